What follows belongs to an exercise in optimizing a design on an open flow for small area, a short achievable clock period and few clock cycles; a production flow would make more cautious choices.
In this exercise RTL edits were held to simulation tests only and were not proved equivalent to the original.
The runs stand in the order in which they began. Some may have run side by side, so a run need not build on the results above it, and the first need not be the original design.
Some runs may be left out. An edit can pass the tests and still lose a function that they never use.

--- flow/run.sh ---
#!/bin/bash
# synth_recipe.tcl (not shown) runs the flow's synth.tcl, then flattens the netlist and writes it again
# the make line also repeats each setting of config.mk as NAME=value (left out here)
make -C /OpenROAD-flow-scripts/flow DESIGN_CONFIG=/design/flow/config.mk WORK_HOME=/design/flow/orfs CLKGATE_MAP_FILE= SYNTH_SCRIPT=/design/flow/synth_recipe.tcl finish
--- flow/config.mk ---
export PLATFORM = sky130hd
export DESIGN_NAME = rsd_block
export DESIGN_NICKNAME = rsd_block
export VERILOG_FILES = /design/flow/design.v
export SDC_FILE = /design/flow/constraint.sdc
export NUM_CORES = 4
export LEC_CHECK = 0
export CAP_MARGIN = 20
export CORE_MARGIN = 2
export CORE_UTILIZATION = 40
export PLACE_DENSITY = 0.6
export SLEW_MARGIN = 20
--- flow/constraint.sdc ---
create_clock -name core_clock -period 10.0 [get_ports {clk}]
set_input_delay 2.0000 -clock core_clock [delete_from_list [all_inputs] [get_ports {clk}]]
set_output_delay 2.0000 -clock core_clock [all_outputs]
set_load 0.01 [all_outputs]
--- flow/design.v ---
module rsd_block #(
    parameter CAP    = 64,           
    parameter OUTCAP = 32            
) (
    input             clk,
    input             rst,           
    input             req,
    input             we,
    input      [1:0]  sel,
    input      [15:0] addr,
    input      [15:0] wdata,
    output reg        busy,
    output reg        rvalid,
    output reg [15:0] rdata
);
    localparam AW  = $clog2(CAP);
    localparam OAW = $clog2(OUTCAP);
    localparam ERR_OK       = 2'd0;
    localparam ERR_NOSYNC   = 2'd1;
    localparam ERR_OPERAND  = 2'd2;
    localparam ERR_COMMAND  = 2'd3;
    localparam S_IDLE     = 3'd0;
    localparam S_EXPAND   = 3'd1;
    localparam S_AL_LOAD  = 3'd2;    
    localparam S_AL_SCAN  = 3'd3;    
    localparam S_AL_PRIME = 3'd4;    
    localparam S_AL_MOVE  = 3'd5;    
    localparam S_DEC_ODD  = 3'd6;    
    localparam S_DEC_EVEN = 3'd7;    
    reg [7:0] raw_mem  [0:CAP-1];
    reg [7:0] bits_mem [0:CAP-1];
    reg [7:0] out_mem  [0:OUTCAP-1];
    reg [1:0]  err;
    reg [15:0] rawlen, bitlen, syncoff, src, dst, blen;
    reg [2:0]  syncsh;
    reg [2:0]  state;
    reg [AW+2:0] cp;                 
    reg [10:0]   acc;
    reg [3:0]    nacc;
    reg [AW:0]   olen;
    reg [AW:0]   len;                
    reg [AW:0]   off;                
    reg [2:0]    sh;                 
    reg [3:0]    ldcnt;              
    reg [71:0]   win;                
    reg [AW:0]   mvi;                
    reg [AW:0]   newlen;
    reg [7:0]    prev;
    reg          dstsel;
    reg [AW:0]   di;
    reg [7:0]    odd;
    function match64(input [63:0] w);
        match64 = (w[62:0] == 63'h2AAAAAAA_44894489);
    endfunction
    function [7:0] decode_byte(input [7:0] o, input [7:0] e);
        decode_byte = ((o & 8'h55) << 1) | (e & 8'h55);
    endfunction
    wire [7:0]  exp_byte = raw_mem[cp[AW+1:2]];
    wire [1:0]  exp_code = exp_byte >> (3'd6 - {cp[1:0], 1'b0});
    wire [2:0]  exp_w    = {1'b0, exp_code} + 3'd1;
    wire [10:0] exp_acc  = (acc << exp_w) | 11'd1;
    wire [3:0]  exp_nacc = nacc + {1'b0, exp_w};
    wire [7:0]  exp_out  = exp_acc >> (exp_nacc - 4'd8);
    wire [63:0] sh_win   = win[71 - sh -: 64];
    wire [17:0] dec_src_end = {2'b0, src} + {1'b0, blen, 1'b0};
    wire [16:0] dec_dst_end = {1'b0, dst} + {1'b0, blen};
    wire        dec_ok_b    = (bitlen <= CAP) && (dec_src_end <= {2'b0, bitlen}) &&
                              (dec_dst_end <= {1'b0, bitlen});
    wire        dec_ok_o    = (bitlen <= CAP) && (dec_src_end <= {2'b0, bitlen}) &&
                              (dec_dst_end <= OUTCAP);
    wire        host_acc = req && !busy;
    reg [15:0] reg_rd;
    always @(*) begin
        case (addr[3:0])
            4'd1:    reg_rd = {14'd0, err};
            4'd2:    reg_rd = rawlen;
            4'd3:    reg_rd = bitlen;
            4'd4:    reg_rd = syncoff;
            4'd5:    reg_rd = {13'd0, syncsh};
            4'd6:    reg_rd = src;
            4'd7:    reg_rd = dst;
            4'd8:    reg_rd = blen;
            default: reg_rd = 16'd0;
        endcase
    end
    always @(posedge clk) begin
        if (rst) begin
            rvalid <= 1'b0;
            rdata  <= 16'd0;
        end else begin
            rvalid <= host_acc && !we;
            if (host_acc && !we) begin
                case (sel)
                    2'd0: rdata <= reg_rd;
                    2'd1: rdata <= {8'd0, raw_mem[addr[AW-1:0]]};
                    2'd2: rdata <= {8'd0, bits_mem[addr[AW-1:0]]};
                    2'd3: rdata <= {8'd0, out_mem[addr[OAW-1:0]]};
                endcase
            end
        end
    end
    reg          bits_we;
    reg [AW-1:0] bits_wa;
    reg [7:0]    bits_wd;
    reg          out_we;
    reg [OAW-1:0] out_wa;
    reg [7:0]    out_wd;
    reg [AW-1:0] bits_ra;            
    wire [7:0]   bits_rd = bits_mem[bits_ra];
    always @(*) begin
        bits_we = 1'b0;
        bits_wa = addr[AW-1:0];
        bits_wd = wdata[7:0];
        out_we  = 1'b0;
        out_wa  = addr[OAW-1:0];
        out_wd  = wdata[7:0];
        bits_ra = off[AW-1:0] + ldcnt;
        case (state)
            S_IDLE: begin
                bits_we = host_acc && we && (sel == 2'd2);
                out_we  = host_acc && we && (sel == 2'd3);
            end
            S_EXPAND: begin
                bits_wa = olen[AW-1:0];
                bits_wd = exp_out;
                bits_we = (cp != {rawlen[AW:0], 2'b00}) && (exp_code != 2'd0) &&
                          (exp_nacc >= 4'd8) && (olen != CAP);
            end
            S_AL_LOAD: bits_ra = off[AW-1:0] + ldcnt;
            S_AL_SCAN: bits_ra = off[AW-1:0] + 9;
            S_AL_PRIME: bits_ra = off[AW-1:0];
            S_AL_MOVE: begin
                bits_ra = off[AW-1:0] + mvi[AW-1:0] + 1'b1;
                bits_wa = mvi[AW-1:0];
                bits_wd = (sh == 3'd0) ? prev : ((prev << sh) | (bits_rd >> (4'd8 - sh)));
                bits_we = 1'b1;
            end
            S_DEC_ODD: bits_ra = src[AW-1:0] + di[AW-1:0];
            S_DEC_EVEN: begin
                bits_ra = src[AW-1:0] + blen[AW-1:0] + di[AW-1:0];
                bits_wa = dst[AW-1:0] + di[AW-1:0];
                bits_wd = decode_byte(odd, bits_rd);
                out_wa  = dst[OAW-1:0] + di[OAW-1:0];
                out_wd  = decode_byte(odd, bits_rd);
                bits_we = !dstsel;
                out_we  = dstsel;
            end
            default: ;
        endcase
    end
    always @(posedge clk) begin
        if (host_acc && we && sel == 2'd1)
            raw_mem[addr[AW-1:0]] <= wdata[7:0];
        if (bits_we)
            bits_mem[bits_wa] <= bits_wd;
        if (out_we)
            out_mem[out_wa] <= out_wd;
    end
    always @(posedge clk) begin
        if (rst) begin
            state   <= S_IDLE;
            busy    <= 1'b0;
            err     <= ERR_OK;
            rawlen  <= 16'd0;
            bitlen  <= 16'd0;
            syncoff <= 16'd0;
            syncsh  <= 3'd0;
            src     <= 16'd0;
            dst     <= 16'd0;
            blen    <= 16'd0;
        end else begin
            case (state)
            S_IDLE: begin
                if (host_acc && we && sel == 2'd0) begin
                    case (addr)
                    16'd0: begin
                        case (wdata)
                        16'h0001: begin                          
                            if (rawlen > CAP) begin
                                err <= ERR_OPERAND;
                            end else begin
                                cp    <= 0;
                                acc   <= 11'd0;
                                nacc  <= 4'd0;
                                olen  <= 0;
                                state <= S_EXPAND;
                                busy  <= 1'b1;
                            end
                        end
                        16'h0002: begin                          
                            if (bitlen > CAP) begin
                                err <= ERR_OPERAND;
                            end else if (bitlen < 16'd9) begin
                                err <= ERR_NOSYNC;
                            end else begin
                                len   <= bitlen[AW:0];
                                off   <= 0;
                                sh    <= 3'd0;
                                ldcnt <= 4'd0;
                                state <= S_AL_LOAD;
                                busy  <= 1'b1;
                            end
                        end
                        16'h0003, 16'h0007: begin                
                            if (wdata[2] ? !dec_ok_o : !dec_ok_b) begin
                                err <= ERR_OPERAND;
                            end else if (blen == 16'd0) begin
                                err <= ERR_OK;
                            end else begin
                                dstsel <= wdata[2];
                                di     <= 0;
                                state  <= S_DEC_ODD;
                                busy   <= 1'b1;
                            end
                        end
                        default: err <= ERR_COMMAND;
                        endcase
                    end
                    16'd2: rawlen <= wdata;
                    16'd3: bitlen <= wdata;
                    16'd6: src    <= wdata;
                    16'd7: dst    <= wdata;
                    16'd8: blen   <= wdata;
                    default: ;
                    endcase
                end
            end
            S_EXPAND: begin
                if (cp == {rawlen[AW:0], 2'b00} || exp_code == 2'd0 ||
                    (exp_nacc >= 4'd8 && olen == CAP)) begin
                    bitlen <= {{(15-AW){1'b0}}, olen};
                    err    <= ERR_OK;
                    state  <= S_IDLE;
                    busy   <= 1'b0;
                end else begin
                    cp <= cp + 1'b1;
                    if (exp_nacc >= 4'd8) begin
                        olen <= olen + 1'b1;
                        nacc <= exp_nacc - 4'd8;
                        acc  <= exp_acc & ((11'd1 << (exp_nacc - 4'd8)) - 11'd1);
                    end else begin
                        nacc <= exp_nacc;
                        acc  <= exp_acc;
                    end
                end
            end
            S_AL_LOAD: begin
                win   <= {win[63:0], bits_rd};
                ldcnt <= ldcnt + 4'd1;
                if (ldcnt == 4'd8)
                    state <= S_AL_SCAN;
            end
            S_AL_SCAN: begin
                if (match64(sh_win)) begin
                    newlen <= (sh == 3'd0) ? (len - off) : (len - off - 1'b1);
                    state  <= S_AL_PRIME;
                end else if (sh != 3'd7) begin
                    sh <= sh + 3'd1;
                end else if (off == len - 9) begin
                    err   <= ERR_NOSYNC;
                    state <= S_IDLE;
                    busy  <= 1'b0;
                end else begin
                    win <= {win[63:0], bits_rd};
                    off <= off + 1'b1;
                    sh  <= 3'd0;
                end
            end
            S_AL_PRIME: begin
                prev  <= bits_rd;
                mvi   <= 0;
                state <= S_AL_MOVE;
            end
            S_AL_MOVE: begin
                prev <= bits_rd;
                mvi  <= mvi + 1'b1;
                if (mvi == newlen - 1'b1) begin
                    bitlen  <= {{(15-AW){1'b0}}, newlen};
                    syncoff <= {{(15-AW){1'b0}}, off};
                    syncsh  <= sh;
                    err     <= ERR_OK;
                    state   <= S_IDLE;
                    busy    <= 1'b0;
                end
            end
            S_DEC_ODD: begin
                odd   <= bits_rd;
                state <= S_DEC_EVEN;
            end
            S_DEC_EVEN: begin
                di <= di + 1'b1;
                if (di == blen[AW:0] - 1'b1) begin
                    err   <= ERR_OK;
                    state <= S_IDLE;
                    busy  <= 1'b0;
                end else begin
                    state <= S_DEC_ODD;
                end
            end
            endcase
        end
    end
endmodule
==> results of run 1 <==
==> layer usage <==
layer | up-vias | wire [µm] | global-route usage [%]
li1 | 21900 | - | -
met1 | 26600 | 99700 | 33.7
met2 | 2651 | 115000 | 38.3
met3 | 402 | 21600 | 4.22
met4 | 6 | 8570 | 8.24
met5 | - | 35 | 0
==> registers in the layout, summed over array words and instances, names as in the netlist, 8 cells and up, named ones only <==
name,cells
acc,11
bitlen,16
bits_mem,512
blen,16
cp,9
dst,16
out_mem,256
prev,8
raw_mem,512
rawlen,16
rdata,16
src,16
win,72
==> cell type report <==
| class | count | area (µm²) | share of cell area, % |
|---|---|---|---|
| tap | 2640 | 3300 | 3.74 |
| multi-input combinational | 3477 | 31800 | 36.0 |
| inverter | 95 | 357 | 0.404 |
| antenna | 3 | 7.51 | 0.00851 |
| sequential | 1557 | 45600 | 51.7 |
| clock buffer | 190 | 4330 | 4.91 |
| clock inverter | 118 | 1190 | 1.35 |
| timing repair buffer | 185 | 1670 | 1.89 |
==> synthesized netlist by cell type, types with 88 or more instances <==
cell type	number	area [µm²]
sky130_fd_sc_hd__nand3_1	109	546
sky130_fd_sc_hd__dfxtp_1	119	2380
sky130_fd_sc_hd__edfxtp_1	1438	43200
sky130_fd_sc_hd__mux2i_1	334	3340
sky130_fd_sc_hd__inv_1	88	330
sky130_fd_sc_hd__ha_1	115	1440
sky130_fd_sc_hd__nor2_1	427	1600
sky130_fd_sc_hd__a22oi_1	137	1030
sky130_fd_sc_hd__a21oi_1	328	1640
sky130_fd_sc_hd__nand2_1	532	2000
sky130_fd_sc_hd__clkbuf_1	217	815
sky130_fd_sc_hd__mux4_2	563	12700
==> path summary, 6_finish.rpt <==
check,start,end,slack [ps],cells past startpoint
worst max-delay path,flip-flop,bits_mem[55][2]$_DFFE_PP_,1650,17
worst min-delay path,win[0]$_DFFE_PP_,win[8]$_DFFE_PP_,450,0
worst min register to register,win[0]$_DFFE_PP_,win[8]$_DFFE_PP_,450,0
worst max register to register,flip-flop,bits_mem[55][2]$_DFFE_PP_,1650,17
==> cell families after synthesis <==
family,Yosys count
AOI/OAI and AO/OA,883
and+or+nand+nor,1417
adders and majority gates,129
muxes,931
DFF,1557
xor gates and xnor gates,116
other,1
buffers and inverters,452
==> worst max-delay path: stages (launching register included) <==
cell and delay, ps:
sky130_fd_sc_hd__dfxtp_4 790, sky130_fd_sc_hd__buf_4 510, sky130_fd_sc_hd__mux4_2 580, sky130_fd_sc_hd__mux4_2 500
sky130_fd_sc_hd__mux4_2 600, sky130_fd_sc_hd__mux4_2 580, sky130_fd_sc_hd__inv_1 80, sky130_fd_sc_hd__ha_1 540
sky130_fd_sc_hd__inv_1 380, sky130_fd_sc_hd__fa_1 1070, sky130_fd_sc_hd__inv_1 390, sky130_fd_sc_hd__o211ai_1 200
sky130_fd_sc_hd__o31ai_1 110, sky130_fd_sc_hd__nand3_1 110, sky130_fd_sc_hd__o311ai_0 170, sky130_fd_sc_hd__a21oi_1 240
sky130_fd_sc_hd__nand3_2 630, sky130_fd_sc_hd__buf_4 500
==> per-stage QoR <==
stage          setup slack (ps)  hold WS, ps  util (%)
2_1_floorplan               440          421         -
3_3_place_gp               1770          446      41.9
3_5_place_dp               1680          450      42.0
4_1_cts                    1660          457      44.8
5_1_grt                    1080          465      44.8
6_report                   1650          446      44.8
==> flow_summary.rst, run 1 <==
.. list-table::
   :header-rows: 1

   * - Metric
     - Value
   * - Status
     - timing/DRC/antenna clean
   * - Compound-Gate Fraction of Synth Area
     - under 10%
   * - Final Net Count
     - 5651
   * - Type of the setup path with the least slack
     - flip-flop to flip-flop
   * - Placed Area
     - 82600 µm²
   * - Area fraction in and, or, nand and nor cells after synthesis
     - between 8 and 9%
   * - Final std cells w/o fill
     - between 8000 and 9000
   * - Wire length of the first global-routing pass
     - 354 mm
   * - Ys Warns
     - 2
   * - Die Footprint
     - 201000 µm²
   * - H-tree depth
     - 4
   * - CTS sink cnt
     - roughly 1600
   * - HP Class
     - flip-flop to flip-flop
   * - Routed wire per std cell
     - 29.7 µm
   * - Xor-xnor portion of the synthesized cell area
     - under 10%
   * - Number of top-level pins
     - 56
   * - Core footprint
     - just under 200000 µm²
   * - Horizontal extent of the die
     - 448 µm
   * - Number of instances in the synthesized netlist
     - approximately 5500
   * - Largest net degree at the start of global routing
     - between 100 and 150
   * - Vias in the first global route
     - a little under 50000
   * - Antenna-violating nets left
     - 0
   * - Slew headroom
     - 17.3%
   * - Root buffer selected by CTS
     - sky130_fd_sc_hd__clkbuf_16
   * - Most frequent standard cell in the layout excluding fill and tap cells
     - sky130_fd_sc_hd__edfxtp_1
   * - Leftover overflow at the end of global routing
     - 0
   * - Worst Setup Start Kind
     - flip-flop
   * - Final critical-path required period
     - roughly 8300 ps
   * - Number of maximum-capacitance violations
     - 0
   * - Number of hold buffers added after cts
     - 0
   * - Final setup skew
     - 57.6 ps
   * - DIE HEIGHT
     - 448 µm
   * - Most used cells in the layout excluding fill and tap cells
     - 1438 x sky130_fd_sc_hd__edfxtp_1, 563 x sky130_fd_sc_hd__mux4_2, 526 x sky130_fd_sc_hd__nand2_1
   * - F_max
     - about 120 MHz
   * - Source-to-sink clock delay at the later pin of the worst-skew pair
     - approximately 840 ps
   * - Fraction of the mapped netlist area in adder cells
     - 2.18%
   * - # Post-CTS Setup Buffers
     - 0
   * - Number of fillers in the final layout
     - 17300
   * - Max-slew violation total from the final report
     - 0
   * - Critical-path maximum fanout
     - 31
   * - Final Cycle Share
     - 83.5%
   * - Placer Congestion
     - 0.938
   * - Dominant combinational cell family by area after synthesis
     - multiplexers
   * - Kind of end point of the critical path
     - flip-flop
   * - Number of setup violations in the final report
     - 0
   * - Count of cell types in the netlist
     - 94
   * - Fraction of registers with async set/reset
     - 0%
   * - Final Hold Fails
     - 0
   * - Worst-case clock buffer depth
     - 3
   * - Initial DRC Count
     - between 6000 and 7000
   * - Net count of the mapped netlist
     - 5653
   * - Clock Pin Slew Worst Setup and Hold Paths
     - 60 ps
   * - Number of instances in the placed design
     - 7950
   * - Placement row count
     - 163
   * - IO buf count
     - between 50 and 60
   * - Routed vias/inst
     - ~6.2
   * - Clock tree from TritonCTS
     - built
   * - Unrepaired setup endpoints after global routing
     - false
   * - DRC errors left
     - 0
   * - Vias post-DR
     - 51500
   * - Top flip-flop cell by instance count after synthesis
     - sky130_fd_sc_hd__edfxtp_1
   * - Fraction of final layout cells with drive strength greater than 1
     - 18.9%
   * - Antenna violations before repair
     - 5
   * - Setup Total Neg Slack
     - 0 ps
   * - Post-synthesis to final-layout area growth
     - 11.7%
   * - Clock buffer count from CTS
     - 168
   * - Total routing usage reported by global routing
     - 24.2%
   * - Count of state elements after synthesis
     - 1557
   * - Total wirelength of the detailed-routed design
     - roughly 250 mm
   * - First-pass iteration count of the detailed router
     - 6
   * - Arrival time at the worst endpoint
     - 8890 ps
   * - Starting density of the core
     - 40.1%
   * - Post-synthesis mux area share
     - 20.9%
   * - Detailed Place HPWL
     - 163 mm
   * - Critical Path RT
     - 10540 ps
   * - Cell area after technology mapping
     - around 79000 µm²
   * - Number of enable flip-flop cells after synthesis
     - ~1400
   * - CTS-repair resized insts
     - 0
   * - Final standard cell area without fillers
     - 88200 µm²
   * - Measured slew at the worst slew-check pin
     - 1240 ps
   * - Avg Synthesized Cell Area
     - approximately 14 µm²
   * - Portion of the post-synthesis area used by sequential elements
     - 57.7%
Testbench counts, summed over its fixed seeds: cycles 20,900.
Power of run 1 is not shown: the default activity estimate is doubtful for this run.
==> run 2, diff against run 1 <==
==> flow/design.v (replaced) <==
module rsd_block #(
    parameter CAP    = 64,           
    parameter OUTCAP = 32            
) (
    input             clk,
    input             rst,           
    input             req,
    input             we,
    input      [1:0]  sel,
    input      [15:0] addr,
    input      [15:0] wdata,
    output reg        busy,
    output reg        rvalid,
    output reg [15:0] rdata
);
    localparam ERR_OK       = 2'd0;
    localparam ERR_NOSYNC   = 2'd1;
    localparam ERR_OPERAND  = 2'd2;
    localparam ERR_COMMAND  = 2'd3;
    localparam S_IDLE  = 3'd0;
    localparam S_EXP   = 3'd1;
    localparam S_AWAIT = 3'd2;       
    localparam S_MOVE  = 3'd5;       
    localparam S_DEC   = 3'd6;       
    reg [8*64-1:0] raw_q;
    reg [8*64-1:0] bits_q;
    reg [8*32-1:0] out_q;
    reg [1:0]  err;
    reg [15:0] rawlen, bitlen, src, dst, blen;
    reg [5:0]  syncoff;
    reg [2:0]  syncsh;
    reg [2:0]  state;
    reg [6:0]  rpa;                  
    reg [15:0] xa_w;                 
    reg        xa_v0, xa_v1;         
    reg        xa_last;              
    reg        xb_ok;                
    reg [31:0] xb_cc;                
    reg [5:0]  xb_l;                 
    reg        xb_stop;              
    reg [6:0]  acc;                  
    reg [2:0]  nacc;
    reg [6:0]  olen;
    localparam Q_LD0 = 3'd0, Q_LD1 = 3'd1, Q_RUN = 3'd2, Q_FOUND = 3'd3, Q_NONE = 3'd4,
               Q_PRIME = 3'd5;
    reg [2:0]  sq;                   
    reg [5:0]  fo;                   
    reg [2:0]  blk;                  
    reg [2:0]  j;                    
    reg [2:0]  sh;
    reg [127:0] w;                   
    reg [5:0]  mra;                  
    reg [2:0]  mv;                   
    reg [6:0]  mrem;                 
    reg [6:0]  newlen;
    reg        dstsel;
    reg [5:0]  dra1, dra2, dwa;      
    reg [5:0]  drem;                 
    reg [3:0]  dw;                   
    wire host_acc = req && !busy;
    wire host_wr  = host_acc && we;
    wire host_rd  = host_acc && !we;
    function [21:0] chunk(input [7:0] b);
        integer i;
        reg [4:0]  pos;
        reg        st;
        reg [15:0] ch;
        reg [1:0]  c;
        begin
            pos = 5'd0; st = 1'b0; ch = 16'd0;
            for (i = 0; i < 4; i = i + 1) begin
                c = b[7 - 2*i -: 2];
                if (!st) begin
                    if (c == 2'd0) st = 1'b1;
                    else begin
                        pos = pos + {3'd0, c} + 5'd1;
                        ch[5'd16 - pos] = 1'b1;
                    end
                end
            end
            chunk = {st, pos, ch};
        end
    endfunction
    wire [6:0]  rp_cur   = busy ? rpa : 7'd0;
    wire [4:0]  raw_ra   = busy ? rpa[5:1] : ((sel == 2'd0) ? 5'd0 : addr[5:1]);
    wire [15:0] raw_word = raw_q[16*raw_ra +: 16];               
    wire [21:0] f0 = chunk(xa_v0 ? xa_w[7:0]  : 8'd0);
    wire [21:0] f1 = chunk(xa_v1 ? xa_w[15:8] : 8'd0);
    wire        st0 = f0[21];
    wire [31:0] xcc = {f0[15:0], 16'd0} | (st0 ? 32'd0 : ({f1[15:0], 16'd0} >> f0[20:16]));
    wire [5:0]  xl  = {1'b0, f0[20:16]} + (st0 ? 6'd0 : {1'b0, f1[20:16]});
    wire [39:0] ev    = {acc, 33'd0} | ({xb_cc, 8'd0} >> nacc);
    wire [5:0]  et    = {3'd0, nacc} + xb_l;
    wire [2:0]  enb   = et[5:3];
    wire [6:0]  eroom = 7'd64 - olen;
    wire [2:0]  enbe  = ({4'd0, enb} > eroom) ? eroom[2:0] : enb;
    wire [39:0] erest = ev << {enb, 3'b000};
    wire        edone = xb_stop || (olen + {4'd0, enb} >= 7'd64);
    reg  [5:0]  ra1;
    wire [5:0]  ra2 = dra2;
    wire [63:0] p1;                  
    wire [63:0] p2;                  
    genvar g, b;
    generate
        for (b = 0; b < 8; b = b + 1) begin : rd_bank
            wire [2:0] row1 = ra1[5:3] + ((b < ra1[2:0]) ? 3'd1 : 3'd0);
            wire [2:0] row2 = ra2[5:3] + ((b < ra2[2:0]) ? 3'd1 : 3'd0);
            wire [7:0] d1 = bits_q[8*(8*row1 + b) +: 8];
            wire [7:0] d2 = bits_q[8*(8*row2 + b) +: 8] & 8'h55;
        end
        for (b = 0; b < 8; b = b + 1) begin : rd_lane
            wire [2:0] bk1 = ra1[2:0] + b;
            wire [2:0] bk2 = ra2[2:0] + b;
            reg  [7:0] d1, d2;
            always @(*) begin
                case (bk1)
                    3'd0: d1 = rd_bank[0].d1; 3'd1: d1 = rd_bank[1].d1;
                    3'd2: d1 = rd_bank[2].d1; 3'd3: d1 = rd_bank[3].d1;
                    3'd4: d1 = rd_bank[4].d1; 3'd5: d1 = rd_bank[5].d1;
                    3'd6: d1 = rd_bank[6].d1; default: d1 = rd_bank[7].d1;
                endcase
                case (bk2)
                    3'd0: d2 = rd_bank[0].d2; 3'd1: d2 = rd_bank[1].d2;
                    3'd2: d2 = rd_bank[2].d2; 3'd3: d2 = rd_bank[3].d2;
                    3'd4: d2 = rd_bank[4].d2; 3'd5: d2 = rd_bank[5].d2;
                    3'd6: d2 = rd_bank[6].d2; default: d2 = rd_bank[7].d2;
                endcase
            end
            assign p1[8*b +: 8] = d1;
            assign p2[8*b +: 8] = d2;
        end
    endgenerate
    wire [63:0] blkrd = {p1[7:0], p1[15:8], p1[23:16], p1[31:24],
                         p1[39:32], p1[47:40], p1[55:48], p1[63:56]};
    wire [71:0]  w72  = w[127:56];
    reg  [7:0]   smatch;
    integer s;
    always @(*)
        for (s = 0; s < 8; s = s + 1)
            smatch[s] = (w72[70 - s -: 63] == 63'h2AAAAAAA_44894489);
    reg  [2:0]   sfirst;
    always @(*) begin
        casez (smatch)
            8'b???????1: sfirst = 3'd0;
            8'b??????10: sfirst = 3'd1;
            8'b?????100: sfirst = 3'd2;
            8'b????1000: sfirst = 3'd3;
            8'b???10000: sfirst = 3'd4;
            8'b??100000: sfirst = 3'd5;
            8'b?1000000: sfirst = 3'd6;
            default:     sfirst = 3'd7;
        endcase
    end
    wire [63:0] mvout = w72[71 - sh -: 64];          
    wire [5:0]  off   = {blk, j};
    wire        mvlast = (mrem <= 7'd8);
    wire        expanding = (state == S_EXP);
    wire [6:0]  slim  = expanding ? olen : bitlen[6:0];
    wire        sbad  = !expanding && (bitlen > 16'd64);
    wire        stest = ({1'b0, off} + 7'd9 <= slim);
    function can_load(input [3:0] x);
        can_load = !expanding || (olen >= {x, 3'b000} + 7'd8);
    endfunction
    wire        host_p1 = (state == S_IDLE) && host_acc && (sel == 2'd2);
    wire        srun  = (state == S_IDLE) || (state == S_EXP) || (state == S_AWAIT);
    wire        srestart = (state == S_IDLE && host_wr &&
                            (sel == 2'd2 || (sel == 2'd0 && addr[3:0] == 4'd3) ||
                             (sel == 2'd0 && addr[3:0] == 4'd0 && wdata == 16'h0001))) ||
                           (state == S_DEC && !dstsel) || (state == S_MOVE && mvlast);
    wire [3:0] dn   = ({2'd0, drem} < {2'd0, dw}) ? drem[3:0] : dw;    
    wire [63:0] dval;
    generate
        for (b = 0; b < 8; b = b + 1) begin : dec_lane
            assign dval[8*b +: 8] = ((p1[8*b +: 8] & 8'h55) << 1) | p2[8*b +: 8];
        end
    endgenerate
    wire [6:0] dd1 = dst[6:0] - src[6:0];
    wire [6:0] dd2 = dst[6:0] - src[6:0] - blen[6:0];
    wire [3:0] dw1 = (dd1 != 7'd0 && dd1 < 7'd8) ? dd1[3:0] : 4'd8;
    wire [3:0] dw2 = (dd2 != 7'd0 && dd2 < 7'd8) ? dd2[3:0] : 4'd8;
    wire [3:0] dwb = (dw1 < dw2) ? dw1 : dw2;
    wire [17:0] dec_src_end = {2'b0, src} + {1'b0, blen, 1'b0};
    wire [16:0] dec_dst_end = {1'b0, dst} + {1'b0, blen};
    wire        dec_ok_b    = (bitlen <= 16'd64) && (dec_src_end <= {2'b0, bitlen}) &&
                              (dec_dst_end <= {1'b0, bitlen});
    wire        dec_ok_o    = (bitlen <= 16'd64) && (dec_src_end <= {2'b0, bitlen}) &&
                              (dec_dst_end <= 17'd32);
    reg  [5:0]  bwa;                 
    reg  [7:0]  ble;                 
    reg  [63:0] bld;                 
    reg  [4:0]  owa;
    reg  [7:0]  ole;
    always @(*) begin
        case (state)
            S_DEC:  ra1 = dra1;
            S_MOVE: ra1 = mra;
            default:
                case (sq)
                    Q_LD0:   ra1 = 6'd0;
                    Q_LD1:   ra1 = 6'd8;
                    Q_PRIME: ra1 = fo + 6'd8;
                    default: ra1 = {blk + 3'd2, 3'd0};
                endcase
        endcase
        if (host_p1)
            ra1 = addr[5:0];
        bwa = addr[5:0];
        ble = 8'd0;
        bld = {56'd0, wdata[7:0]};
        owa = addr[4:0];
        ole = 8'd0;
        case (state)
            S_IDLE: begin
                ble = {7'd0, host_wr && sel == 2'd2};
                ole = {7'd0, host_wr && sel == 2'd3};
            end
            S_EXP: begin
                bwa = olen[5:0];
                bld = {32'd0, ev[15:8], ev[23:16], ev[31:24], ev[39:32]};
                ble = xb_ok ? ((8'd1 << enbe) - 8'd1) : 8'd0;
            end
            S_MOVE: begin
                bwa = {mv, 3'd0};
                bld = {mvout[7:0], mvout[15:8], mvout[23:16], mvout[31:24],
                       mvout[39:32], mvout[47:40], mvout[55:48], mvout[63:56]};
                for (s = 0; s < 8; s = s + 1)
                    ble[s] = (mrem > s);
            end
            S_DEC: begin
                bwa = dwa;
                bld = dval;
                owa = dwa[4:0];
                ble = dstsel ? 8'd0 : ((9'd1 << dn) - 9'd1);
                ole = dstsel ? ((9'd1 << dn) - 9'd1) : 8'd0;
            end
            default: ;
        endcase
    end
    generate
        for (b = 0; b < 8; b = b + 1) begin : wr_bank
            wire [2:0] ln   = b - bwa[2:0];
            wire [2:0] row  = bwa[5:3] + ((b < bwa[2:0]) ? 3'd1 : 3'd0);
            wire       en   = ble[ln];
            wire [7:0] d    = bld[8*ln +: 8];
            wire [2:0] oln  = b - owa[2:0];
            wire [1:0] orow = owa[4:3] + ((b < owa[2:0]) ? 2'd1 : 2'd0);
            wire       oen  = ole[oln];
            wire [7:0] od   = bld[8*oln +: 8];
            for (g = 0; g < 8; g = g + 1) begin : row_b
                always @(posedge clk)
                    if (en && row == g)
                        bits_q[8*(8*g + b) +: 8] <= d;
            end
            for (g = 0; g < 4; g = g + 1) begin : row_o
                always @(posedge clk)
                    if (oen && orow == g)
                        out_q[8*(8*g + b) +: 8] <= od;
            end
        end
        for (g = 0; g < 64; g = g + 1) begin : raw_wr
            always @(posedge clk)
                if (host_wr && sel == 2'd1 && addr[5:0] == g)
                    raw_q[8*g +: 8] <= wdata[7:0];
        end
    endgenerate
    reg [15:0] reg_rd;
    always @(*) begin
        case (addr[3:0])
            4'd1:    reg_rd = {14'd0, err};
            4'd2:    reg_rd = rawlen;
            4'd3:    reg_rd = bitlen;
            4'd4:    reg_rd = {10'd0, syncoff};
            4'd5:    reg_rd = {13'd0, syncsh};
            4'd6:    reg_rd = src;
            4'd7:    reg_rd = dst;
            4'd8:    reg_rd = blen;
            default: reg_rd = 16'd0;
        endcase
    end
    always @(posedge clk) begin
        if (rst) begin
            rvalid <= 1'b0;
            rdata  <= 16'd0;
        end else begin
            rvalid <= host_rd;
            if (host_rd) begin
                case (sel)
                    2'd0: rdata <= reg_rd;
                    2'd1: rdata <= {8'd0, addr[0] ? raw_word[15:8] : raw_word[7:0]};
                    2'd2: rdata <= {8'd0, p1[7:0]};
                    2'd3: rdata <= {8'd0, out_q[8*addr[4:0] +: 8]};
                endcase
            end
        end
    end
    always @(posedge clk) begin
        xa_w    <= raw_word;
        xa_v0   <= ({1'b0, rp_cur} < rawlen[7:0]);
        xa_v1   <= ({1'b0, rp_cur} + 8'd1 < rawlen[7:0]);
        xa_last <= ({1'b0, rp_cur} + 8'd2 >= rawlen[7:0]);
        rpa     <= rp_cur + 7'd2;
        xb_cc   <= xcc;
        xb_l    <= xl;
        xb_stop <= st0 || f1[21] || xa_last;
        xb_ok   <= busy;
    end
    always @(posedge clk) begin
        if (rst) begin
            state   <= S_IDLE;
            busy    <= 1'b0;
            err     <= ERR_OK;
            rawlen  <= 16'd0;
            bitlen  <= 16'd0;
            syncoff <= 6'd0;
            syncsh  <= 3'd0;
            src     <= 16'd0;
            dst     <= 16'd0;
            blen    <= 16'd0;
        end else begin
            case (state)
            S_IDLE: begin
                if (host_wr && sel == 2'd0) begin
                    case (addr[3:0])
                    4'd0: begin
                        case (wdata)
                        16'h0001: begin                          
                            if (rawlen > 16'd64) begin
                                err <= ERR_OPERAND;
                            end else begin
                                acc   <= 7'd0;
                                nacc  <= 3'd0;
                                olen  <= 7'd0;
                                state <= S_EXP;
                                busy  <= 1'b1;
                            end
                        end
                        16'h0002: begin                          
                            if (bitlen > 16'd64) begin
                                err <= ERR_OPERAND;
                            end else if (bitlen < 16'd9) begin
                                err <= ERR_NOSYNC;
                            end else if (sq == Q_NONE) begin
                                err <= ERR_NOSYNC;
                            end else begin
                                mv     <= 3'd0;
                                mra    <= fo + 6'd16;
                                newlen <= bitlen[6:0] - {1'b0, fo} - ((sh != 3'd0) ? 7'd1 : 7'd0);
                                mrem   <= bitlen[6:0] - {1'b0, fo} - ((sh != 3'd0) ? 7'd1 : 7'd0);
                                state  <= (sq == Q_FOUND) ? S_MOVE : S_AWAIT;
                                busy   <= 1'b1;
                            end
                        end
                        16'h0003, 16'h0007: begin                
                            if (wdata[2] ? !dec_ok_o : !dec_ok_b) begin
                                err <= ERR_OPERAND;
                            end else if (blen == 16'd0) begin
                                err <= ERR_OK;
                            end else begin
                                dstsel <= wdata[2];
                                dra1   <= src[5:0];
                                dra2   <= src[5:0] + blen[5:0];
                                dwa    <= dst[5:0];
                                drem   <= blen[5:0];
                                dw     <= wdata[2] ? 4'd8 : dwb;
                                state  <= S_DEC;
                                busy   <= 1'b1;
                            end
                        end
                        default: err <= ERR_COMMAND;
                        endcase
                    end
                    4'd2: rawlen <= wdata;
                    4'd3: bitlen <= wdata;
                    4'd6: src    <= wdata;
                    4'd7: dst    <= wdata;
                    4'd8: blen   <= wdata;
                    default: ;
                    endcase
                end
            end
            S_EXP: begin
                if (xb_ok) begin
                    olen <= olen + {4'd0, enbe};
                    acc  <= erest[39:33];
                    nacc <= et[2:0];
                    if (edone) begin
                        bitlen <= {9'd0, olen + {4'd0, enbe}};
                        err    <= ERR_OK;
                        state  <= S_IDLE;
                        busy   <= 1'b0;
                    end
                end
            end
            S_AWAIT: begin
                newlen <= bitlen[6:0] - {1'b0, fo} - ((sh != 3'd0) ? 7'd1 : 7'd0);
                mrem   <= bitlen[6:0] - {1'b0, fo} - ((sh != 3'd0) ? 7'd1 : 7'd0);
                mra    <= fo + 6'd16;
                if (sq == Q_FOUND) begin
                    state <= S_MOVE;
                end else if (sq == Q_NONE) begin
                    err   <= ERR_NOSYNC;
                    state <= S_IDLE;
                    busy  <= 1'b0;
                end
            end
            S_MOVE: begin
                mv   <= mv + 3'd1;
                mra  <= mra + 6'd8;
                mrem <= mrem - 7'd8;
                if (mvlast) begin
                    bitlen  <= {9'd0, newlen};
                    syncoff <= fo;
                    syncsh  <= sh;
                    err     <= ERR_OK;
                    state   <= S_IDLE;
                    busy    <= 1'b0;
                end
            end
            S_DEC: begin
                dra1 <= dra1 + {2'd0, dn};
                dra2 <= dra2 + {2'd0, dn};
                dwa  <= dwa + {2'd0, dn};
                drem <= drem - {2'd0, dn};
                if ({2'd0, drem} <= {2'd0, dw}) begin
                    err   <= ERR_OK;
                    state <= S_IDLE;
                    busy  <= 1'b0;
                end
            end
            default: begin
                state <= S_IDLE;
                busy  <= 1'b0;
            end
            endcase
        end
    end
    always @(posedge clk) begin
        if (rst || srestart) begin
            sq  <= Q_LD0;
            blk <= 3'd0;
            j   <= 3'd0;
        end else if (state == S_MOVE) begin
            w   <= {w[63:0], blkrd};
        end else if (srun && !host_p1) begin
            case (sq)
            Q_LD0: begin
                if (sbad)
                    sq <= Q_NONE;
                else if (can_load(4'd0)) begin
                    w[127:64] <= blkrd;
                    sq <= Q_LD1;
                end
            end
            Q_LD1: begin
                if (can_load(4'd1)) begin
                    w[63:0] <= blkrd;
                    sq <= Q_RUN;
                end
            end
            Q_RUN: begin
                if (!stest) begin
                    if (!expanding)
                        sq <= Q_NONE;
                end else if (smatch != 8'd0) begin
                    sh <= sfirst;
                    fo <= off;
                    sq <= Q_PRIME;
                end else if (j != 3'd7) begin
                    j <= j + 3'd1;
                    w <= {w[119:0], 8'd0};
                end else if (can_load({1'b0, blk} + 4'd2)) begin
                    j   <= 3'd0;
                    blk <= blk + 3'd1;
                    w   <= {w[119:56], blkrd};
                end
            end
            Q_PRIME: begin
                w[63:0] <= blkrd;
                sq <= Q_FOUND;
            end
            default: ;
            endcase
        end
    end
endmodule
==> run 2 against run 1 <==
Cell count grew 42%. Sequential share of layout area shrank 7.1 points. Flip-flop and latch count grew 116. Synthesized cell count grew 54%. First-iteration DRC count grew 70%. Worst hold slack gained 32 ps. Global-route usage grew 2.9 points. Die area grew 24%. Still clean on timing, DRC and antenna. Core utilization shrank 0.24 points. Area after synthesis grew 24%. Non-clock buffer count grew 92.
==> flow_summary.rst, run 2 <==
.. list-table::
   :header-rows: 1

   * - Metric
     - Value
   * - Status
     - timing/DRC/antenna clean
   * - Fraction of the mapped netlist area in adder cells
     - 4.40%
   * - Dominant combinational cell family by area after synthesis
     - multiplexers
   * - Setup slack after placement
     - 768 ps
   * - Critical-path maximum fanout
     - 21
   * - Total routing usage reported by global routing
     - a little over a quarter
   * - Type of the setup path with the least slack
     - primary input to flip-flop
   * - Most common cell in the netlist
     - sky130_fd_sc_hd__edfxtp_1
   * - Setup Total Neg Slack
     - 0 ps
   * - Setup slack on the worst flop-to-flop path
     - 1780 ps
   * - Avg Synthesized Cell Area
     - 11.6 µm²
   * - Count of cell types in the netlist
     - 120
   * - Root buffer selected by CTS
     - sky130_fd_sc_hd__clkbuf_16
   * - Leftover overflow at the end of global routing
     - 0
   * - Clock tree from TritonCTS
     - built
   * - Source-to-sink clock delay at the later pin of the worst-skew pair
     - 890 ps
   * - Total wirelength of the detailed-routed design
     - ~350 mm
   * - Portion of synthesized cell area occupied by the leading cell type
     - 45.5%
   * - Core footprint
     - 244000 µm²
   * - # Post-CTS Setup Buffers
     - 0
   * - HP Class
     - flip-flop to flip-flop
   * - CTS sink cnt
     - 1673
   * - Max-slew violation total from the final report
     - 0
   * - Number of instances in the synthesized netlist
     - 8434
   * - Hold Path Sink
     - rpa[1]$_DFF_P_
   * - Post-synthesis mux area share
     - 17.5%
   * - Depth of the worst register-to-register path
     - 21
   * - Slew headroom
     - 14.2%
   * - Largest net degree at the start of global routing
     - 129
   * - Net count of the mapped netlist
     - 8805
   * - Final critical-path required period
     - between 8000 and 9000 ps
   * - Detailed Place HPWL
     - 253 mm
   * - DIE HEIGHT
     - 499 µm
   * - Clock Pin Slew Worst Setup and Hold Paths
     - roughly 60 ps
   * - Count of state elements after synthesis
     - 1673
   * - Most used cells in the layout excluding fill and tap cells
     - 1486 x sky130_fd_sc_hd__edfxtp_1, 966 x sky130_fd_sc_hd__nand2_1, 704 x sky130_fd_sc_hd__nor2_1
   * - DRC errors left
     - 0
   * - Unrepaired setup endpoints after global routing
     - false
   * - Cell type with the largest total area after synthesis
     - sky130_fd_sc_hd__edfxtp_1
   * - CP Buf/Inv Count
     - 5
   * - Most common cell on crit path
     - sky130_fd_sc_hd__buf_4
   * - Starting density of the core
     - a little over 40%
   * - Number of enable flip-flop cells after synthesis
     - 1486
   * - Placer Congestion
     - 0.998
   * - Top Family by Delay on Critical Path
     - compound AO/OA/AOI/OAI gates
   * - Horizontal extent of the die
     - between 400 and 500 µm
   * - End of the worst register-to-register path
     - bits_q[407]$_DFFE_PP_
   * - Source of the worst register-to-register timing path
     - state[0]$_SDFFE_PP0P_
   * - Kind of end point of the critical path
     - flip-flop
   * - Antenna-violating nets left
     - 0
   * - Number of instances in the placed design
     - 11400
   * - Routed wire per std cell
     - between 20 and 30 µm
   * - Min-delay src
     - rpa[1]$_DFF_P_
   * - IO buf count
     - 45
   * - Fraction of final layout cells with drive strength greater than 1
     - between 15 and 20%
   * - Xor-xnor portion of the synthesized cell area
     - 1.67%
   * - Portion of the post-synthesis area used by sequential elements
     - 49.3%
   * - Leading cell types by total area after synthesis
     - sky130_fd_sc_hd__edfxtp_1 45%, sky130_fd_sc_hd__mux4_2 11%, sky130_fd_sc_hd__mux2i_1 4.1%
   * - Source of the critical timing path
     - sel[0]
   * - Antenna violations before repair
     - 24
   * - H-tree depth
     - 4
   * - First-pass iteration count of the detailed router
     - 7
   * - Most frequent standard cell in the layout excluding fill and tap cells
     - sky130_fd_sc_hd__edfxtp_1
   * - Largest incremental delay on the critical path
     - 800 ps
   * - Measured slew at the worst slew-check pin
     - between 1000 and 1500 ps
   * - Number of top-level pins
     - 56
   * - Fraction of registers with async set/reset
     - 0%
   * - Smallest setup slack after layout
     - 1290 ps
   * - Final setup skew
     - 93.5 ps
   * - Clock buffer count from CTS
     - 176
   * - Vias post-DR
     - approximately 75000
   * - Vias in the first global route
     - 70100
   * - Critical Path RT
     - 10710 ps
   * - Routed vias/inst
     - 6.41
   * - Final Cycle Share
     - approximately 87%
   * - Die Footprint
     - between 200000 and 250000 µm²
   * - Wire length of the first global-routing pass
     - ~500 mm
   * - Hold Path Stages
     - 1
   * - F_max
     - 115 MHz
   * - Arrival time at the worst endpoint
     - 9420 ps
   * - Ys Warns
     - 3
   * - Number of setup violations in the final report
     - 0
   * - Number of hold buffers added after cts
     - 0
   * - Cell area after technology mapping
     - around 98000 µm²
   * - CTS-repair resized insts
     - 0
   * - Compound-Gate Fraction of Synth Area
     - 12.7%
   * - Final Hold Fails
     - 0
   * - Area fraction in and, or, nand and nor cells after synthesis
     - between 10% and 20%
   * - Crit-path cells
     - clkdlybuf4s50_1 -> nand4bb_1 -> nor2_4 -> o31ai_4 -> inv_1 -> buf_4 -> a21oi_1 -> ha_1 -> buf_4 -> mux4_2 -> nand3_1 -> nand2_1 -> a21oi_1 -> o21ai_0 -> o31a_1 -> o21ai_1 -> o22ai_1 -> o22ai_1 -> nor3_2 -> buf_4
   * - Final core utilization
     - 44.6%
   * - Post-synthesis to final-layout area growth
     - 10.7%
   * - Placement row count
     - 181
   * - Top flip-flop cell by instance count after synthesis
     - sky130_fd_sc_hd__edfxtp_1
   * - Worst Setup Start Kind
     - primary input
   * - Worst-case clock buffer depth
     - 3
   * - CP max stage cell
     - sky130_fd_sc_hd__o31a_1
   * - Final Net Count
     - 8716
   * - Number of maximum-capacitance violations
     - 0
   * - Initial DRC Count
     - between 10000 and 15000
   * - Number of fillers in the final layout
     - ~22000
   * - Most used standard cells in the synthesized netlist
     - 1486 x sky130_fd_sc_hd__edfxtp_1, 969 x sky130_fd_sc_hd__nand2_1, 714 x sky130_fd_sc_hd__nor2_1, 573 x sky130_fd_sc_hd__a21oi_1, 497 x sky130_fd_sc_hd__mux4_2
   * - Final std cells w/o fill
     - 11700
## run 2: cell count changes after synthesis, moves of 92 or more
cell                       delta
sky130_fd_sc_hd__nor2_1     +287
sky130_fd_sc_hd__mux2_2     +135
sky130_fd_sc_hd__o21ai_0    +324
sky130_fd_sc_hd__a21oi_1    +245
sky130_fd_sc_hd__nand2_1    +437
sky130_fd_sc_hd__inv_1      +120
sky130_fd_sc_hd__nor3_1      +92
sky130_fd_sc_hd__ha_1       +197
sky130_fd_sc_hd__clkbuf_1   +172
## run 2: worst max path at each step
stage	depth (start not counted)	slack, ps	endpoint
6_report	20	1290	bits_q[407]$_DFFE_PP_
5_1_grt	25	1230	xb_cc[11]$_SDFF_PN0_
4_1_cts	18	1660	bits_q[411]$_DFFE_PP_
3_5_place_dp	18	770	bits_q[155]$_DFFE_PP_
3_3_place_gp	20	540	bits_q[407]$_DFFE_PP_
2_1_floorplan	10	860	w[0]$_DFFE_PP_
## run 2: metal layers
metal | GRT usage (%) | wire length (µm) | vias up
met4 | 10.5 | 15000 | 10
met1 | 38.4 | 142000 | 37600
li1 | - | - | 32300
met3 | 6.35 | 39000 | 677
met5 | 0.347 | 174 | -
met2 | 40.1 | 151000 | 4467
## run 2: cells by family after synthesis
kind of cell    Yosys count
xor+xnor                181
compound gates         1933
mux                    1068
buf+inv                 759
flops                  1673
simple gates           2487
fa+ha+maj               333
## run 2: through the flow
step	hold slack (ps)	instance area (µm²)
detailed placement	457	103000
finish	477	109000
floorplan	391	98200
global placement	450	103000
CTS	472	109000
global route	494	109000
## run 2: layout make-up
class	instances	area [µm²]	share of cell area [%]
Sequential cell	1673	48400	44.5
Clock inverter	116	1420	1.31
Inverter	215	807	0.743
Tap cell	3202	4010	3.69
Timing Repair Buffer	277	2180	2.00
Clock buffer	213	4600	4.23
Multi-Input combinational cell	6002	47200	43.5
Antenna cell	11	27.5	0.0253
## run 2: worst reg2reg max path, delay by kind of cell (launching register included)
kind / cells / cell delay (ps)
AO/OA/AOI/OAI: 9 / 3120
XOR/XNOR: 1 / 140
adder cells (fa/ha/maj): 1 / 520
buffers and inverters: 5 / 1410
flip-flops: 1 / 900
multiplexers: 1 / 370
AND/OR/NAND/NOR: 4 / 1610
Testbench counts for the RTL of run 2, summed over its fixed seeds: cycles 6,062.
Power of run 2 is not shown: the default activity estimate is doubtful for this run.
==> run 3, diff against run 2 <==
--- a/flow/design.v
+++ b/flow/design.v
@@ -30,10 +30,10 @@
     reg [5:0]  syncoff;
     reg [2:0]  syncsh;
     reg [2:0]  state;
-    reg [6:0]  rpa;                  
-    reg [15:0] xa_w;                 
-    reg        xa_v0, xa_v1;         
-    reg        xa_last;              
+    reg [6:0]  xp;                   
+    reg        xc_ok;                
+    reg [21:0] xc0, xc1;             
+    reg        xc_last;
     reg        xb_ok;                
     reg [31:0] xb_cc;                
     reg [5:0]  xb_l;                 
@@ -42,7 +42,7 @@
     reg [2:0]  nacc;
     reg [6:0]  olen;
     localparam Q_LD0 = 3'd0, Q_LD1 = 3'd1, Q_RUN = 3'd2, Q_FOUND = 3'd3, Q_NONE = 3'd4,
-               Q_PRIME = 3'd5;
+               Q_PRIME0 = 3'd5, Q_PRIME1 = 3'd6;
     reg [2:0]  sq;                   
     reg [5:0]  fo;                   
     reg [2:0]  blk;                  
@@ -50,7 +50,8 @@
     reg [2:0]  sh;
     reg [127:0] w;                   
     reg [5:0]  mra;                  
-    reg [2:0]  mv;                   
+    reg [5:0]  mwa;                  
+    reg        mfirst;               
     reg [6:0]  mrem;                 
     reg [6:0]  newlen;
     reg        dstsel;
@@ -58,34 +59,43 @@
     reg [5:0]  drem;                 
     reg [3:0]  dw;                   
     wire host_acc = req && !busy;
+    wire idle     = (state == S_IDLE);
     wire host_wr  = host_acc && we;
     wire host_rd  = host_acc && !we;
-    function [21:0] chunk(input [7:0] b);
-        integer i;
-        reg [4:0]  pos;
-        reg        st;
-        reg [15:0] ch;
-        reg [1:0]  c;
+    function [12:0] pairf(input [3:0] cc);
+        reg [1:0] a, b;
         begin
-            pos = 5'd0; st = 1'b0; ch = 16'd0;
-            for (i = 0; i < 4; i = i + 1) begin
-                c = b[7 - 2*i -: 2];
-                if (!st) begin
-                    if (c == 2'd0) st = 1'b1;
-                    else begin
-                        pos = pos + {3'd0, c} + 5'd1;
-                        ch[5'd16 - pos] = 1'b1;
-                    end
-                end
-            end
-            chunk = {st, pos, ch};
+            a = cc[3:2];
+            b = cc[1:0];
+            if (a == 2'd0)
+                pairf = {1'b1, 4'd0, 8'd0};
+            else if (b == 2'd0)
+                pairf = {1'b1, {2'd0, a} + 4'd1, 8'd1 << (3'd7 - {1'b0, a})};
+            else
+                pairf = {1'b0, {2'd0, a} + {2'd0, b} + 4'd2,
+                         (8'd1 << (3'd7 - {1'b0, a})) | (8'd1 << (3'd6 - {1'b0, a} - {1'b0, b}))};
         end
     endfunction
-    wire [6:0]  rp_cur   = busy ? rpa : 7'd0;
-    wire [4:0]  raw_ra   = busy ? rpa[5:1] : ((sel == 2'd0) ? 5'd0 : addr[5:1]);
-    wire [15:0] raw_word = raw_q[16*raw_ra +: 16];               
-    wire [21:0] f0 = chunk(xa_v0 ? xa_w[7:0]  : 8'd0);
-    wire [21:0] f1 = chunk(xa_v1 ? xa_w[15:8] : 8'd0);
+    function [21:0] chunk(input [7:0] bb);
+        reg [12:0] h, l;
+        begin
+            h = pairf(bb[7:4]);
+            l = pairf(bb[3:0]);
+            chunk = {h[12] | l[12],
+                     {1'b0, h[11:8]} + (h[12] ? 5'd0 : {1'b0, l[11:8]}),
+                     {h[7:0], 8'd0} | (h[12] ? 16'd0 : ({l[7:0], 8'd0} >> h[11:8]))};
+        end
+    endfunction
+    reg  [63:0] hrow;                
+    reg  [7:0]  hoh;                 
+    reg         hhi;                 
+    wire [2:0]  raw_row = busy ? (xp[5:3] + 3'd1) : (addr[5:3] & {3{sel == 2'd1}});
+    wire [63:0] rawrow  = raw_q[64*raw_row +: 64];
+    wire [15:0] xa_w  = hrow[15:0];                              
+    reg         xa_v0, xa_v1, xa_last;                           
+    wire [6:0]  xp_nx = busy ? xp + 7'd2 : 7'd0;
+    wire [21:0] f0 = xc0;
+    wire [21:0] f1 = xc1;
     wire        st0 = f0[21];
     wire [31:0] xcc = {f0[15:0], 16'd0} | (st0 ? 32'd0 : ({f1[15:0], 16'd0} >> f0[20:16]));
     wire [5:0]  xl  = {1'b0, f0[20:16]} + (st0 ? 6'd0 : {1'b0, f1[20:16]});
@@ -98,43 +108,22 @@
     wire        edone = xb_stop || (olen + {4'd0, enb} >= 7'd64);
     reg  [5:0]  ra1;
     wire [5:0]  ra2 = dra2;
-    wire [63:0] p1;                  
-    wire [63:0] p2;                  
     genvar g, b;
     generate
         for (b = 0; b < 8; b = b + 1) begin : rd_bank
-            wire [2:0] row1 = ra1[5:3] + ((b < ra1[2:0]) ? 3'd1 : 3'd0);
+            wire [2:0] row1 = idle ? addr[5:3] : ra1[5:3] + ((b < ra1[2:0]) ? 3'd1 : 3'd0);
             wire [2:0] row2 = ra2[5:3] + ((b < ra2[2:0]) ? 3'd1 : 3'd0);
             wire [7:0] d1 = bits_q[8*(8*row1 + b) +: 8];
             wire [7:0] d2 = bits_q[8*(8*row2 + b) +: 8] & 8'h55;
-        end
-        for (b = 0; b < 8; b = b + 1) begin : rd_lane
-            wire [2:0] bk1 = ra1[2:0] + b;
-            wire [2:0] bk2 = ra2[2:0] + b;
-            reg  [7:0] d1, d2;
-            always @(*) begin
-                case (bk1)
-                    3'd0: d1 = rd_bank[0].d1; 3'd1: d1 = rd_bank[1].d1;
-                    3'd2: d1 = rd_bank[2].d1; 3'd3: d1 = rd_bank[3].d1;
-                    3'd4: d1 = rd_bank[4].d1; 3'd5: d1 = rd_bank[5].d1;
-                    3'd6: d1 = rd_bank[6].d1; default: d1 = rd_bank[7].d1;
-                endcase
-                case (bk2)
-                    3'd0: d2 = rd_bank[0].d2; 3'd1: d2 = rd_bank[1].d2;
-                    3'd2: d2 = rd_bank[2].d2; 3'd3: d2 = rd_bank[3].d2;
-                    3'd4: d2 = rd_bank[4].d2; 3'd5: d2 = rd_bank[5].d2;
-                    3'd6: d2 = rd_bank[6].d2; default: d2 = rd_bank[7].d2;
-                endcase
-            end
-            assign p1[8*b +: 8] = d1;
-            assign p2[8*b +: 8] = d2;
+            wire [2:0] row3 = dra1[5:3] + ((b < dra1[2:0]) ? 3'd1 : 3'd0);
+            wire [7:0] d3 = bits_q[8*(8*row3 + b) +: 8] & 8'h55;
         end
     endgenerate
-    wire [63:0] blkrd = {p1[7:0], p1[15:8], p1[23:16], p1[31:24],
-                         p1[39:32], p1[47:40], p1[55:48], p1[63:56]};
+    wire [63:0] blkrd = {rd_bank[0].d1, rd_bank[1].d1, rd_bank[2].d1, rd_bank[3].d1,
+                         rd_bank[4].d1, rd_bank[5].d1, rd_bank[6].d1, rd_bank[7].d1};
     wire [71:0]  w72  = w[127:56];
     reg  [7:0]   smatch;
-    integer s;
+    integer s, q, t;
     always @(*)
         for (s = 0; s < 8; s = s + 1)
             smatch[s] = (w72[70 - s -: 63] == 63'h2AAAAAAA_44894489);
@@ -161,17 +150,34 @@
     function can_load(input [3:0] x);
         can_load = !expanding || (olen >= {x, 3'b000} + 7'd8);
     endfunction
-    wire        host_p1 = (state == S_IDLE) && host_acc && (sel == 2'd2);
-    wire        srun  = (state == S_IDLE) || (state == S_EXP) || (state == S_AWAIT);
+    wire        srun  = (state == S_EXP) || (state == S_AWAIT);
     wire        srestart = (state == S_IDLE && host_wr &&
                             (sel == 2'd2 || (sel == 2'd0 && addr[3:0] == 4'd3) ||
                              (sel == 2'd0 && addr[3:0] == 4'd0 && wdata == 16'h0001))) ||
                            (state == S_DEC && !dstsel) || (state == S_MOVE && mvlast);
     wire [3:0] dn   = ({2'd0, drem} < {2'd0, dw}) ? drem[3:0] : dw;    
-    wire [63:0] dval;
+    reg  [2:0]  dr1, dr2;
+    wire [63:0] dbank;               
     generate
-        for (b = 0; b < 8; b = b + 1) begin : dec_lane
-            assign dval[8*b +: 8] = ((p1[8*b +: 8] & 8'h55) << 1) | p2[8*b +: 8];
+        for (b = 0; b < 8; b = b + 1) begin : dec_bank
+            wire [2:0] s1 = b + dr1;
+            wire [2:0] s2 = b + dr2;
+            reg  [7:0] o, e;
+            always @(*) begin
+                case (s1)
+                    3'd0: o = rd_bank[0].d3; 3'd1: o = rd_bank[1].d3;
+                    3'd2: o = rd_bank[2].d3; 3'd3: o = rd_bank[3].d3;
+                    3'd4: o = rd_bank[4].d3; 3'd5: o = rd_bank[5].d3;
+                    3'd6: o = rd_bank[6].d3; default: o = rd_bank[7].d3;
+                endcase
+                case (s2)
+                    3'd0: e = rd_bank[0].d2; 3'd1: e = rd_bank[1].d2;
+                    3'd2: e = rd_bank[2].d2; 3'd3: e = rd_bank[3].d2;
+                    3'd4: e = rd_bank[4].d2; 3'd5: e = rd_bank[5].d2;
+                    3'd6: e = rd_bank[6].d2; default: e = rd_bank[7].d2;
+                endcase
+            end
+            assign dbank[8*b +: 8] = (o << 1) | e;
         end
     endgenerate
     wire [6:0] dd1 = dst[6:0] - src[6:0];
@@ -192,69 +198,63 @@
     reg  [7:0]  ole;
     always @(*) begin
         case (state)
-            S_DEC:  ra1 = dra1;
             S_MOVE: ra1 = mra;
             default:
                 case (sq)
                     Q_LD0:   ra1 = 6'd0;
                     Q_LD1:   ra1 = 6'd8;
-                    Q_PRIME: ra1 = fo + 6'd8;
+                    Q_PRIME0: ra1 = {fo[5:3], 3'd0};
+                    Q_PRIME1: ra1 = {fo[5:3] + 3'd1, 3'd0};
                     default: ra1 = {blk + 3'd2, 3'd0};
                 endcase
         endcase
-        if (host_p1)
-            ra1 = addr[5:0];
-        bwa = addr[5:0];
+        bwa = dwa;
         ble = 8'd0;
-        bld = {56'd0, wdata[7:0]};
-        owa = addr[4:0];
+        bld = 64'd0;
+        owa = dwa[4:0];
         ole = 8'd0;
         case (state)
-            S_IDLE: begin
-                ble = {7'd0, host_wr && sel == 2'd2};
-                ole = {7'd0, host_wr && sel == 2'd3};
-            end
             S_EXP: begin
                 bwa = olen[5:0];
                 bld = {32'd0, ev[15:8], ev[23:16], ev[31:24], ev[39:32]};
                 ble = xb_ok ? ((8'd1 << enbe) - 8'd1) : 8'd0;
             end
             S_MOVE: begin
-                bwa = {mv, 3'd0};
+                bwa = mwa;
                 bld = {mvout[7:0], mvout[15:8], mvout[23:16], mvout[31:24],
                        mvout[39:32], mvout[47:40], mvout[55:48], mvout[63:56]};
-                for (s = 0; s < 8; s = s + 1)
-                    ble[s] = (mrem > s);
+                for (t = 0; t < 8; t = t + 1)
+                    ble[t] = (mrem > t) && (!mfirst || t >= fo[2:0]);
             end
             S_DEC: begin
-                bwa = dwa;
-                bld = dval;
-                owa = dwa[4:0];
                 ble = dstsel ? 8'd0 : ((9'd1 << dn) - 9'd1);
                 ole = dstsel ? ((9'd1 << dn) - 9'd1) : 8'd0;
             end
             default: ;
         endcase
     end
+    wire dec     = (state == S_DEC);
+    wire host_bw = host_wr && sel == 2'd2;
+    wire host_ow = host_wr && sel == 2'd3;
     generate
         for (b = 0; b < 8; b = b + 1) begin : wr_bank
             wire [2:0] ln   = b - bwa[2:0];
             wire [2:0] row  = bwa[5:3] + ((b < bwa[2:0]) ? 3'd1 : 3'd0);
             wire       en   = ble[ln];
-            wire [7:0] d    = bld[8*ln +: 8];
+            wire [7:0] d    = dec ? dbank[8*b +: 8] : bld[8*ln +: 8];
             wire [2:0] oln  = b - owa[2:0];
             wire [1:0] orow = owa[4:3] + ((b < owa[2:0]) ? 2'd1 : 2'd0);
             wire       oen  = ole[oln];
-            wire [7:0] od   = bld[8*oln +: 8];
+            wire [7:0] od   = dbank[8*b +: 8];
             for (g = 0; g < 8; g = g + 1) begin : row_b
                 always @(posedge clk)
-                    if (en && row == g)
-                        bits_q[8*(8*g + b) +: 8] <= d;
+                    if (idle ? (host_bw && addr[5:0] == 8*g + b) : (en && row == g))
+                        bits_q[8*(8*g + b) +: 8] <= idle ? wdata[7:0] : d;
             end
             for (g = 0; g < 4; g = g + 1) begin : row_o
                 always @(posedge clk)
-                    if (oen && orow == g)
-                        out_q[8*(8*g + b) +: 8] <= od;
+                    if (idle ? (host_ow && addr[4:0] == 8*g + b) : (oen && orow == g))
+                        out_q[8*(8*g + b) +: 8] <= idle ? wdata[7:0] : od;
             end
         end
         for (g = 0; g < 64; g = g + 1) begin : raw_wr
@@ -277,32 +277,46 @@
             default: reg_rd = 16'd0;
         endcase
     end
+    wire [63:0] bitsrow = {rd_bank[7].d1, rd_bank[6].d1, rd_bank[5].d1, rd_bank[4].d1,
+                           rd_bank[3].d1, rd_bank[2].d1, rd_bank[1].d1, rd_bank[0].d1};
+    wire [63:0] outrow  = out_q[64*addr[4:3] +: 64];
     always @(posedge clk) begin
-        if (rst) begin
+        if (rst)
             rvalid <= 1'b0;
-            rdata  <= 16'd0;
-        end else begin
+        else
             rvalid <= host_rd;
-            if (host_rd) begin
-                case (sel)
-                    2'd0: rdata <= reg_rd;
-                    2'd1: rdata <= {8'd0, addr[0] ? raw_word[15:8] : raw_word[7:0]};
-                    2'd2: rdata <= {8'd0, p1[7:0]};
-                    2'd3: rdata <= {8'd0, out_q[8*addr[4:0] +: 8]};
-                endcase
-            end
+        if (idle) begin
+            hoh  <= (sel == 2'd0) ? 8'd1 : (8'd1 << addr[2:0]);
+            hhi  <= (sel == 2'd0);
+            case (sel)
+                2'd2:    hrow <= bitsrow;
+                2'd3:    hrow <= outrow;
+                2'd1:    hrow <= rawrow;
+                default: hrow <= we ? rawrow : {48'd0, reg_rd};
+            endcase
+        end else if (state == S_EXP) begin
+            hrow <= (xp[2:1] == 2'd3) ? rawrow : {16'd0, hrow[63:16]};
         end
     end
+    always @(*) begin
+        rdata[15:8] = hhi ? hrow[15:8] : 8'd0;
+        rdata[7:0]  = 8'd0;
+        for (q = 0; q < 8; q = q + 1)
+            rdata[7:0] = rdata[7:0] | (hrow[8*q +: 8] & {8{hoh[q]}});
+    end
     always @(posedge clk) begin
-        xa_w    <= raw_word;
-        xa_v0   <= ({1'b0, rp_cur} < rawlen[7:0]);
-        xa_v1   <= ({1'b0, rp_cur} + 8'd1 < rawlen[7:0]);
-        xa_last <= ({1'b0, rp_cur} + 8'd2 >= rawlen[7:0]);
-        rpa     <= rp_cur + 7'd2;
+        xp      <= xp_nx;
+        xa_v0   <= ({1'b0, xp_nx} < rawlen[7:0]);
+        xa_v1   <= ({1'b0, xp_nx} + 8'd1 < rawlen[7:0]);
+        xa_last <= ({1'b0, xp_nx} + 8'd2 >= rawlen[7:0]);
+        xc0     <= chunk(xa_v0 ? xa_w[7:0]  : 8'd0);
+        xc1     <= chunk(xa_v1 ? xa_w[15:8] : 8'd0);
+        xc_last <= xa_last;
+        xc_ok   <= (state == S_EXP);
         xb_cc   <= xcc;
         xb_l    <= xl;
-        xb_stop <= st0 || f1[21] || xa_last;
-        xb_ok   <= busy;
+        xb_stop <= st0 || f1[21] || xc_last;
+        xb_ok   <= xc_ok && (state == S_EXP);
     end
     always @(posedge clk) begin
         if (rst) begin
@@ -342,10 +356,11 @@
                             end else if (sq == Q_NONE) begin
                                 err <= ERR_NOSYNC;
                             end else begin
-                                mv     <= 3'd0;
-                                mra    <= fo + 6'd16;
+                                mfirst <= 1'b1;
+                                mra    <= {fo[5:3] + 3'd2, 3'd0};
+                                mwa    <= 6'd0 - {3'd0, fo[2:0]};
                                 newlen <= bitlen[6:0] - {1'b0, fo} - ((sh != 3'd0) ? 7'd1 : 7'd0);
-                                mrem   <= bitlen[6:0] - {1'b0, fo} - ((sh != 3'd0) ? 7'd1 : 7'd0);
+                                mrem   <= bitlen[6:0] - {1'b0, fo[5:3], 3'd0} - ((sh != 3'd0) ? 7'd1 : 7'd0);
                                 state  <= (sq == Q_FOUND) ? S_MOVE : S_AWAIT;
                                 busy   <= 1'b1;
                             end
@@ -358,6 +373,8 @@
                             end else begin
                                 dstsel <= wdata[2];
                                 dra1   <= src[5:0];
+                                dr1    <= src[2:0] - dst[2:0];
+                                dr2    <= src[2:0] + blen[2:0] - dst[2:0];
                                 dra2   <= src[5:0] + blen[5:0];
                                 dwa    <= dst[5:0];
                                 drem   <= blen[5:0];
@@ -393,8 +410,10 @@
             end
             S_AWAIT: begin
                 newlen <= bitlen[6:0] - {1'b0, fo} - ((sh != 3'd0) ? 7'd1 : 7'd0);
-                mrem   <= bitlen[6:0] - {1'b0, fo} - ((sh != 3'd0) ? 7'd1 : 7'd0);
-                mra    <= fo + 6'd16;
+                mrem   <= bitlen[6:0] - {1'b0, fo[5:3], 3'd0} - ((sh != 3'd0) ? 7'd1 : 7'd0);
+                mra    <= {fo[5:3] + 3'd2, 3'd0};
+                mwa    <= 6'd0 - {3'd0, fo[2:0]};
+                mfirst <= 1'b1;
                 if (sq == Q_FOUND) begin
                     state <= S_MOVE;
                 end else if (sq == Q_NONE) begin
@@ -404,7 +423,8 @@
                 end
             end
             S_MOVE: begin
-                mv   <= mv + 3'd1;
+                mfirst <= 1'b0;
+                mwa  <= mwa + 6'd8;
                 mra  <= mra + 6'd8;
                 mrem <= mrem - 7'd8;
                 if (mvlast) begin
@@ -441,7 +461,7 @@
             j   <= 3'd0;
         end else if (state == S_MOVE) begin
             w   <= {w[63:0], blkrd};
-        end else if (srun && !host_p1) begin
+        end else if (srun) begin
             case (sq)
             Q_LD0: begin
                 if (sbad)
@@ -464,7 +484,7 @@
                 end else if (smatch != 8'd0) begin
                     sh <= sfirst;
                     fo <= off;
-                    sq <= Q_PRIME;
+                    sq <= Q_PRIME0;
                 end else if (j != 3'd7) begin
                     j <= j + 3'd1;
                     w <= {w[119:0], 8'd0};
@@ -474,7 +494,11 @@
                     w   <= {w[119:56], blkrd};
                 end
             end
-            Q_PRIME: begin
+            Q_PRIME0: begin
+                w[127:64] <= blkrd;
+                sq <= Q_PRIME1;
+            end
+            Q_PRIME1: begin
                 w[63:0] <= blkrd;
                 sq <= Q_FOUND;
             end
--- a/flow/config.mk
+++ b/flow/config.mk
@@ -5,6 +5,7 @@
 export SDC_FILE = /design/flow/constraint.sdc
 export NUM_CORES = 4
 export LEC_CHECK = 0
+export ABC_AREA = 1
 export CAP_MARGIN = 20
 export CORE_MARGIN = 2
 export CORE_UTILIZATION = 40
==> run 3 against run 2 <==
Area after synthesis up 6.2%. Register-to-register slack improved by 1500 ps. Synthesized cell count is 48% higher. Count of clock-buffer cells in the layout up 30. Core utilization decreased by 0.72 points. Sequential share of layout area increased by 0.33 points. Design area increased by 4.8%. Cell count grew 34%.
==> flow_summary.rst, run 3 <==
.. list-table::
   :header-rows: 1

   * - Metric
     - Value
   * - Status
     - timing/DRC/antenna clean
   * - Hold Path Stages
     - 0
   * - Slew headroom
     - 14.8%
   * - Number of top-level pins
     - 56
   * - Number of setup violations in the final report
     - 0
   * - Placement row count
     - 187
   * - Detailed Place HPWL
     - 328 mm
   * - Antenna violations before repair
     - 28
   * - IO buf count
     - 45
   * - Count of state elements after synthesis
     - approximately 1800
   * - Setup slack on the worst flop-to-flop path
     - 3270 ps
   * - First-pass iteration count of the detailed router
     - 9
   * - Net count of the mapped netlist
     - 12800
   * - Placer Congestion
     - 1.02
   * - Critical-path maximum fanout
     - 61
   * - F_max
     - 149 MHz
   * - Count of cell types in the netlist
     - 77
   * - Routed wire per std cell
     - roughly 29 µm
   * - Horizontal extent of the die
     - 515 µm
   * - Total wirelength of the detailed-routed design
     - 450 mm
   * - Portion of the post-synthesis area used by sequential elements
     - 49.0%
   * - Final critical-path required period
     - between 6000 and 7000 ps
   * - Max-slew violation total from the final report
     - 0
   * - CTS-repair resized insts
     - 0
   * - Top flip-flop cell by instance count after synthesis
     - sky130_fd_sc_hd__edfxtp_1
   * - Total routing usage reported by global routing
     - approximately a third
   * - Most used cells in the layout excluding fill and tap cells
     - 3202 x sky130_fd_sc_hd__nand2_1, 1566 x sky130_fd_sc_hd__edfxtp_1, 1074 x sky130_fd_sc_hd__inv_1
   * - Clock buffer count from CTS
     - 192
   * - Cell area after technology mapping
     - 104000 µm²
   * - Fraction of final layout cells with drive strength greater than 1
     - 5.42%
   * - Setup Total Neg Slack
     - 0 ps
   * - CP max stage cell
     - sky130_fd_sc_hd__inv_2
   * - Final Cycle Share
     - about two thirds
   * - Routed vias/inst
     - 6.06
   * - Largest incremental delay on the critical path
     - 610 ps
   * - Number of hold buffers added after cts
     - 0
   * - Arrival time at the worst endpoint
     - ~7200 ps
   * - Hold Slack
     - 332 ps
   * - Starting density of the core
     - 40.2%
   * - Depth of the worst register-to-register path
     - 19
   * - Number of enable flip-flop cells after synthesis
     - roughly 1600
   * - Number of maximum-capacitance violations
     - 0
   * - Ys Warns
     - 3
   * - Number of instances in the synthesized netlist
     - 12500
   * - CTS sink cnt
     - 1767
   * - Leftover overflow at the end of global routing
     - 0
   * - Min-delay src
     - xa_last$_DFF_P_
   * - Initial DRC Count
     - 13100
   * - Final standard cell area without fillers
     - 114000 µm²
   * - H-tree depth
     - 4
   * - Portion of synthesized cell area occupied by the leading cell type
     - 45.1%
   * - Final core utilization
     - between 40% and 50%
   * - Measured slew at the worst slew-check pin
     - 1270 ps
   * - Root buffer selected by CTS
     - sky130_fd_sc_hd__clkbuf_16
   * - Placed Area
     - 107000 µm²
   * - Die Footprint
     - 265000 µm²
   * - Clock Pin Slew Worst Setup and Hold Paths
     - 60 ps
   * - Type of the setup path with the least slack
     - flip-flop to flip-flop
   * - Kind of end point of the critical path
     - flip-flop
   * - End of the worst register-to-register path
     - bits_q[112]$_DFFE_PP_
   * - Leading cell types by total area after synthesis
     - sky130_fd_sc_hd__edfxtp_1 45%, sky130_fd_sc_hd__nand2_1 12%, sky130_fd_sc_hd__o21ai_0 5.0%
   * - # Post-CTS Setup Buffers
     - 0
   * - Most common cell in the netlist
     - sky130_fd_sc_hd__nand2_1
   * - Cell type with the largest total area after synthesis
     - sky130_fd_sc_hd__edfxtp_1
   * - Source of the worst register-to-register timing path
     - state[1]$_SDFFE_PP0P_
   * - Crit-path cells
     - inv_1 -> ha_1 -> inv_1 -> nor2_2 -> buf_4 -> inv_2 -> nor2_1 -> inv_1 -> nand3_1 -> o21ai_4 -> buf_4 -> inv_2 -> ha_1 -> xnor2_4 -> inv_2 -> nand3_1 -> nand3_1 -> nand2_1 -> nand2_1
   * - Most frequent standard cell in the layout excluding fill and tap cells
     - sky130_fd_sc_hd__nand2_1
   * - Largest net degree at the start of global routing
     - 167
   * - Unrepaired setup endpoints after global routing
     - false
   * - Most used standard cells in the synthesized netlist
     - 3208 x sky130_fd_sc_hd__nand2_1, 1566 x sky130_fd_sc_hd__edfxtp_1, 1081 x sky130_fd_sc_hd__inv_1, 1044 x sky130_fd_sc_hd__o21ai_0, 1001 x sky130_fd_sc_hd__nor2_1
   * - Final Hold Fails
     - 0
   * - Avg Synthesized Cell Area
     - 8.36 µm²
   * - DRC errors left
     - 0
   * - Hold Path Sink
     - xc_last$_DFF_P_
   * - Worst Setup Start Kind
     - flip-flop
   * - Critical Path RT
     - 10510 ps
   * - Clock tree from TritonCTS
     - built
   * - Fraction of registers with async set/reset
     - 0%
   * - Worst-case clock buffer depth
     - 3
   * - Wire length of the first global-routing pass
     - approximately 630 mm
   * - Final setup skew
     - 116 ps
   * - Vias post-DR
     - 95300
   * - DIE HEIGHT
     - 515 µm
   * - Final Net Count
     - 12500
   * - Vias in the first global route
     - 86800
   * - HP Class
     - flip-flop to flip-flop
   * - Antenna-violating nets left
     - 0
   * - Core footprint
     - 259000 µm²
   * - Post-synthesis to final-layout area growth
     - 9.16%
   * - Source-to-sink clock delay at the later pin of the worst-skew pair
     - 930 ps
-- run 3: cell count changes after synthesis, moves of 346 or more --
cell,change
sky130_fd_sc_hd__nand2_1,+2239
sky130_fd_sc_hd__inv_1,+873
sky130_fd_sc_hd__nand3_1,+794
sky130_fd_sc_hd__o21ai_0,+641
sky130_fd_sc_hd__mux4_2,-497
sky130_fd_sc_hd__mux2i_1,-346
-- run 3: worst max path at each step --
stage,startpoint,end,slack (ps),cells past startpoint
floorplan,wdata[1],w[0]$_DFFE_PP_,2060,7
global placement,sel[0],hrow[10]$_DFFE_PN_,3420,17
detailed placement,addr[3],hrow[36]$_DFFE_PN_,3340,14
CTS,state[1]$_SDFFE_PP0P_,bits_q[112]$_DFFE_PP_,3610,19
global route,state[1]$_SDFFE_PP0P_,bits_q[240]$_DFFE_PP_,3070,19
finish,state[1]$_SDFFE_PP0P_,bits_q[112]$_DFFE_PP_,3270,19
-- run 3: critical path: cells and delay by family (launching register included) --
kind	cells	cell delay, ps
compound gates	1	190
xor+xnor	1	600
fa+ha+maj	2	770
buf+inv	8	2530
flops	1	370
simple gates	7	1850
-- run 3: stage by stage --
| stage | worst slack (ps) | cells |
|---|---|---|
| after detailed placement | 3340 | 15400 |
| after global routing | 3070 | 15700 |
| after global placement | 3420 | 15400 |
| after CTS | 3610 | 15700 |
| after floorplan | 2060 | 12500 |
| final | 3270 | 15700 |
-- run 3: metal layers --
metal / part of all wire, % / up-vias / wire, µm / track usage [%]
met3: 10 / 927 / 46100 / 7.09
met1: 41 / 46300 / 185000 / 45.2
met4: 6.7 / 18 / 30100 / 19.1
met5: 0.023 / - / 103 / 0
met2: 42 / 5371 / 189000 / 47.7
li1: - / 42800 / - / -
-- run 3: cell type report --
type                            instances  area, µm²
Clock buffer                          243       5090
Inverter                             1118       4220
Multi-Input combinational cell       8907      46300
Sequential cell                      1767      51000
Clock inverter                        116       1410
Fill cell                           25300     146000
Antenna cell                           12       30.0
Timing Repair Buffer                  174       1440
Tap cell                             3402       4260
-- run 3: logic make-up (layout without fill, tap and decap cells) --
logic type | after synthesis | in the layout | synth area share, %
xor gates and xnor gates | 104 | 104 | 0.909
buffers and inverters | 1793 | 1651 | 6.80
DFF | 1767 | 1767 | 49.0
other | 0 | 12 | 0
and+or+nand+nor | 5677 | 5677 | 22.8
adders and majority gates | 342 | 342 | 4.28
AOI/OAI and AO/OA | 2728 | 2728 | 15.7
muxes | 56 | 56 | 0.538
Testbench counts for the RTL of run 3, summed over its fixed seeds: cycles 6,189.
Power of run 3 is not shown: the default activity estimate is doubtful for this run.
==> run 4, diff against run 3 <==
--- a/flow/config.mk
+++ b/flow/config.mk
@@ -10,4 +10,5 @@
 export CORE_MARGIN = 2
 export CORE_UTILIZATION = 40
 export PLACE_DENSITY = 0.6
+export SETUP_SLACK_MARGIN = 4
 export SLEW_MARGIN = 20
==> run 4 against run 3 <==
Worst hold slack worse by 3.1 ps. Via count is 0.20% higher. Setup slack better by 820 ps. Critical path depth is 4 lower. Global-route usage is 0.11 points lower. Area after synthesis stayed put. Register-to-register slack better by 890 ps. First-iteration DRC count hardly changed. Largest cell class unchanged. Count of clock-buffer cells in the layout is 3 higher. Critical path type is now primary input to flip-flop. Still clean on timing, DRC and antenna.
==> flow_summary.rst, run 4 <==
.. list-table::
   :header-rows: 1

   * - Metric
     - Value
   * - H-tree depth
     - 4
   * - GRT met3 Usage
     - just under 7%
   * - CTS-repair resized insts
     - 2
   * - Count of cell types in the netlist
     - 77
   * - Setup Total Neg Slack
     - 0 ps
   * - DIE HEIGHT
     - 515 µm
   * - Top Usage Layer GRT
     - met2
   * - Final Net Count
     - 12600
   * - Dominant combinational cell family by area after synthesis
     - simple AND/OR/NAND/NOR gates
   * - Fraction of final layout cells with drive strength greater than 1
     - 5.60%
   * - Most common cell on crit path
     - sky130_fd_sc_hd__nand2_1
   * - GR met2 Demand/Resource
     - 47.5%
   * - CP Buf/Inv Count
     - 4
   * - Met1 global-route usage
     - 44.6%
   * - Total wirelength of the detailed-routed design
     - 449 mm
   * - Placement row count
     - 187
   * - Critical Path RT
     - 10720 ps
   * - Net count of the mapped netlist
     - 12800
   * - Count of state elements after synthesis
     - 1767
   * - Arrival time at the worst endpoint
     - ~6600 ps
   * - Core footprint
     - 259000 µm²
   * - Largest net degree at the start of global routing
     - 195
   * - Antenna violations before repair
     - 25
   * - Measured slew at the worst slew-check pin
     - 1360 ps
   * - Most frequent standard cell in the layout excluding fill and tap cells
     - sky130_fd_sc_hd__nand2_1
   * - First-pass iteration count of the detailed router
     - 7
   * - Wire length of the first global-routing pass
     - 629 mm
   * - Final setup skew
     - roughly 94 ps
   * - CP max stage cell
     - sky130_fd_sc_hd__clkdlybuf4s50_1
   * - Number of hold buffers added after cts
     - 0
   * - Vias post-DR
     - 95500
   * - Portion of synthesized cell area occupied by the leading cell type
     - 45.1%
   * - Horizontal extent of the die
     - between 500 and 600 µm
   * - Final critical-path required period
     - 5910 ps
   * - Portion of the post-synthesis area used by sequential elements
     - 49.0%
   * - Largest incremental delay on the critical path
     - 1030 ps
   * - # Post-CTS Setup Buffers
     - 0
   * - Fraction of the mapped netlist area in adder cells
     - 4.28%
   * - Final Hold Fails
     - 0
   * - Clock buffer count from CTS
     - 196
   * - Unrepaired setup endpoints after global routing
     - false
   * - Routed vias/inst
     - 6.06
   * - Xor-xnor portion of the synthesized cell area
     - 0.909%
   * - Total routing usage reported by global routing
     - 32.8%
   * - Die Footprint
     - between 200000 and 300000 µm²
   * - Placer Congestion
     - about 1.0
   * - Root buffer selected by CTS
     - sky130_fd_sc_hd__clkbuf_16
   * - Ys Warns
     - 3
   * - Status
     - timing/DRC/antenna clean
   * - IO buf count
     - 45
   * - Detailed Place HPWL
     - 328 mm
   * - Worst Setup Start Kind
     - primary input
   * - Max-slew violation total from the final report
     - 0
   * - Post-synthesis mux area share
     - less than 1%
   * - Most used standard cells in the synthesized netlist
     - 3208 x sky130_fd_sc_hd__nand2_1, 1566 x sky130_fd_sc_hd__edfxtp_1, 1081 x sky130_fd_sc_hd__inv_1, 1044 x sky130_fd_sc_hd__o21ai_0, 1001 x sky130_fd_sc_hd__nor2_1
   * - Kind of end point of the critical path
     - flip-flop
   * - Crit-path cells
     - clkdlybuf4s50_1 -> inv_4 -> nor2_8 -> nand2_2 -> o21a_4 -> inv_4 -> buf_4 -> o21ai_0 -> o221ai_1 -> nand2_1 -> o21ai_0 -> nand2_1 -> nand3_1 -> nand2_1 -> nand2_1
   * - Source-to-sink clock delay at the later pin of the worst-skew pair
     - 910 ps
   * - Final Cycle Share
     - 59.1%
   * - Clock tree from TritonCTS
     - built
   * - Area fraction in and, or, nand and nor cells after synthesis
     - 22.8%
   * - Compound-Gate Fraction of Synth Area
     - approximately 16%
   * - Worst-case clock buffer depth
     - 3
   * - Critical-path maximum fanout
     - 74
   * - Number of enable flip-flop cells after synthesis
     - 1566
   * - CTS sink cnt
     - 1767
   * - Leading cell types by total area after synthesis
     - sky130_fd_sc_hd__edfxtp_1 45%, sky130_fd_sc_hd__nand2_1 12%, sky130_fd_sc_hd__o21ai_0 5.0%
   * - Post-synthesis to final-layout area growth
     - 9.38%
   * - Smallest setup slack after layout
     - 4090 ps
   * - Clock Pin Slew Worst Setup and Hold Paths
     - 60 ps
   * - Number of maximum-capacitance violations
     - 0
   * - DRC errors left
     - 0
   * - Vias in the first global route
     - 86700
   * - Setup slack after placement
     - 3190 ps
   * - Cell area after technology mapping
     - about 100000 µm²
   * - Type of the setup path with the least slack
     - primary input to flip-flop
   * - Fraction of registers with async set/reset
     - 0%
   * - Antenna-violating nets left
     - 0
   * - Initial DRC Count
     - around 13000
   * - Leftover overflow at the end of global routing
     - 0
   * - Most common cell in the netlist
     - sky130_fd_sc_hd__nand2_1
   * - HP Class
     - flip-flop to flip-flop
   * - Slew headroom
     - 8.64%
   * - Routed wire per std cell
     - 28.5 µm
   * - Number of instances in the synthesized netlist
     - about 12000
   * - Number of setup violations in the final report
     - 0
   * - Most used cells in the layout excluding fill and tap cells
     - 3199 x sky130_fd_sc_hd__nand2_1, 1566 x sky130_fd_sc_hd__edfxtp_1, 1074 x sky130_fd_sc_hd__inv_1
   * - Avg Synthesized Cell Area
     - 8.36 µm²
   * - Top flip-flop cell by instance count after synthesis
     - sky130_fd_sc_hd__edfxtp_1
   * - Number of top-level pins
     - 56
   * - F_max
     - roughly 170 MHz
   * - Cell type with the largest total area after synthesis
     - sky130_fd_sc_hd__edfxtp_1
   * - Top Family by Delay on Critical Path
     - buffers and inverters
   * - Starting density of the core
     - 40.2%
-- run 4: cell families (layout without fill, tap and decap cells) --
family                     after synthesis  count (layout)
other                                    0               7
AOI/OAI and AO/OA                     2728            2728
muxes                                   56              56
DFF                                   1767            1767
and+or+nand+nor                       5677            5677
buffers and inverters                 1793            1673
adders and majority gates              342             342
xor gates and xnor gates               104             104
-- run 4: path summary, 6_finish.rpt --
| path | from | end | slack, ps | cells after the start |
|---|---|---|---|---|
| worst max-delay path | sel[0] | hrow[4]$_DFFE_PN_ | 4090 | 15 |
| worst min-delay path | xa_last$_DFF_P_ | xc_last$_DFF_P_ | 330 | 0 |
| worst max register to register | state[1]$_SDFFE_PP0P_ | bits_q[51]$_DFFE_PP_ | 4160 | 20 |
| worst min register to register | xa_last$_DFF_P_ | xc_last$_DFF_P_ | 330 | 0 |
-- run 4: through the flow --
| stage | util [%] | std cells | cell area [µm²] | hold WS, ps |
|---|---|---|---|---|
| after floorplan | - | 12500 | 104000 | 310 |
| after global placement | 41.4 | 15400 | 107000 | 318 |
| after detailed placement | 41.4 | 15400 | 107000 | 323 |
| after CTS | 43.9 | 15700 | 114000 | 331 |
| after global routing | 44.0 | 15800 | 114000 | 336 |
| final | 44.0 | 15800 | 114000 | 329 |
-- run 4: per-layer routing --
metal,share of wire [%],wire length (µm),vias to the layer above
li1,-,-,42800
met1,41,182000,46100
met2,42,187000,5567
met3,10,47100,1073
met4,7.4,33000,16
met5,0.018,81,-
-- run 4: cell type report --
class / count / area [µm²]
Tap cell: 3402 / 4260
Clock buffer: 246 / 5190
Inverter: 1118 / 4230
Clock inverter: 118 / 1390
Fill cell: 25300 / 145000
Antenna cell: 7 / 17.5
Timing Repair Buffer: 191 / 1600
Multi-Input combinational cell: 8907 / 46300
Sequential cell: 1767 / 51000
Power of run 4 is not shown: the default activity estimate is doubtful for this run.
==> run 5, diff against run 4 <==
--- a/flow/design.v
+++ b/flow/design.v
@@ -127,6 +127,24 @@
     always @(*)
         for (s = 0; s < 8; s = s + 1)
             smatch[s] = (w72[70 - s -: 63] == 63'h2AAAAAAA_44894489);
+    wire [71:0]  w72b = w[119:48];
+    reg  [7:0]   smatch2;
+    always @(*)
+        for (q = 0; q < 8; q = q + 1)
+            smatch2[q] = (w72b[70 - q -: 63] == 63'h2AAAAAAA_44894489);
+    reg  [2:0]   sfirst2;
+    always @(*) begin
+        casez (smatch2)
+            8'b???????1: sfirst2 = 3'd0;
+            8'b??????10: sfirst2 = 3'd1;
+            8'b?????100: sfirst2 = 3'd2;
+            8'b????1000: sfirst2 = 3'd3;
+            8'b???10000: sfirst2 = 3'd4;
+            8'b??100000: sfirst2 = 3'd5;
+            8'b?1000000: sfirst2 = 3'd6;
+            default:     sfirst2 = 3'd7;
+        endcase
+    end
     reg  [2:0]   sfirst;
     always @(*) begin
         casez (smatch)
@@ -146,7 +164,8 @@
     wire        expanding = (state == S_EXP);
     wire [6:0]  slim  = expanding ? olen : bitlen[6:0];
     wire        sbad  = !expanding && (bitlen > 16'd64);
-    wire        stest = ({1'b0, off} + 7'd9 <= slim);
+    wire        stest  = ({1'b0, off} + 7'd9 <= slim);
+    wire        stest2 = ({1'b0, off} + 7'd10 <= slim);
     function can_load(input [3:0] x);
         can_load = !expanding || (olen >= {x, 3'b000} + 7'd8);
     endfunction
@@ -485,13 +504,20 @@
                     sh <= sfirst;
                     fo <= off;
                     sq <= Q_PRIME0;
-                end else if (j != 3'd7) begin
-                    j <= j + 3'd1;
-                    w <= {w[119:0], 8'd0};
+                end else if (!stest2) begin
+                    if (!expanding)
+                        sq <= Q_NONE;
+                end else if (smatch2 != 8'd0) begin
+                    sh <= sfirst2;
+                    fo <= {blk, j[2:1], 1'b1};
+                    sq <= Q_PRIME0;
+                end else if (j[2:1] != 2'd3) begin
+                    j <= j + 3'd2;
+                    w <= {w[111:0], 16'd0};
                 end else if (can_load({1'b0, blk} + 4'd2)) begin
                     j   <= 3'd0;
                     blk <= blk + 3'd1;
-                    w   <= {w[119:56], blkrd};
+                    w   <= {w[111:48], blkrd};
                 end
             end
             Q_PRIME0: begin
--- a/flow/config.mk
+++ b/flow/config.mk
@@ -5,7 +5,6 @@
 export SDC_FILE = /design/flow/constraint.sdc
 export NUM_CORES = 4
 export LEC_CHECK = 0
-export ABC_AREA = 1
 export CAP_MARGIN = 20
 export CORE_MARGIN = 2
 export CORE_UTILIZATION = 40
==> run 5 against run 4 <==
Still clean on timing, DRC and antenna. Flip-flop and latch count down 1. Routed wire length down 5.4%. Sequential share of layout area down 0.35 points. Setup slack about the same. Die area down 2.0%. Cell count down 20%. Maximum frequency about the same.
==> flow_summary.rst, run 5 <==
.. list-table::
   :header-rows: 1

   * - Metric
     - Value
   * - Number of enable flip-flop cells after synthesis
     - 1566
   * - HP Class
     - flip-flop to flip-flop
   * - Area fraction in and, or, nand and nor cells after synthesis
     - 13.8%
   * - Worst path depth
     - 21
   * - Clock buffer count from CTS
     - 191
   * - Depth of the worst register-to-register path
     - 21
   * - DIE HEIGHT
     - 509 µm
   * - CP Buf/Inv Count
     - 6
   * - Source of the critical timing path
     - nacc[0]$_SDFFCE_PN0P_
   * - Avg Synthesized Cell Area
     - 11.1 µm²
   * - Root buffer selected by CTS
     - sky130_fd_sc_hd__clkbuf_16
   * - Most used standard cells in the synthesized netlist
     - 1566 x sky130_fd_sc_hd__edfxtp_1, 1356 x sky130_fd_sc_hd__nand2_1, 674 x sky130_fd_sc_hd__nor2_1, 586 x sky130_fd_sc_hd__a21oi_1, 451 x sky130_fd_sc_hd__clkbuf_1
   * - Largest net degree at the start of global routing
     - 184
   * - Die Footprint
     - 259000 µm²
   * - Total wirelength of the detailed-routed design
     - 425 mm
   * - Worst Setup Start Kind
     - flip-flop
   * - Unrepaired setup endpoints after global routing
     - true
   * - Setup slack on the worst flop-to-flop path
     - 4090 ps
   * - Most used cells in the layout excluding fill and tap cells
     - 1566 x sky130_fd_sc_hd__edfxtp_1, 1351 x sky130_fd_sc_hd__nand2_1, 669 x sky130_fd_sc_hd__nor2_1
   * - Worst-case clock buffer depth
     - 3
   * - Routed length on met2
     - around 180 mm
   * - CTS sink cnt
     - 1766
   * - Portion of the post-synthesis area used by sequential elements
     - between 40% and 50%
   * - Top Family by Delay on Critical Path
     - compound AO/OA/AOI/OAI gates
   * - Setup Total Neg Slack
     - 0 ps
   * - Kind of end point of the critical path
     - flip-flop
   * - Count of cell types in the netlist
     - 112
   * - Routed vias/inst
     - roughly 6.5
   * - Critical Path RT
     - 10520 ps
   * - Leftover overflow at the end of global routing
     - 0
   * - Top flip-flop cell by instance count after synthesis
     - sky130_fd_sc_hd__edfxtp_1
   * - Horizontal extent of the die
     - about 510 µm
   * - IO buf count
     - 45
   * - Final Cycle Share
     - between 50 and 60%
   * - Antenna violations before repair
     - 57
   * - Final Net Count
     - around 9500
   * - End of the worst register-to-register path
     - bits_q[336]$_DFFE_PP_
   * - Starting density of the core
     - 40.2%
   * - Number of top-level pins
     - 56
   * - Vias in the first global route
     - 75500
   * - Xor-xnor portion of the synthesized cell area
     - 1.35%
   * - Most common cell on crit path
     - sky130_fd_sc_hd__buf_4
   * - Core footprint
     - 254000 µm²
   * - Slew headroom
     - approximately 8.1%
   * - Number of hold buffers added after cts
     - 0
   * - Number of setup violations in the final report
     - 0
   * - Clock Pin Slew Worst Setup and Hold Paths
     - 70 ps
   * - Compound-Gate Fraction of Synth Area
     - about 13%
   * - Critical-path maximum fanout
     - 32
   * - DRC errors left
     - 0
   * - Leading cell types by total area after synthesis
     - sky130_fd_sc_hd__edfxtp_1 46%, sky130_fd_sc_hd__mux4_2 9.6%, sky130_fd_sc_hd__nand2_1 5.0%
   * - Ys Warns
     - 3
   * - Largest incremental delay on the critical path
     - 430 ps
   * - CP max stage cell
     - sky130_fd_sc_hd__o22ai_2
   * - Fraction of the mapped netlist area in adder cells
     - 4.33%
   * - Final critical-path required period
     - 5910 ps
   * - Most common cell in the netlist
     - sky130_fd_sc_hd__edfxtp_1
   * - Measured slew at the worst slew-check pin
     - 1370 ps
   * - Number of maximum-capacitance violations
     - 0
   * - Final Hold Fails
     - 0
   * - Routed length on met1
     - ~170 mm
   * - Clock tree from TritonCTS
     - built
   * - Fraction of final layout cells with drive strength greater than 1
     - 15.9%
   * - Post-synthesis mux area share
     - between 10% and 20%
   * - Post-synthesis to final-layout area growth
     - 12.5%
   * - Highest routing layer actually used
     - met5
   * - Dominant combinational cell family by area after synthesis
     - multiplexers
   * - Placement row count
     - 185
   * - Count of state elements after synthesis
     - about 1800
   * - Placer Congestion
     - 1.04
   * - Net count of the mapped netlist
     - between 9000 and 10000
   * - Final setup skew
     - 76.8 ps
   * - Met3 routed wirelength
     - 51.9 mm
   * - Most frequent standard cell in the layout excluding fill and tap cells
     - sky130_fd_sc_hd__edfxtp_1
   * - Arrival time at the worst endpoint
     - 6430 ps
   * - Max-slew violation total from the final report
     - 0
   * - Source of the worst register-to-register timing path
     - nacc[0]$_SDFFCE_PN0P_
   * - Status
     - timing/DRC/antenna clean
   * - Initial DRC Count
     - 12200
   * - H-tree depth
     - 4
   * - Number of instances in the synthesized netlist
     - a little over 9000
   * - Vias post-DR
     - 81700
   * - Detailed Place HPWL
     - 314 mm
   * - Source-to-sink clock delay at the later pin of the worst-skew pair
     - 900 ps
   * - Critical Path Sink
     - bits_q[336]$_DFFE_PP_
   * - Wire length of the first global-routing pass
     - 587 mm
   * - Portion of synthesized cell area occupied by the leading cell type
     - 46.0%
   * - Total routing usage reported by global routing
     - a little under a third
   * - First-pass iteration count of the detailed router
     - 10
   * - Fraction of registers with async set/reset
     - 0%
   * - Type of the setup path with the least slack
     - flip-flop to flip-flop
   * - Antenna-violating nets left
     - 0
   * - Crit-path cells
     - buf_4 -> ha_1 -> fa_1 -> a21o_1 -> nand2_1 -> xor2_1 -> buf_4 -> inv_1 -> ha_1 -> nor2b_1 -> o21ai_1 -> a211oi_2 -> buf_4 -> o2111ai_1 -> a21oi_1 -> o32ai_1 -> buf_4 -> o22ai_2 -> o21ai_1 -> o21ai_0 -> buf_4
   * - Cell area after technology mapping
     - 102000 µm²
   * - Cell type with the largest total area after synthesis
     - sky130_fd_sc_hd__edfxtp_1
   * - Routed wire per std cell
     - 33.6 µm
   * - F_max
     - ~170 MHz
[run 5: changes by cell type in the layout (fill, tap and decap cells not counted), moves of 325 or more]
| cell | previous run | this run |
|---|---|---|
| sky130_fd_sc_hd__inv_1 | 1074 | 220 |
| sky130_fd_sc_hd__mux4_2 | 0 | 436 |
| sky130_fd_sc_hd__nand2_1 | 3199 | 1351 |
| sky130_fd_sc_hd__nand3_1 | 938 | 442 |
| sky130_fd_sc_hd__nor2_1 | 994 | 669 |
| sky130_fd_sc_hd__o21ai_0 | 1041 | 405 |
[run 5: worst min path at each step]
stage | from | end | cells after the start | slack, ps
2_1_floorplan | xa_last$_DFF_P_ | xc_last$_DFF_P_ | 0 | 310
5_1_grt | xa_last$_DFF_P_ | xc_last$_DFF_P_ | 0 | 360
4_1_cts | xa_last$_DFF_P_ | xc_last$_DFF_P_ | 0 | 350
6_report | xa_last$_DFF_P_ | xc_last$_DFF_P_ | 0 | 340
3_5_place_dp | xa_last$_DFF_P_ | xc_last$_DFF_P_ | 0 | 330
3_3_place_gp | xa_last$_DFF_P_ | xc_last$_DFF_P_ | 0 | 320
[run 5: logic make-up after synthesis]
| logic type | count (synthesis) |
|---|---|
| multiplexers | 932 |
| AND/OR/NAND/NOR | 3117 |
| XOR/XNOR | 158 |
| buffers and inverters | 881 |
| flip-flops | 1766 |
| adder cells (fa/ha/maj) | 339 |
| AO/OA/AOI/OAI | 1980 |
[run 5: per-stage QoR]
| step | hold slack, ps | utilization (%) | cell area, µm² | worst slack [ps] | cells |
|---|---|---|---|---|---|
| floorplan | 310 | - | 102000 | 4470 | 9173 |
| global placement | 315 | 42.1 | 107000 | 3090 | 12200 |
| detailed placement | 328 | 42.1 | 107000 | 2940 | 12200 |
| CTS | 347 | 45.0 | 114000 | 4000 | 12600 |
| global route | 356 | 45.2 | 115000 | 3960 | 12600 |
| finish | 339 | 45.2 | 115000 | 4090 | 12600 |
[run 5: final cells by class]
| type | instances | area [µm²] |
|---|---|---|
| Antenna cell | 29 | 72.6 |
| Clock buffer | 234 | 5050 |
| Clock inverter | 119 | 1380 |
| Fill cell | 23100 | 139000 |
| Inverter | 234 | 881 |
| Multi-Input combinational cell | 6526 | 49200 |
| Sequential cell | 1766 | 51000 |
| Tap cell | 3366 | 4210 |
| Timing Repair Buffer | 364 | 3100 |
[run 5: repair_timing]
| action | in CTS | in global routing |
|---|---|---|
| endpoints found under the setup margin | 553 | 772 |
| setup buffers | 16 | 18 |
| gates resized for setup | 91 | 52 |
| pin swaps | 10 | 15 |
[run 5: routing by layer]
layer | vias to the layer above | global-route usage, %
met5 | - | 0
met4 | 34 | 16.4
met3 | 937 | 9.67
met2 | 5048 | 46.1
met1 | 40900 | 43.3
li1 | 34800 | -
Testbench counts for the RTL of run 5, summed over its fixed seeds: cycles 6,054.
Power of run 5 is not shown: the default activity estimate is doubtful for this run.
==> run 6, diff against run 5 <==
--- a/flow/design.v
+++ b/flow/design.v
@@ -89,7 +89,7 @@
     reg  [63:0] hrow;                
     reg  [7:0]  hoh;                 
     reg         hhi;                 
-    wire [2:0]  raw_row = busy ? (xp[5:3] + 3'd1) : (addr[5:3] & {3{sel == 2'd1}});
+    wire [2:0]  raw_row = busy ? (xp[5:3] + 3'd1) : addr[5:3];
     wire [63:0] rawrow  = raw_q[64*raw_row +: 64];
     wire [15:0] xa_w  = hrow[15:0];                              
     reg         xa_v0, xa_v1, xa_last;                           
--- a/flow/config.mk
+++ b/flow/config.mk
@@ -9,5 +9,5 @@
 export CORE_MARGIN = 2
 export CORE_UTILIZATION = 40
 export PLACE_DENSITY = 0.6
-export SETUP_SLACK_MARGIN = 4
+export SETUP_SLACK_MARGIN = 5
 export SLEW_MARGIN = 20
==> run 6 against run 5 <==
Non-clock buffer count is 31 higher. Cell count is 2.0% lower. Setup slack better by 830 ps. Area after synthesis is 0.54% lower. Largest cell class unchanged. Critical path depth is 12 lower. Worst hold slack worse by 6.9 ps. Die area is 0.53% lower. Global-route usage is 0.79 points lower.
==> flow_summary.rst, run 6 <==
.. list-table::
   :header-rows: 1

   * - Metric
     - Value
   * - Fraction of registers with async set/reset
     - 0%
   * - H-tree depth
     - 4
   * - Antenna violations before repair
     - 35
   * - Most frequent standard cell in the layout excluding fill and tap cells
     - sky130_fd_sc_hd__edfxtp_1
   * - Number of top-level pins
     - 56
   * - Type of the setup path with the least slack
     - flip-flop to flip-flop
   * - Status
     - timing/DRC/antenna clean
   * - Final Cycle Share
     - 50.8%
   * - IO buf count
     - 45
   * - Arrival time at the worst endpoint
     - 5650 ps
   * - Initial DRC Count
     - 11700
   * - CTS sink cnt
     - 1766
   * - HP Class
     - flip-flop to flip-flop
   * - Vias in the first global route
     - approximately 75000
   * - Clock Pin Slew Worst Setup and Hold Paths
     - 60 ps
   * - Final critical-path required period
     - around 5100 ps
   * - Number of instances in the synthesized netlist
     - 8847
   * - Final std cells w/o fill
     - 12400
   * - DRC errors left
     - 0
   * - Vias post-DR
     - roughly 81000
   * - Ys Warns
     - 3
   * - Final Hold Fails
     - 0
   * - Core footprint
     - between 200000 and 300000 µm²
   * - F_max
     - 197 MHz
   * - Kind of end point of the critical path
     - flip-flop
   * - Portion of synthesized cell area occupied by the leading cell type
     - 46.3%
   * - Crit-path cells
     - inv_1 -> nor3_1 -> nor2_1 -> o211ai_1 -> o221a_4 -> nor3_2 -> buf_4 -> a22oi_1 -> nand3_1
   * - Most used cells in the layout excluding fill and tap cells
     - 1566 x sky130_fd_sc_hd__edfxtp_1, 1011 x sky130_fd_sc_hd__nand2_1, 760 x sky130_fd_sc_hd__nor2_1
   * - Starting density of the core
     - 40.1%
   * - Unrepaired setup endpoints after global routing
     - true
   * - Critical-path maximum fanout
     - 47
   * - Fraction of final layout cells with drive strength greater than 1
     - 18.0%
   * - Worst-case clock buffer depth
     - 3
   * - Placer Congestion
     - 1.03
   * - Number of setup violations in the final report
     - 0
   * - DIE HEIGHT
     - about 510 µm
   * - Count of state elements after synthesis
     - roughly 1800
   * - Cell type with the largest total area after synthesis
     - sky130_fd_sc_hd__edfxtp_1
   * - Placement row count
     - around 190
   * - First-pass iteration count of the detailed router
     - 9
   * - Total routing usage reported by global routing
     - 31.1%
   * - Most common cell in the netlist
     - sky130_fd_sc_hd__edfxtp_1
   * - Source-to-sink clock delay at the later pin of the worst-skew pair
     - about 900 ps
   * - Largest incremental delay on the critical path
     - slightly above 1000 ps
   * - Top flip-flop cell by instance count after synthesis
     - sky130_fd_sc_hd__edfxtp_1
   * - Detailed Place HPWL
     - 300 mm
   * - Routed vias/inst
     - roughly 6.5
   * - Horizontal extent of the die
     - 508 µm
   * - Number of maximum-capacitance violations
     - 0
   * - Post-synthesis to final-layout area growth
     - 14.7%
   * - Clock buffer count from CTS
     - between 150 and 200
   * - Leftover overflow at the end of global routing
     - 0
   * - Avg Synthesized Cell Area
     - 11.5 µm²
   * - Worst Setup Start Kind
     - flip-flop
   * - Critical Path RT
     - 10570 ps
   * - Number of instances in the placed design
     - between 10000 and 15000
   * - Wire length of the first global-routing pass
     - ~570 mm
   * - CP max stage cell
     - sky130_fd_sc_hd__a22oi_1
   * - Routed wire per std cell
     - 33.3 µm
   * - Die Footprint
     - 258000 µm²
   * - Cell area after technology mapping
     - about 100000 µm²
   * - Final Net Count
     - 9205
   * - Leading cell types by total area after synthesis
     - sky130_fd_sc_hd__edfxtp_1 46%, sky130_fd_sc_hd__mux4_2 9.4%, sky130_fd_sc_hd__mux2i_1 4.9%
   * - Setup Total Neg Slack
     - 0 ps
   * - Root buffer selected by CTS
     - sky130_fd_sc_hd__clkbuf_16
   * - Final setup skew
     - 129 ps
   * - Antenna-violating nets left
     - 0
   * - Portion of the post-synthesis area used by sequential elements
     - 50.2%
   * - Count of cell types in the netlist
     - 96
   * - Largest net degree at the start of global routing
     - between 100 and 150
   * - Slew headroom
     - 12.4%
   * - Number of enable flip-flop cells after synthesis
     - 1566
   * - Clock tree from TritonCTS
     - built
   * - Max-slew violation total from the final report
     - 0
   * - Total wirelength of the detailed-routed design
     - 413 mm
   * - Measured slew at the worst slew-check pin
     - about 1300 ps
   * - Net count of the mapped netlist
     - ~9000
   * - Most used standard cells in the synthesized netlist
     - 1566 x sky130_fd_sc_hd__edfxtp_1, 1017 x sky130_fd_sc_hd__nand2_1, 767 x sky130_fd_sc_hd__nor2_1, 511 x sky130_fd_sc_hd__a21oi_1, 496 x sky130_fd_sc_hd__mux2i_1
## run 6: cell count changes after synthesis, sizes merged, moves of 61 or more
cell / change
nand3: -259
o21ai: -75
and3: +61
nor3: +92
mux2i: +124
nand2: -340
mux2: +73
buf: -66
a21oi: -77
nor2: +93
## run 6: layer usage
metal | vias to the layer above | part of all wire, % | track usage (%)
li1 | 33900 | - | -
met1 | 40700 | 39 | 41.7
met2 | 4980 | 43 | 45.9
met3 | 900 | 11 | 8.00
met4 | 24 | 6.6 | 17.6
met5 | - | 0.038 | 0
## run 6: metrics by stage
| step | hold slack [ps] | util (%) | setup slack [ps] | cell area (µm²) |
|---|---|---|---|---|
| finish | 333 | 46.0 | 4920 | 117000 |
| global route | 337 | 46.0 | 4960 | 117000 |
| CTS | 340 | 45.7 | 4990 | 116000 |
| detailed placement | 327 | 42.1 | 2780 | 107000 |
| global placement | 317 | 42.0 | 2920 | 107000 |
| floorplan | 310 | - | 4640 | 102000 |
## run 6: worst paths after layout
kind / from / to / slack (ps) / depth (start not counted)
worst max-delay path: sq[2]$_SDFFE_PP0P_ / hrow[29]$_DFFE_PN_ / 4920 / 9
worst max register to register: sq[2]$_SDFFE_PP0P_ / hrow[29]$_DFFE_PN_ / 4920 / 9
worst min register to register: xa_last$_DFF_P_ / xc_last$_DFF_P_ / 330 / 0
worst min-delay path: xa_last$_DFF_P_ / xc_last$_DFF_P_ / 330 / 0
## run 6: kinds of logic (layout without fill, tap and decap cells)
group,after synthesis,count (layout),share of synthesized area [%]
XOR/XNOR,155,155,1.34
AND/OR/NAND/NOR,2719,2721,12.2
adder cells (fa/ha/maj),338,338,4.34
buffers and inverters,846,993,3.17
AO/OA/AOI/OAI,1904,1905,12.3
multiplexers,1119,1119,16.5
flip-flops,1766,1766,50.2
other,0,19,0
## run 6: repair_timing
action,CTS,global route
hold buffers,0,0
endpoints found under the hold margin,0,0
gates cloned,9,1
setup buffers,99,31
gates resized for setup,237,102
setup endpoints to repair,1666,1212
pin swaps,76,36
## run 6: cell type report
cell class / instances / area (µm²)
Fill cell: 22800 / 137000
Sequential cell: 1766 / 51000
Multi-Input combinational cell: 6238 / 49800
Clock buffer: 242 / 5060
Tap cell: 3366 / 4210
Timing Repair Buffer: 395 / 4110
Clock inverter: 119 / 1350
Inverter: 236 / 920
Antenna cell: 19 / 47.5
Timing Repair inverter: 1 / 5.00
## run 6: worst max-delay path, delay by kind of cell, from the launching register on
family | cells | cell delay, ps
compound gates | 3 | 2380
simple gates | 4 | 1040
buf+inv | 2 | 590
flops | 1 | 680
Testbench counts for the RTL of run 6, summed over its fixed seeds: cycles 6,054.
Power of run 6 is not shown: the default activity estimate is doubtful for this run.
==> run 7, diff against run 6 <==
--- a/flow/config.mk
+++ b/flow/config.mk
@@ -7,7 +7,7 @@
 export LEC_CHECK = 0
 export CAP_MARGIN = 20
 export CORE_MARGIN = 2
-export CORE_UTILIZATION = 40
-export PLACE_DENSITY = 0.6
+export CORE_UTILIZATION = 35
+export PLACE_DENSITY = 0.5
 export SETUP_SLACK_MARGIN = 5
 export SLEW_MARGIN = 20
==> run 7 against run 6 <==
Cell count increased by 3.8%. Critical path depth decreased by 6. Routed wire length increased by 8.5%. Non-clock buffer count increased by 34. Still clean on timing, DRC and antenna. Critical path type is now flip-flop to output pin. Clock skew decreased by 10 ps. Highest routed layer unchanged. Area after synthesis unchanged.
==> flow_summary.rst, run 7 <==
.. list-table::
   :header-rows: 1

   * - Metric
     - Value
   * - Wire length of the first global-routing pass
     - 610 mm
   * - Setup slack on the worst flop-to-flop path
     - 4880 ps
   * - Core footprint
     - 288000 µm²
   * - Root buffer selected by CTS
     - sky130_fd_sc_hd__clkbuf_16
   * - Post-synthesis to final-layout area growth
     - 15.7%
   * - Clock buffer count from CTS
     - 199
   * - Source of the critical timing path
     - hoh[0]$_SDFFCE_PP1P_
   * - Type of the setup path with the least slack
     - flip-flop to output pin
   * - Met3 routed wirelength
     - 48.3 mm
   * - Worst-case clock buffer depth
     - 4
   * - Antenna violations before repair
     - 47
   * - Number of setup violations in the final report
     - 0
   * - CTS sink cnt
     - 1766
   * - Number of maximum-capacitance violations
     - 0
   * - Most common cell in the netlist
     - sky130_fd_sc_hd__edfxtp_1
   * - Kind of end point of the critical path
     - output pin
   * - Worst Setup Start Kind
     - flip-flop
   * - Number of top-level pins
     - 56
   * - Final Net Count
     - 9248
   * - Critical Path RT
     - ~8000 ps
   * - Final Cycle Share
     - 51.3%
   * - Routed vias/inst
     - between 6 and 7
   * - Fraction of registers with async set/reset
     - 0%
   * - Horizontal extent of the die
     - 543 µm
   * - Count of state elements after synthesis
     - around 1800
   * - Initial DRC Count
     - ~11000
   * - Cell type with the largest total area after synthesis
     - sky130_fd_sc_hd__edfxtp_1
   * - Most frequent standard cell in the layout excluding fill and tap cells
     - sky130_fd_sc_hd__edfxtp_1
   * - Routed wire per std cell
     - 34.8 µm
   * - Leftover overflow at the end of global routing
     - 0
   * - Fraction of final layout cells with drive strength greater than 1
     - 18.2%
   * - Slew headroom
     - under 10%
   * - Most used cells in the layout excluding fill and tap cells
     - 1566 x sky130_fd_sc_hd__edfxtp_1, 1010 x sky130_fd_sc_hd__nand2_1, 757 x sky130_fd_sc_hd__nor2_1
   * - Source-to-sink clock delay at the later pin of the worst-skew pair
     - roughly 940 ps
   * - Final setup skew
     - roughly 120 ps
   * - Placement row count
     - 197
   * - Critical Path Sink
     - rdata[7]
   * - Routed length on met2
     - 191 mm
   * - Highest routing layer actually used
     - met5
   * - Portion of the post-synthesis area used by sequential elements
     - 50.2%
   * - Cell area after technology mapping
     - 102000 µm²
   * - Depth of the worst register-to-register path
     - 11
   * - Status
     - timing/DRC/antenna clean
   * - Number of enable flip-flop cells after synthesis
     - ~1600
   * - Final standard cell area without fillers
     - 118000 µm²
   * - Top flip-flop cell by instance count after synthesis
     - sky130_fd_sc_hd__edfxtp_1
   * - Vias in the first global route
     - 75200
   * - Antenna-violating nets left
     - 0
   * - Measured slew at the worst slew-check pin
     - 1430 ps
   * - Setup Total Neg Slack
     - 0 ps
   * - Clock Pin Slew Worst Setup and Hold Paths
     - 60 ps
   * - Largest net degree at the start of global routing
     - 118
   * - First-pass iteration count of the detailed router
     - 10
   * - HP Class
     - flip-flop to flip-flop
   * - Total wirelength of the detailed-routed design
     - 448 mm
   * - Leading cell types by total area after synthesis
     - sky130_fd_sc_hd__edfxtp_1 46%, sky130_fd_sc_hd__mux4_2 9.4%, sky130_fd_sc_hd__mux2i_1 4.9%
   * - Count of cell types in the netlist
     - 96
   * - Vias post-DR
     - 80800
   * - Portion of synthesized cell area occupied by the leading cell type
     - 46.3%
   * - Routed length on met1
     - 176 mm
   * - H-tree depth
     - 4
   * - Placer Congestion
     - ~1.0
   * - Placed Area
     - 107000 µm²
   * - Die Footprint
     - approximately 290000 µm²
   * - Starting density of the core
     - 35.2%
   * - DRC errors left
     - 0
   * - Net count of the mapped netlist
     - 9223
   * - Detailed Place HPWL
     - 324 mm
   * - Avg Synthesized Cell Area
     - 11.5 µm²
   * - Critical-path maximum fanout
     - 8
   * - Max-slew violation total from the final report
     - 0
   * - Most used standard cells in the synthesized netlist
     - 1566 x sky130_fd_sc_hd__edfxtp_1, 1017 x sky130_fd_sc_hd__nand2_1, 767 x sky130_fd_sc_hd__nor2_1, 511 x sky130_fd_sc_hd__a21oi_1, 496 x sky130_fd_sc_hd__mux2i_1
   * - Number of hold buffers added after cts
     - 0
   * - Clock tree from TritonCTS
     - built
   * - Ys Warns
     - 3
   * - Arrival time at the worst endpoint
     - 3130 ps
   * - End of the worst register-to-register path
     - hrow[48]$_DFFE_PN_
   * - Total routing usage reported by global routing
     - 29.5%
   * - Number of instances in the synthesized netlist
     - between 8000 and 9000
   * - Final critical-path required period
     - 5130 ps
   * - DIE HEIGHT
     - 543 µm
   * - F_max
     - 195 MHz
   * - Final Hold Fails
     - 0
   * - IO buf count
     - 45
   * - Source of the worst register-to-register timing path
     - state[0]$_SDFFE_PP0P_
   * - Unrepaired setup endpoints after global routing
     - true
   * - Min-delay src
     - xc0[5]$_SDFF_PN0_
-- run 7: changes by cell type in the layout (fill, tap and decap cells not counted), sizes merged, moves of 4 or more --
cell	delta
clkdlybuf4s50	-12
clkinvlp	-6
buf	+28
dlymetal6s2s	+4
clkbuf	+16
clkdlybuf4s15	+5
diode	+26
clkinv	-10
-- run 7: worst min path at each step --
stage	slack (ps)	end	depth (start not counted)
floorplan	310	xc_last$_DFF_P_	0
global placement	400	xb_cc[18]$_DFF_P_	1
detailed placement	400	xb_stop$_DFF_P_	1
CTS	410	xb_cc[21]$_DFF_P_	1
global route	430	xb_cc[23]$_DFF_P_	1
finish	410	xb_cc[21]$_DFF_P_	1
-- run 7: final cells by class --
cell class,count,area (µm²)
Multi-Input combinational cell,6240,49800
Clock inverter,104,1150
Antenna cell,45,113
Tap cell,3781,4730
Inverter,236,917
Sequential cell,1766,51100
Timing Repair Buffer,429,4500
Clock buffer,254,5260
Fill cell,27200,171000
-- run 7: critical path: stages (launching register included) --
cell	delay, ps
sky130_fd_sc_hd__edfxtp_1	560
sky130_fd_sc_hd__a22oi_1	320
sky130_fd_sc_hd__nand4_1	890
sky130_fd_sc_hd__clkdlybuf4s15_1	450
-- run 7: metal layers --
metal  GRT usage [%]  vias up
li1                -    34100
met1            39.3    41000
met2            43.6     4828
met3            6.98      927
met4            17.4        8
met5               0        -
-- run 7: cell families after synthesis --
family,Yosys count,share of synthesized area [%]
xor gates and xnor gates,155,1.34
AOI/OAI and AO/OA,1904,12.3
and+or+nand+nor,2719,12.2
buffers and inverters,846,3.17
muxes,1119,16.5
adders and majority gates,338,4.34
DFF,1766,50.2
-- run 7: what timing repair did --
item                                    CTS  global route
resized for setup                       227           118
setup buffers                           115            45
pin swaps                                86            36
endpoints found under the hold margin     0             0
setup endpoints to repair              1544          1213
gates cloned                             12             4
-- run 7: through the flow --
step | setup slack [ps] | instances | utilization, % | hold slack, ps
floorplan | 4640 | 8847 | - | 310
global placement | 2560 | 12300 | 37.1 | 399
detailed placement | 2520 | 12300 | 37.2 | 399
CTS | 4990 | 12800 | 40.3 | 407
global route | 4940 | 12800 | 40.7 | 430
finish | 4870 | 12900 | 40.8 | 406
Power of run 7 is not shown: the default activity estimate is doubtful for this run.
==> run 8, diff against run 7 <==
--- a/flow/config.mk
+++ b/flow/config.mk
@@ -7,7 +7,7 @@
 export LEC_CHECK = 0
 export CAP_MARGIN = 20
 export CORE_MARGIN = 2
-export CORE_UTILIZATION = 35
-export PLACE_DENSITY = 0.5
+export CORE_UTILIZATION = 50
+export PLACE_DENSITY = 0.7
 export SETUP_SLACK_MARGIN = 5
 export SLEW_MARGIN = 20
==> run 8 against run 7 <==
Non-clock buffer count is 42 lower. Register-to-register slack about the same. Maximum frequency grew 0.20%. Setup slack improved by 10 ps. Design area down 1.7%. First-iteration DRC count grew 21%. Worst hold slack got worse by 82 ps. Flip-flop and latch count is the same. Sequential share of layout area is 0.74 points higher. Core utilization is 16 points higher.
==> flow_summary.rst, run 8 <==
.. list-table::
   :header-rows: 1

   * - Metric
     - Value
   * - Measured slew at the worst slew-check pin
     - 1390 ps
   * - Most used standard cells in the synthesized netlist
     - 1566 x sky130_fd_sc_hd__edfxtp_1, 1017 x sky130_fd_sc_hd__nand2_1, 767 x sky130_fd_sc_hd__nor2_1, 511 x sky130_fd_sc_hd__a21oi_1, 496 x sky130_fd_sc_hd__mux2i_1
   * - Setup slack on the worst flop-to-flop path
     - 4880 ps
   * - Number of maximum-capacitance violations
     - 0
   * - DRC errors left
     - 0
   * - Most used cells in the layout excluding fill and tap cells
     - 1566 x sky130_fd_sc_hd__edfxtp_1, 1012 x sky130_fd_sc_hd__nand2_1, 752 x sky130_fd_sc_hd__nor2_1
   * - HP Class
     - flip-flop to flip-flop
   * - Min-delay src
     - xa_last$_DFF_P_
   * - Depth of the worst register-to-register path
     - 10
   * - Placement row count
     - 165
   * - Most frequent standard cell in the layout excluding fill and tap cells
     - sky130_fd_sc_hd__edfxtp_1
   * - Status
     - timing/DRC/antenna clean
   * - Final setup skew
     - 101 ps
   * - Setup slack after placement
     - 2810 ps
   * - Total wirelength of the detailed-routed design
     - ~400 mm
   * - Source-to-sink clock delay at the later pin of the worst-skew pair
     - 900 ps
   * - Routed vias/inst
     - 6.96
   * - Final standard cell area without fillers
     - 116000 µm²
   * - Source of the worst register-to-register timing path
     - sq[1]$_SDFFE_PP0P_
   * - Worst Setup Start Kind
     - flip-flop
   * - Cell area after technology mapping
     - 102000 µm²
   * - Number of enable flip-flop cells after synthesis
     - 1566
   * - Initial DRC Count
     - 13500
   * - Final Net Count
     - ~9200
   * - Setup Total Neg Slack
     - 0 ps
   * - Detailed Place HPWL
     - between 200 and 300 mm
   * - Clock buffer count from CTS
     - between 150 and 200
   * - Largest net degree at the start of global routing
     - 129
   * - Worst-case clock buffer depth
     - 3
   * - Ys Warns
     - 3
   * - Fraction of registers with async set/reset
     - 0%
   * - Placed Area
     - 106000 µm²
   * - Critical Path RT
     - 10500 ps
   * - Kind of end point of the critical path
     - flip-flop
   * - Horizontal extent of the die
     - 455 µm
   * - Number of setup violations in the final report
     - 0
   * - Final Hold Fails
     - 0
   * - Clock Pin Slew Worst Setup and Hold Paths
     - around 60 ps
   * - Number of fillers in the final layout
     - between 15000 and 20000
   * - Avg Synthesized Cell Area
     - 11.5 µm²
   * - Antenna violations before repair
     - 41
   * - Final Cycle Share
     - 51.2%
   * - Leftover overflow at the end of global routing
     - 0
   * - DIE HEIGHT
     - 455 µm
   * - CTS sink cnt
     - 1766
   * - First-pass iteration count of the detailed router
     - 9
   * - Clock tree from TritonCTS
     - built
   * - Total routing usage reported by global routing
     - 38.5%
   * - Vias in the first global route
     - 76000
   * - Hold Path Sink
     - xc_last$_DFF_P_
   * - Post-synthesis to final-layout area growth
     - 13.7%
   * - Register area
     - 51000 µm²
   * - Number of top-level pins
     - 56
   * - F_max
     - 195 MHz
   * - Core footprint
     - 202000 µm²
   * - Count of cell types in the netlist
     - 96
   * - Wire length of the first global-routing pass
     - 565 mm
   * - Number of instances in the placed design
     - roughly 11000
   * - Final std cells w/o fill
     - 11700
   * - Cell type with the largest total area after synthesis
     - sky130_fd_sc_hd__edfxtp_1
   * - Placer Congestion
     - roughly 1.1
   * - End of the worst register-to-register path
     - hrow[43]$_DFFE_PN_
   * - Combined area of the multi-input logic cells
     - roughly 50000 µm²
   * - Number of hold buffers added after cts
     - 0
   * - H-tree depth
     - 4
   * - Slew headroom
     - around 6.1%
   * - Most common cell in the netlist
     - sky130_fd_sc_hd__edfxtp_1
   * - Top flip-flop cell by instance count after synthesis
     - sky130_fd_sc_hd__edfxtp_1
   * - Starting density of the core
     - 50.3%
   * - IO buf count
     - 45
   * - Type of the setup path with the least slack
     - flip-flop to flip-flop
   * - Count of state elements after synthesis
     - roughly 1800
   * - Critical-path maximum fanout
     - 27
   * - Root buffer selected by CTS
     - sky130_fd_sc_hd__clkbuf_16
   * - Portion of synthesized cell area occupied by the leading cell type
     - approximately 46%
   * - Die Footprint
     - 207000 µm²
   * - Leading cell types by total area after synthesis
     - sky130_fd_sc_hd__edfxtp_1 46%, sky130_fd_sc_hd__mux4_2 9.4%, sky130_fd_sc_hd__mux2i_1 4.9%
   * - Vias post-DR
     - 81300
   * - Routed wire per std cell
     - 34.9 µm
   * - Fraction of final layout cells with drive strength greater than 1
     - 17.9%
   * - Max-slew violation total from the final report
     - 0
   * - Hold Path Stages
     - 0
   * - Portion of the post-synthesis area used by sequential elements
     - 50.2%
   * - Final critical-path required period
     - 5120 ps
   * - Number of instances in the synthesized netlist
     - 8847
   * - Antenna-violating nets left
     - 0
   * - Net count of the mapped netlist
     - approximately 9200
   * - Arrival time at the worst endpoint
     - ~5600 ps
   * - Smallest setup slack after layout
     - 4880 ps
   * - Unrepaired setup endpoints after global routing
     - true
==> run 8: cell counts after synthesis <==
Identical to the previous run, type by type.
==> run 8: repair_timing <==
item,4_1_cts,5_1_grt
resized for setup,195,119
setup buffers,86,40
endpoints found under the setup margin,1614,1243
pin swaps,58,44
gates cloned,8,5
==> run 8: stage by stage <==
step	utilization [%]	hold slack, ps
4_1_cts	56.6	327
6_report	57.2	324
5_1_grt	57.1	334
3_5_place_dp	52.3	314
3_3_place_gp	52.3	316
2_1_floorplan	-	310
==> run 8: how the worst max path moves through the flow <==
stage | from | end | slack (ps) | cells after the start
floorplan | wdata[7] | w[100]$_DFFE_PP_ | 4640 | 10
global placement | nacc[2]$_SDFFCE_PN0P_ | bits_q[212]$_DFFE_PP_ | 2950 | 15
detailed placement | nacc[0]$_SDFFCE_PN0P_ | bits_q[38]$_DFFE_PP_ | 2810 | 18
CTS | nacc[1]$_SDFFCE_PN0P_ | bits_q[196]$_DFFE_PP_ | 5000 | 18
global route | state[1]$_SDFFE_PP0P_ | hrow[20]$_DFFE_PN_ | 4950 | 13
finish | sq[1]$_SDFFE_PP0P_ | hrow[43]$_DFFE_PN_ | 4880 | 10
==> run 8: cell families after synthesis <==
logic type,Yosys count,share of synthesized area [%]
AND/OR/NAND/NOR,2719,12.2
AO/OA/AOI/OAI,1904,12.3
flip-flops,1766,50.2
multiplexers,1119,16.5
buffers and inverters,846,3.17
adder cells (fa/ha/maj),338,4.34
XOR/XNOR,155,1.34
==> run 8: worst max-delay path: stages (launching register included) <==
cell and delay, ps:
sky130_fd_sc_hd__dfxtp_1 670, sky130_fd_sc_hd__inv_1 250, sky130_fd_sc_hd__nor2_1 360, sky130_fd_sc_hd__nor2_1 100, sky130_fd_sc_hd__o211ai_1 540, sky130_fd_sc_hd__o221a_4 700, sky130_fd_sc_hd__nor3_2 90, sky130_fd_sc_hd__buf_4 300
sky130_fd_sc_hd__buf_4 350, sky130_fd_sc_hd__a22oi_1 980, sky130_fd_sc_hd__nand3_1 390
==> run 8: area by class of cell <==
type	count	area share, %
inverter	236	0.788
clock inverter	117	1.24
multi-input combinational	6241	43.1
antenna	24	0.0520
tap	2672	2.89
clock buffer	231	4.26
timing repair buffer	387	3.47
sequential	1766	44.2
==> run 8: layer usage <==
layer	up-vias	routed length, µm	track usage (%)
li1	34000	-	-
met2	6022	173000	55.5
met1	40000	145000	49.2
met5	-	529	0.712
met4	24	34400	26.5
met3	1245	54600	12.5
Power of run 8 is not shown: the default activity estimate is doubtful for this run.
==> run 9, diff against run 8 <==
--- a/flow/config.mk
+++ b/flow/config.mk
@@ -7,7 +7,8 @@
 export LEC_CHECK = 0
 export CAP_MARGIN = 20
 export CORE_MARGIN = 2
-export CORE_UTILIZATION = 50
-export PLACE_DENSITY = 0.7
+export CORE_UTILIZATION = 40
+export PLACE_DENSITY = 0.6
 export SETUP_SLACK_MARGIN = 5
 export SLEW_MARGIN = 20
+export TNS_END_PERCENT = 5
==> run 9 against run 8 <==
Sequential share of layout area rose by 0.086 points. Register-to-register slack got worse by 300 ps. Routed wire length rose by 0.58%. Via count fell by 1.5%. Still clean. Count of clock-buffer cells in the layout fell by 5. Non-clock buffer count fell by 56. Critical path depth fell by 1. Synthesized cell count did not move.
==> flow_summary.rst, run 9 <==
.. list-table::
   :header-rows: 1

   * - Metric
     - Value
   * - Number of instances in the synthesized netlist
     - 8847
   * - Clock buffer count from CTS
     - ~190
   * - Portion of the post-synthesis area used by sequential elements
     - 50.2%
   * - Largest net degree at the start of global routing
     - 129
   * - Measured slew at the worst slew-check pin
     - around 1300 ps
   * - Portion of synthesized cell area occupied by the leading cell type
     - a little under half
   * - Source of the critical timing path
     - state[2]$_SDFFE_PP0P_
   * - Horizontal extent of the die
     - 508 µm
   * - Vias in the first global route
     - 74600
   * - Arrival time at the worst endpoint
     - 6020 ps
   * - Number of enable flip-flop cells after synthesis
     - about 1600
   * - Max-slew violation total from the final report
     - 0
   * - Initial DRC Count
     - between 10000 and 15000
   * - Most used cells in the layout excluding fill and tap cells
     - 1566 x sky130_fd_sc_hd__edfxtp_1, 1012 x sky130_fd_sc_hd__nand2_1, 758 x sky130_fd_sc_hd__nor2_1
   * - Most frequent standard cell in the layout excluding fill and tap cells
     - sky130_fd_sc_hd__edfxtp_1
   * - Top flip-flop cell by instance count after synthesis
     - sky130_fd_sc_hd__edfxtp_1
   * - Critical Path RT
     - between 10000 and 15000 ps
   * - Core footprint
     - 253000 µm²
   * - Final Hold Fails
     - 0
   * - Type of the setup path with the least slack
     - flip-flop to flip-flop
   * - Min-delay src
     - xa_last$_DFF_P_
   * - Avg Synthesized Cell Area
     - 11.5 µm²
   * - Register area
     - 51000 µm²
   * - Total routing usage reported by global routing
     - 30.8%
   * - Source-to-sink clock delay at the later pin of the worst-skew pair
     - 910 ps
   * - F_max
     - 184 MHz
   * - Slew headroom
     - 8.88%
   * - Unrepaired setup endpoints after global routing
     - true
   * - DIE HEIGHT
     - between 500 and 600 µm
   * - Setup slack on the worst flop-to-flop path
     - about 4600 ps
   * - Number of fillers in the final layout
     - roughly 23000
   * - Clock Pin Slew Worst Setup and Hold Paths
     - 70 ps
   * - Fraction of registers with async set/reset
     - 0%
   * - Final core utilization
     - 45.5%
   * - Placement row count
     - approximately 190
   * - HP Class
     - flip-flop to flip-flop
   * - IO buf count
     - 45
   * - Source of the worst register-to-register timing path
     - state[2]$_SDFFE_PP0P_
   * - Placer Congestion
     - 1.07
   * - Cell type with the largest total area after synthesis
     - sky130_fd_sc_hd__edfxtp_1
   * - Count of cell types in the netlist
     - 96
   * - Die Footprint
     - approximately 260000 µm²
   * - First-pass iteration count of the detailed router
     - 10
   * - Post-synthesis to final-layout area growth
     - 13.5%
   * - Worst-case clock buffer depth
     - 3
   * - Root buffer selected by CTS
     - sky130_fd_sc_hd__clkbuf_16
   * - Number of setup violations in the final report
     - 0
   * - Ys Warns
     - 3
   * - Critical-path maximum fanout
     - between 40 and 50
   * - Worst Setup Start Kind
     - flip-flop
   * - CTS sink cnt
     - 1766
   * - Count of state elements after synthesis
     - about 1800
   * - Wire length of the first global-routing pass
     - 567 mm
   * - Combined area of the multi-input logic cells
     - 49400 µm²
   * - Routed vias/inst
     - 6.50
   * - Vias post-DR
     - 80000
   * - Leftover overflow at the end of global routing
     - 0
   * - H-tree depth
     - 4
   * - DRC errors left
     - 0
   * - Most common cell in the netlist
     - sky130_fd_sc_hd__edfxtp_1
   * - Routed wire per std cell
     - 33.3 µm
   * - Most used standard cells in the synthesized netlist
     - 1566 x sky130_fd_sc_hd__edfxtp_1, 1017 x sky130_fd_sc_hd__nand2_1, 767 x sky130_fd_sc_hd__nor2_1, 511 x sky130_fd_sc_hd__a21oi_1, 496 x sky130_fd_sc_hd__mux2i_1
   * - Net count of the mapped netlist
     - 9223
   * - Status
     - timing/DRC/antenna clean
   * - Number of maximum-capacitance violations
     - 0
   * - Total wirelength of the detailed-routed design
     - 409 mm
   * - Fraction of final layout cells with drive strength greater than 1
     - about 17%
   * - Leading cell types by total area after synthesis
     - sky130_fd_sc_hd__edfxtp_1 46%, sky130_fd_sc_hd__mux4_2 9.4%, sky130_fd_sc_hd__mux2i_1 4.9%
   * - Clock tree from TritonCTS
     - built
   * - Antenna violations before repair
     - 33
   * - Setup Total Neg Slack
     - 0 ps
   * - Starting density of the core
     - 40.1%
   * - Final critical-path required period
     - roughly 5400 ps
   * - Kind of end point of the critical path
     - flip-flop
   * - Final Cycle Share
     - 54.2%
   * - Antenna-violating nets left
     - 0
   * - Number of top-level pins
     - 56
   * - Final Net Count
     - 9140
   * - Cell area after technology mapping
     - 102000 µm²
   * - Detailed Place HPWL
     - 300 mm
   * - Final setup skew
     - 108 ps
[run 9: changes by cell type in the layout (fill, tap and decap cells not counted), moves of 6 or more]
cell | before | now
sky130_fd_sc_hd__ha_2 | 11 | 5
sky130_fd_sc_hd__buf_12 | 62 | 40
sky130_fd_sc_hd__o22ai_4 | 32 | 26
sky130_fd_sc_hd__diode_2 | 24 | 18
sky130_fd_sc_hd__o22ai_1 | 59 | 66
sky130_fd_sc_hd__buf_8 | 7 | 1
sky130_fd_sc_hd__clkbuf_1 | 37 | 29
sky130_fd_sc_hd__buf_4 | 257 | 236
sky130_fd_sc_hd__ha_1 | 298 | 306
sky130_fd_sc_hd__nor2_1 | 752 | 758
[run 9: final timing paths]
check / end / depth (start not counted)
max: hrow[45]$_DFFE_PN_ / 9
min: xc_last$_DFF_P_ / 0
max reg2reg: hrow[45]$_DFFE_PN_ / 9
min reg2reg: xc_last$_DFF_P_ / 0
[run 9: timing repair]
item | CTS | global route
endpoints found under the setup margin | 1751 | 1575
hold buffers | 0 | 0
gates cloned | 5 | 2
gates resized for setup | 204 | 47
setup buffers | 60 | 12
pin swaps | 45 | 7
[run 9: worst max-delay path, cell delays in order (launching register included)]
cell                       delay, ps
sky130_fd_sc_hd__dfxtp_1         320
sky130_fd_sc_hd__buf_6           330
sky130_fd_sc_hd__nand2b_4        600
sky130_fd_sc_hd__inv_4           290
sky130_fd_sc_hd__and2_1          650
sky130_fd_sc_hd__a31oi_4         820
sky130_fd_sc_hd__buf_4           730
sky130_fd_sc_hd__mux2i_1         300
sky130_fd_sc_hd__a22oi_1         890
sky130_fd_sc_hd__nand3_1         150
[run 9: layer usage]
metal	GRT usage (%)	share of wire, %
met5	0	0.031
met4	18.4	7.1
met3	7.71	11
met2	45.2	43
met1	41.2	39
[run 9: area by class of cell]
type                            count  area share (%)
Sequential cell                  1766            44.3
Multi-Input combinational cell   6239            42.9
Clock buffer                      226            4.31
Tap cell                         3366            3.65
Timing Repair Buffer              331            2.71
Clock inverter                    120            1.37
Inverter                          236           0.787
Antenna cell                       18          0.0391
Timing Repair inverter              1         0.00651
[run 9: kinds of logic after synthesis]
family	share of synthesized area [%]
AOI/OAI and AO/OA	12.3
and+or+nand+nor	12.2
adders and majority gates	4.34
xor gates and xnor gates	1.34
DFF	50.2
muxes	16.5
buffers and inverters	3.17
[run 9: per-stage QoR]
stage	std cells	area, µm²	worst slack (ps)	hold slack (ps)
after floorplan	8847	102000	4630	310
after global placement	11900	106000	2520	314
after detailed placement	11900	106000	2760	312
after CTS	12300	115000	4680	325
after global routing	12300	115000	4570	328
final	12300	115000	4580	324
Power of run 9 is not shown: the default activity estimate is doubtful for this run.

==> afterwards: timing with drivers on the ports <==
In the flow no input, the clock included, has a driving cell. The finished layouts below were timed again as built, in two steps. Step 1, drivers: a clkbuf_16 drives clk and a buf_2 each remaining input, both assumed. Step 2 also shifts input and output timing later by t, the mid clock arrival at the registers, as if the neighbouring blocks saw the same clock. a / b / c = ideal ports / drivers / drivers and shift; a / b = the first two.
| run | t (ns) | setup slack, ns | latest minus earliest clock arrival (ns) | worst data-port slew with drivers (ns) |
|---|---|---|---|---|
| run 1 | 0.909 | 1.653 / 1.653 / 1.653 | 0.058 / 0.057 | 0.05 |
| run 2 | 0.940 | 1.292 / 1.351 / 0.411 | 0.121 / 0.122 | 0.18 |
| run 3 | 0.967 | 3.271 / 3.271 / 3.066 | 0.120 / 0.120 | 0.18 |
| run 4 | 0.968 | 4.090 / 4.151 / 3.182 | 0.106 / 0.105 | 0.10 |
| run 5 | 0.961 | 4.090 / 4.090 / 3.290 | 0.077 / 0.077 | 0.17 |
| run 6 | 0.943 | 4.916 / 4.916 / 4.067 | 0.144 / 0.143 | 0.15 |
| run 7 | 0.987 | 4.871 / 4.767 / 3.837 | 0.123 / 0.123 | 0.43 |
| run 8 | 0.949 | 4.881 / 4.881 / 4.109 | 0.105 / 0.106 | 0.09 |
| run 9 | 0.952 | 4.578 / 4.578 / 3.922 | 0.128 / 0.129 | 0.09 |
After both steps every run listed still meets setup and hold. The setup slack of run 7, which loses most, moves by -0.104 ns with the drivers and by -1.034 ns with both steps.
